From an optimization exercise on the open Yosys and OpenROAD flow, aimed at small area, a short achievable clock period and few clock cycles; shortcuts taken in it are not production practice.
Only simulation tests tie the RTL to the original design; equivalence was not proved.
Runs are listed by start time; runs that overlapped did not see each other's results, and the first one shown may already differ from the original design.
Not every run is shown, and edits may drop behaviour that the tests do not exercise.
Power is estimated from default activity; no workload was simulated.

**run.sh**
```bash
#!/bin/bash
# synth_recipe.tcl (not shown) runs the flow's synth.tcl, then flattens the netlist and writes it again
# the make line also repeats each setting of config.mk as NAME=value (left out here)
make -C /OpenROAD-flow-scripts/flow DESIGN_CONFIG=/design/flow/config.mk WORK_HOME=/design/flow/orfs CLKGATE_MAP_FILE= SYNTH_SCRIPT=/design/flow/synth_recipe.tcl finish
```
**config.mk**
```make
export PLATFORM = sky130hd
export DESIGN_NAME = bfx
export DESIGN_NICKNAME = bfx
export VERILOG_FILES = /design/flow/design.v
export SDC_FILE = /design/flow/constraint.sdc
export NUM_CORES = 4
export LEC_CHECK = 0
export CAP_MARGIN = 20
export CORE_MARGIN = 2
export CORE_UTILIZATION = 30
export SLEW_MARGIN = 20
```
**constraint.sdc**
```tcl
create_clock -name core_clock -period 10.0 [get_ports {clk}]
set_input_delay 2.0000 -clock core_clock [delete_from_list [all_inputs] [get_ports {clk}]]
set_output_delay 2.0000 -clock core_clock [all_outputs]
set_load 0.01 [all_outputs]
```
**design.v**
```verilog
module bfx (
    input  wire         clk,
    input  wire         rst,           
    input  wire         we,
    input  wire [25:0]  addr,
    input  wire [31:0]  wdata,
    output reg  [31:0]  rdata,
    output wire         busy,
    output wire [31:0]  status,
    output wire [127:0] res
);
    localparam CAP_BYTES = 32;
    localparam CAP_BITS  = 8 * CAP_BYTES;
    localparam NATIVE_LE = 1;
    localparam OP_NOP      = 8'h00;
    localparam OP_ZEROS    = 8'h01;
    localparam OP_LOAD     = 8'h02;
    localparam OP_GET_BIT  = 8'h08;
    localparam OP_GBR      = 8'h09;
    localparam OP_EXTRACT  = 8'h0A;
    localparam OP_READ_U   = 8'h10;
    localparam OP_READ_I   = 8'h11;
    localparam OP_FIND     = 8'h30;
    localparam OP_RFIND    = 8'h31;
    localparam OP_FA_FIRST = 8'h32;
    localparam OP_FA_NEXT  = 8'h33;
    localparam E_NONE      = 4'd0;
    localparam E_CREATION  = 4'd1;
    localparam E_INTERPRET = 4'd2;
    localparam E_BYTEALIGN = 4'd4;
    localparam E_INDEX     = 4'd5;
    localparam E_ILLEGAL   = 4'd6;
    localparam E_VALUE     = 4'd7;
    localparam S_IDLE  = 3'd0;
    localparam S_START = 3'd1;    
    localparam S_FCH   = 3'd2;    
    localparam S_SIGN  = 3'd3;    
    localparam S_SCMP  = 3'd4;    
    localparam W  = 48;           
    localparam K  = 16;           
    localparam NW = 32;           
    reg [CAP_BITS-1:0] stor0, stor1;
    reg [31:0]  cmd_r, arg0, arg1, arg2;
    reg [127:0] res_r;
    reg         st_busy, st_err, st_found, st_ovr;
    reg [3:0]   st_errcode;
    reg [2:0]   off0, off1;
    reg [8:0]   len0, len1;
    reg [8:0]   fa_next, fa_end;
    reg         fa_ba, fa_active;
    reg [2:0]   state;
    reg [7:0]   t;            
    reg [7:0]   fn;           
    reg [1:0]   fc;           
    reg [8:0]   s_lo, s_hi;
    reg         s_rev, s_ba;
    reg [3:0]   fb, cb;       
    reg [2:0]   fch, cch;     
    reg [K-1:0] mv;
    reg [K+NW-2:0] win;
    wire [7:0] lastop = cmd_r[7:0];
    assign busy   = st_busy;
    assign status = {8'd0, lastop, 4'd0, st_errcode, 4'd0, st_ovr, st_found, st_err, st_busy};
    assign res    = res_r;
    wire [9:0] nb0_s = {7'd0, off0} + {1'b0, len0} + 10'd7;
    wire [9:0] nb1_s = {7'd0, off1} + {1'b0, len1} + 10'd7;
    wire [5:0] nb0 = (len0 == 9'd0) ? 6'd0 : nb0_s[8:3];
    wire [5:0] nb1 = (len1 == 9'd0) ? 6'd0 : nb1_s[8:3];
    wire        reg_sel  = (addr[25:12] == 14'd0) && (addr[1:0] == 2'b00);
    wire [11:0] roff     = addr[11:0];
    wire        win0_sel = (addr[25:24] == 2'd1) && (addr[23:5] == 19'd0) && (addr[1:0] == 2'b00);
    wire        win1_sel = (addr[25:24] == 2'd2) && (addr[23:5] == 19'd0) && (addr[1:0] == 2'b00);
    wire [2:0]  win_word = addr[4:2];
    wire wr_ctrl = we && reg_sel && (roff == 12'h010);
    wire wr_cmd  = we && reg_sel && (roff == 12'h014);
    wire wr_arg0 = we && reg_sel && (roff == 12'h018);
    wire wr_arg1 = we && reg_sel && (roff == 12'h01C);
    wire wr_arg2 = we && reg_sel && (roff == 12'h020);
    wire wr_win0 = we && win0_sel;
    wire wr_win1 = we && win1_sel;
    wire soft_rst = wr_ctrl && wdata[0];
    wire accept   = wr_cmd && !st_busy;
    wire dropped  = (wr_cmd || wr_win0 || wr_win1) && st_busy;
    function [31:0] stor_word(input [CAP_BITS-1:0] s, input [2:0] w);
        integer l, k;
        begin
            stor_word = 32'd0;
            for (l = 0; l < 4; l = l + 1)
                for (k = 0; k < 8; k = k + 1)
                    stor_word[8*l + 7 - k] = s[32*w + 8*l + k];
        end
    endfunction
    reg [31:0] wd_s;
    integer wl, wk;
    always @(*) begin
        for (wl = 0; wl < 4; wl = wl + 1)
            for (wk = 0; wk < 8; wk = wk + 1)
                wd_s[8*wl + wk] = wdata[8*wl + 7 - wk];
    end
    wire [7:0] w_op  = wdata[7:0];
    wire       w_l   = wdata[9];
    wire       w_ba  = wdata[10];
    wire       w_p   = wdata[11];
    wire       w_le  = (wdata[13:12] == 2'd1) || (wdata[13:12] == 2'd2 && NATIVE_LE == 1);
    wire [7:0] a0b = arg0[7:0];
    wire [7:0] a1b = arg1[7:0];
    wire [7:0] o0  = {5'd0, off0};
    wire [7:0] l0b = len0[7:0];
    wire [7:0] a1r8 = (a1b + 8'd7) & 8'hF8;
    wire [7:0] pad_a1 = (8'd0 - a1b) & 8'h07;
    wire [7:0] tA   = 8'd0 - (o0 + a0b + a1b);
    wire [7:0] tB   = a0b - o0 - l0b;
    wire [7:0] tG   = ~(o0 + a0b);
    wire [7:0] tAP  = 8'd0 - (o0 + a0b + a1r8);
    wire [7:0] tBP  = tB - pad_a1;
    wire [7:0] tLE0 = 8'd208 - o0 - a0b;
    wire [7:0] tLE1 = 8'd208 - o0 - l0b + a0b + a1b;
    wire [7:0] sbase = 8'd208 - o0 + {5'd0, off1};
    wire [8:0] a0ru  = {1'b0, a0b} + 9'd7;
    wire [8:0] fnru  = fa_next + 9'd7;
    wire [7:0] hraw  = a1b - len1[7:0];
    wire [3:0] tf_a0  = a0b[7:4];
    wire [3:0] tf_a0r = a0ru[7:4];
    wire [3:0] tf_hi  = hraw[7:4];
    wire [3:0] tf_fn  = fa_ba ? fnru[7:4] : fa_next[7:4];
    reg [7:0] t0;
    always @(*) begin
        case (w_op)
            OP_GET_BIT: t0 = w_l ? tB : tG;
            OP_EXTRACT: t0 = w_l ? (w_p ? tBP : tB) : (w_p ? tAP : tA);
            OP_READ_U, OP_READ_I:
                        t0 = w_le ? (w_l ? tLE1 : tLE0) : (w_l ? tB : tA);
            OP_RFIND:   t0 = {sbase[7:4] - tf_hi, sbase[3:0]};
            OP_FA_NEXT: t0 = {sbase[7:4] - tf_fn, sbase[3:0]};
            default:    t0 = {sbase[7:4] - (w_ba ? tf_a0r : tf_a0), sbase[3:0]};
        endcase
    end
    wire [CAP_BITS-1:0] rvec;
    genvar gi;
    generate
        for (gi = 0; gi < CAP_BITS; gi = gi + 1) begin : g_rev
            assign rvec[gi] = stor0[CAP_BITS-1-gi];
        end
    endgenerate
    wire [CAP_BITS+W-2:0] rs8 = {rvec[W-2:0], rvec};
    wire [W+127-1:0] rs7 = t[7] ? rs8[W+127-1+128:128] : rs8[W+127-1:0];
    wire [W+63-1:0]  rs6 = t[6] ? rs7[W+63-1+64:64]   : rs7[W+63-1:0];
    wire [W+31-1:0]  rs5 = t[5] ? rs6[W+31-1+32:32]   : rs6[W+31-1:0];
    wire [W+15-1:0]  rs4 = t[4] ? rs5[W+15-1+16:16]   : rs5[W+15-1:0];
    wire [W+7-1:0]   rs3 = t[3] ? rs4[W+7-1+8:8]      : rs4[W+7-1:0];
    wire [W+3-1:0]   rs2 = t[2] ? rs3[W+3-1+4:4]      : rs3[W+3-1:0];
    wire [W+1-1:0]   rs1 = t[1] ? rs2[W+1-1+2:2]      : rs2[W+1-1:0];
    wire [W-1:0]     rot = t[0] ? rs1[W-1+1:1]        : rs1[W-1:0];
    wire [7:0] op    = cmd_r[7:0];
    wire       f_b   = cmd_r[8];
    wire       f_l   = cmd_r[9];
    wire       f_bam = cmd_r[10];
    wire       f_p   = cmd_r[11];
    wire [1:0] f_end = cmd_r[13:12];
    reg       legal_op;
    reg [7:0] allowed;
    always @(*) begin
        legal_op = 1'b1;
        allowed  = 8'h00;
        case (op)
            OP_NOP, OP_FA_NEXT:             allowed = 8'h00;
            OP_ZEROS, OP_LOAD:              allowed = 8'h01;
            OP_GET_BIT, OP_GBR:             allowed = 8'h02;
            OP_EXTRACT:                     allowed = 8'h0A;
            OP_READ_U, OP_READ_I:           allowed = 8'h32;
            OP_FIND, OP_RFIND, OP_FA_FIRST: allowed = 8'h04;
            default:                        legal_op = 1'b0;
        endcase
    end
    wire illegal = !legal_op || (cmd_r[31:16] != 16'd0) || ((cmd_r[15:8] & ~allowed) != 8'd0)
                   || ((op == OP_READ_U || op == OP_READ_I) && f_end == 2'd3);
    wire is_read  = (op == OP_READ_U) || (op == OP_READ_I);
    wire is_field = is_read || (op == OP_EXTRACT) || (op == OP_GET_BIT);
    wire is_srch  = (op == OP_FIND) || (op == OP_RFIND) || (op == OP_FA_FIRST) || (op == OP_FA_NEXT);
    wire [33:0] a0_34 = {2'b0, arg0};
    wire [33:0] a1_34 = {2'b0, arg1};
    wire [33:0] a2_34 = {2'b0, arg2};
    wire [33:0] len0_34 = {25'd0, len0};
    wire [33:0] sum01 = a0_34 + a1_34;
    wire        z_bad = a0_34 > CAP_BITS;
    wire [5:0]  z_nb  = (arg0[8:0] + 9'd7) >> 3;
    wire        l_bad = (a2_34 > CAP_BYTES) || (a0_34 >= 8) || (sum01 > {a2_34[30:0], 3'b000});
    wire        gb_bad = a0_34 >= len0_34;
    wire        gr_bad = (a0_34 > a1_34) || (a1_34 > len0_34);
    wire [8:0]  gr_ns  = f_l ? (len0 - arg1[8:0]) : arg0[8:0];
    wire [8:0]  gr_ne  = f_l ? (len0 - arg0[8:0]) : arg1[8:0];
    wire [9:0]  gr_fs  = {7'd0, off0} + gr_ns;
    wire [9:0]  gr_fe  = {7'd0, off0} + gr_ne + 10'd7;
    wire [9:0]  gr_first = gr_fs >> 3;
    wire [9:0]  gr_count = (gr_ns == gr_ne) ? 10'd0 : ((gr_fe >> 3) - gr_first);
    wire        x_wide  = a1_34 > 128;
    wire        x_range = sum01 > len0_34;
    wire        r_align = (f_end == 2'd1 || f_end == 2'd2) && (arg1[2:0] != 3'd0);
    wire        fa_nx = (op == OP_FA_NEXT);
    wire [9:0]  s_st  = fa_nx ? {1'b0, fa_next} : {1'b0, arg0[8:0]};
    wire [9:0]  s_en  = fa_nx ? {1'b0, fa_end}  : {1'b0, arg1[8:0]};
    wire        s_bam = fa_nx ? fa_ba : f_bam;
    wire [10:0] s_lo0 = s_bam ? (({1'b0, s_st} + 11'd7) & ~11'd7) : {1'b0, s_st};
    wire [10:0] s_hi1 = {1'b0, s_en} - {2'b0, len1};
    wire [10:0] s_hi0 = s_bam ? (s_hi1 & ~11'd7) : s_hi1;
    wire        s_none = $signed(s_hi0) < $signed(s_lo0);
    wire        s_bad_index = gr_bad;
    reg  [3:0]  chk_err;
    always @(*) begin
        chk_err = E_NONE;
        if (illegal) chk_err = E_ILLEGAL;
        else case (op)
            OP_ZEROS:   if (z_bad) chk_err = E_CREATION;
            OP_LOAD:    if (l_bad) chk_err = E_CREATION;
            OP_GET_BIT: if (gb_bad) chk_err = E_INDEX;
            OP_GBR:     if (gr_bad) chk_err = E_INDEX;
            OP_EXTRACT: if (x_wide) chk_err = E_INTERPRET;
                        else if (x_range) chk_err = E_INDEX;
            OP_READ_U, OP_READ_I:
                        if (x_wide || arg1 == 32'd0) chk_err = E_INTERPRET;
                        else if (r_align) chk_err = E_BYTEALIGN;
                        else if (x_range) chk_err = E_INDEX;
            OP_FIND, OP_RFIND, OP_FA_FIRST:
                        if (len1 == 9'd0) chk_err = E_VALUE;
                        else if (s_bad_index) chk_err = E_INDEX;
            default: ;
        endcase
    end
    wire        f_le   = is_read && ((f_end == 2'd1) || (f_end == 2'd2 && NATIVE_LE == 1));
    wire        f_pp   = (op == OP_EXTRACT) && f_p;
    wire [7:0]  f_pad  = (8'd0 - fn) & 8'h07;
    wire [7:0]  f_mlo  = f_pp ? f_pad : 8'd0;
    wire [7:0]  f_mhi  = f_pp ? (fn + f_pad) : fn;
    wire [1:0]  f_last = (f_mhi > 8'd96) ? 2'd2 : (f_mhi > 8'd48) ? 2'd1 : 2'd0;
    reg [W-1:0] f_data;
    integer bi;
    always @(*) begin
        for (bi = 0; bi < W/8; bi = bi + 1)
            f_data[8*bi +: 8] = f_le ? rot[8*(W/8-1-bi) +: 8] : rot[8*bi +: 8];
    end
    reg [127:0] f_res;
    integer ri;
    always @(*) begin
        for (ri = 0; ri < 128; ri = ri + 1) begin
            if (ri / W == fc)
                f_res[ri] = (ri >= f_mlo && ri < f_mhi) ? f_data[ri % W] : 1'b0;
            else if (state == S_START)
                f_res[ri] = 1'b0;
            else
                f_res[ri] = res_r[ri];
        end
    end
    wire         f_sign = res_r[fn - 8'd1];
    wire [127:0] f_ext  = res_r | (f_sign ? (~128'd0 << fn) : 128'd0);
    wire [9:0]  n_end  = {7'd0, off1} + {1'b0, len1} - 10'd1;
    wire [2:0]  n_cl   = n_end[7:5];              
    wire [31:0] n_word = stor1[32*cch +: 32];
    reg  [31:0] n_mask;
    integer ni;
    always @(*) begin
        for (ni = 0; ni < 32; ni = ni + 1)
            n_mask[ni] = ((cch != 3'd0) || (ni >= off1)) && ((cch != n_cl) || (ni <= n_end[4:0]));
    end
    reg [K-1:0] s_match;
    integer ki, vi;
    always @(*) begin
        for (ki = 0; ki < K; ki = ki + 1) begin
            s_match[ki] = 1'b1;
            for (vi = 0; vi < NW; vi = vi + 1)
                if (n_mask[vi] && (win[ki + vi] != n_word[vi]))
                    s_match[ki] = 1'b0;
        end
    end
    reg [K-1:0] s_cmask;
    integer ci;
    always @(*) begin
        for (ci = 0; ci < K; ci = ci + 1)
            s_cmask[ci] = ((cb != s_lo[7:4]) || (ci >= s_lo[3:0]))
                       && ((cb != s_hi[7:4]) || (ci <= s_hi[3:0]))
                       && (!s_ba || (ci % 8 == 0));
    end
    wire [K-1:0] s_mv = s_match & s_cmask & ((cch == 3'd0) ? {K{1'b1}} : mv);
    wire         s_any = |s_mv;
    reg  [3:0]   s_idx;
    integer pi;
    always @(*) begin
        s_idx = 4'd0;
        if (s_rev) begin
            for (pi = 0; pi < K; pi = pi + 1)
                if (s_mv[pi]) s_idx = pi;
        end else begin
            for (pi = K - 1; pi >= 0; pi = pi - 1)
                if (s_mv[pi]) s_idx = pi;
        end
    end
    wire [8:0] s_pos  = {1'b0, cb, s_idx};
    wire [3:0] s_endb = s_rev ? s_lo[7:4] : s_hi[7:4];
    wire       s_lastw = (cch == n_cl);
    wire       f_more = (fch != n_cl);
    wire [7:0] t_nxt  = f_more ? (t - 8'd32)
                               : (t + {n_cl, 5'd0} + (s_rev ? 8'd16 : 8'hF0));
    wire [3:0] fb_nxt = f_more ? fb : (s_rev ? fb - 4'd1 : fb + 4'd1);
    wire [2:0] fch_nxt = f_more ? fch + 3'd1 : 3'd0;
    reg [K+NW-2:0] win_in;
    integer wi;
    always @(*) begin
        for (wi = 0; wi < K + NW - 1; wi = wi + 1)
            win_in[wi] = rot[W-1-wi];
    end
    wire [3:0] s_b0 = (op == OP_RFIND) ? s_hi0[7:4] : s_lo0[7:4];
    integer i;
    task complete_err(input [3:0] code);
        begin
            st_err     <= 1'b1;
            st_errcode <= code;
            st_busy    <= 1'b0;
            state      <= S_IDLE;
        end
    endtask
    task complete_ok;
        begin
            st_err     <= 1'b0;
            st_errcode <= E_NONE;
            st_busy    <= 1'b0;
            state      <= S_IDLE;
        end
    endtask
    task search_fail;
        begin
            st_found <= 1'b0;
            res_r    <= {96'd0, 32'hFFFF_FFFF};
            if (op == OP_FA_FIRST || op == OP_FA_NEXT) begin
                fa_next   <= fa_end;
                fa_active <= 1'b0;
            end
            complete_ok;
        end
    endtask
    always @(posedge clk) begin
        if (rst || soft_rst) begin
            cmd_r <= 32'd0; arg0 <= 32'd0; arg1 <= 32'd0; arg2 <= 32'd0;
            res_r <= 128'd0;
            st_busy <= 1'b0; st_err <= 1'b0; st_found <= 1'b0; st_ovr <= 1'b0;
            st_errcode <= 4'd0;
            off0 <= 3'd0; len0 <= 9'd0;
            off1 <= 3'd0; len1 <= 9'd0;
            fa_next <= 9'd0; fa_end <= 9'd0; fa_ba <= 1'b0; fa_active <= 1'b0;
            state <= S_IDLE;
        end else begin
            if (wr_ctrl && wdata[1])
                st_ovr <= 1'b0;
            else if (dropped)
                st_ovr <= 1'b1;
            if (wr_arg0) arg0 <= wdata;
            if (wr_arg1) arg1 <= wdata;
            if (wr_arg2) arg2 <= wdata;
            if (wr_win0 && !st_busy) stor0[32*win_word +: 32] <= wd_s;
            if (wr_win1 && !st_busy) stor1[32*win_word +: 32] <= wd_s;
            if (accept) begin
                cmd_r   <= wdata;
                st_busy <= 1'b1;
                state   <= S_START;
                t       <= t0;
                fn      <= (w_op == OP_GET_BIT) ? 8'd1 : arg1[7:0];
                fc      <= 2'd0;
            end
            case (state)
                S_START: begin
                    if (chk_err != E_NONE) begin
                        complete_err(chk_err);
                    end else begin
                        case (op)
                            OP_ZEROS: begin
                                for (i = 0; i < CAP_BYTES; i = i + 1)
                                    if (i < z_nb) begin
                                        if (f_b) stor1[8*i +: 8] <= 8'd0;
                                        else     stor0[8*i +: 8] <= 8'd0;
                                    end
                                if (f_b) begin off1 <= 3'd0; len1 <= arg0[8:0]; end
                                else     begin off0 <= 3'd0; len0 <= arg0[8:0]; end
                                fa_active <= 1'b0;
                                complete_ok;
                            end
                            OP_LOAD: begin
                                if (f_b) begin
                                    off1 <= (arg1 == 32'd0) ? 3'd0 : arg0[2:0];
                                    len1 <= arg1[8:0];
                                end else begin
                                    off0 <= (arg1 == 32'd0) ? 3'd0 : arg0[2:0];
                                    len0 <= arg1[8:0];
                                end
                                fa_active <= 1'b0;
                                complete_ok;
                            end
                            OP_GBR: begin
                                res_r <= {64'd0, 22'd0, gr_count, 22'd0, gr_first};
                                complete_ok;
                            end
                            OP_GET_BIT, OP_EXTRACT, OP_READ_U, OP_READ_I: begin
                                res_r <= f_res;
                                t     <= f_le ? (t - 8'd48) : (t + 8'd48);
                                fc    <= 2'd1;
                                if (f_last != 2'd0) state <= S_FCH;
                                else if (op == OP_READ_I) state <= S_SIGN;
                                else complete_ok;
                            end
                            OP_FIND, OP_RFIND, OP_FA_FIRST, OP_FA_NEXT: begin
                                if (op == OP_FA_FIRST) begin
                                    fa_end <= arg1[8:0];
                                    fa_ba  <= f_bam;
                                end
                                if ((fa_nx && !fa_active) || s_none) begin
                                    st_found <= 1'b0;
                                    res_r    <= {96'd0, 32'hFFFF_FFFF};
                                    if (op == OP_FA_FIRST) begin
                                        fa_next   <= arg1[8:0];
                                        fa_active <= 1'b0;
                                    end else if (fa_nx && fa_active) begin
                                        fa_next   <= fa_end;
                                        fa_active <= 1'b0;
                                    end
                                    complete_ok;
                                end else begin
                                    s_lo  <= s_lo0[8:0];
                                    s_hi  <= s_hi0[8:0];
                                    s_rev <= (op == OP_RFIND);
                                    s_ba  <= s_bam;
                                    win   <= win_in;
                                    cb    <= s_b0;
                                    cch   <= 3'd0;
                                    if (n_cl != 3'd0) begin
                                        fb  <= s_b0;
                                        fch <= 3'd1;
                                        t   <= t - 8'd32;
                                    end else begin
                                        fb  <= (op == OP_RFIND) ? s_b0 - 4'd1 : s_b0 + 4'd1;
                                        fch <= 3'd0;
                                        t   <= t + ((op == OP_RFIND) ? 8'd16 : 8'hF0);
                                    end
                                    state <= S_SCMP;
                                end
                            end
                            default: complete_ok;    
                        endcase
                    end
                end
                S_FCH: begin
                    res_r <= f_res;
                    t     <= f_le ? (t - 8'd48) : (t + 8'd48);
                    fc    <= fc + 2'd1;
                    if (fc == f_last) begin
                        if (op == OP_READ_I) state <= S_SIGN;
                        else complete_ok;
                    end
                end
                S_SIGN: begin
                    res_r <= f_ext;
                    complete_ok;
                end
                S_SCMP: begin
                    win <= win_in;
                    cb  <= fb;
                    cch <= fch;
                    fb  <= fb_nxt;
                    fch <= fch_nxt;
                    t   <= t_nxt;
                    mv  <= s_mv;
                    if (s_lastw && s_any) begin
                        st_found <= 1'b1;
                        res_r    <= {96'd0, 23'd0, s_pos};
                        if (op == OP_FA_FIRST || op == OP_FA_NEXT) begin
                            fa_next   <= s_pos + (s_ba ? 9'd8 : 9'd1);
                            fa_active <= 1'b1;
                        end
                        complete_ok;
                    end else if ((s_lastw || !s_any) && cb == s_endb) begin
                        search_fail;
                    end
                end
                default: ;
            endcase
        end
    end
    always @(posedge clk) begin
        rdata <= 32'd0;
        if (reg_sel) begin
            case (roff)
                12'h000: rdata <= 32'h4246_5831;
                12'h004: rdata <= 32'h0000_1000 | NATIVE_LE;
                12'h008: rdata <= CAP_BYTES;
                12'h00C: rdata <= status;
                12'h014: rdata <= cmd_r;
                12'h018: rdata <= arg0;
                12'h01C: rdata <= arg1;
                12'h020: rdata <= arg2;
                12'h030: rdata <= res_r[31:0];
                12'h034: rdata <= res_r[63:32];
                12'h038: rdata <= res_r[95:64];
                12'h03C: rdata <= res_r[127:96];
                12'h040: rdata <= {29'd0, off0};
                12'h044: rdata <= {23'd0, len0};
                12'h048: rdata <= {26'd0, nb0};
                12'h050: rdata <= {29'd0, off1};
                12'h054: rdata <= {23'd0, len1};
                12'h058: rdata <= {26'd0, nb1};
                12'h060: rdata <= {23'd0, fa_next};
                12'h064: rdata <= {23'd0, fa_end};
                12'h068: rdata <= {30'd0, fa_active, fa_ba};
                default: rdata <= 32'd0;
            endcase
        end else if (win0_sel) begin
            rdata <= stor_word(stor0, win_word);
        end else if (win1_sel) begin
            rdata <= stor_word(stor1, win_word);
        end
    end
endmodule
```
==> impl_metrics.py, run 1 <==
metrics = {
    "setup_path": {
        "crit_slowest_cell": "nor4_1",
        "critPathTopFamily": "compound AO/OA/AOI/OAI gates",
        "worstSetupStartpointType": "flip-flop",
        "crit-reg2reg-launch": "arg1[3]",
        "arrival_ns": 9.75,
        "worst_setup_path_end_kind": "flip-flop",
        "crit_path_max_fanout": 10,
        "r2r-end": "stor0[165]",
        "r2r_cells": 28,
        "cp.required_ns": 10.51,
        "critPathMaxStageDelay_ns": 0.91,
        "path_class": "reg -> reg",
        "path_common_cell": "a21o_1",
        "path_buf_inv": 2,
        "r2r_slack_ns": 0.77,
    },
    "floorplan": {
        "dieArea_um2": 279500,
        "rows": 192,
        "die_y_um": 528.7,
        "die-width_um": 528.7,
        "start_util_pct": 30.18,
        "ios": 254,
        "fp.coreArea_um2": 273600,
    },
    "logic_synthesis": {
        "synth-edff-count": 625,
        "post_synth.cell_area_avg_um2": 8.896,
        "synth-seq-area-share_pct": 31.04,
        "yosysWarningCount": 1,
        "synth-seq-cells": 968,
        "syn_inst": 9283,
        "ys_types": 103,
        "syn_area_um2": 82580,
        "yosys_most_used_dff": "edfxtp_1",
        "async_reset_ff_share_pct": 0,
    },
    "detailed_routing": {
        "vias": 84449,
        "dr.pass1.iters": 7,
        "via_per_inst": 6.521,
        "avgRoutedWirePerCell_um": 36.43,
        "drt_iter0_drc": 14534,
        "post-route-drc-count": 0,
        "wl_um": 471800,
        "ant_nets": 0,
    },
    "placed_design": {
        "place_inst": 12709,
        "dp_hpwl_um": 349100,
        "routabilityCongestion": 1.061,
        "port-buffer-count": 237,
    },
    "grt": {
        "grt_pass1_wl_um": 645100,
        "grt_max_degree": 126,
        "grt_overflow": 0,
        "antenna_found_initial": 51,
        "grtUsageTotal_pct": 32.43,
        "first_global_vias": 78497,
    },
    "clocking": {
        "clkLatencyLatePin_ns": 0.81,
        "cts_setup_buffers": 0,
        "cts_tree": "built",
        "cts_buffers": 116,
        "cts-resized-gates": 0,
        "clk_pin_slew_ns": 0.07,
        "cts_num_sinks": 968,
        "cts_root_buf": "clkbuf_16",
        "clock_path_buffers": 3,
        "htree_levels": 3,
        "holdBufCountCts": 0,
    },
    "final_layout": {
        "nNetsFinal": 9618,
        "nFillCells": 27990,
        "drive_gt1_share_pct": 13.01,
        "stdcell_count": 12951,
        "area_growth_syn_to_layout_pct": 13.87,
    },
    "hold_path": {
        "hold_path.class": "reg -> reg",
        "worstHoldStart": "cmd_r[0]",
        "hold_end": "cmd_r[0]",
        "holdPathStages": 2,
    },
    "power": {
        "power_mw": 10.93,
        "p_per_area_nw_per_um2": 116.3,
        "irDropWorstVdd_mv": 0.1575,
        "p_leak_nw": 33.86,
    },
    "outcome": {
        "status": "no timing/DRC/antenna violations",
    },
    "sta": {
        "min_period_over_period_pct": 92.34,
        "tns_ns": 0,
        "setup_viol": 0,
        "timing.fmax_ghz": 0.1083,
        "maxSlewViolCount": 0,
        "rsz0062_at_grt": "false",
        "relSlewSlack_pct": 9.185,
        "timing.final.crit_period_ns": 9.234,
        "tightest_slew_ns": 1.324,
        "final_hold_viol_count": 0,
        "fin_worst_skew_ns": 0.05162,
    },
    "flow_run": {
        "maxCapViolations": 0,
    },
}
-- stage by stage --
| stage | setup slack, ns | hold slack (ns) | utilization (%) | cell area, µm² |
|---|---|---|---|---|
| 5_1_grt | 0.4726 | 0.4926 | 34.35 | 94000 |
| 2_1_floorplan | 0.9993 | 0.4442 | - | 82640 |
| 6_report | 0.7659 | 0.4712 | 34.37 | 94040 |
| 4_1_cts | 0.9870 | 0.4689 | 34.31 | 93890 |
| 3_5_place_dp | 1.032 | 0.4592 | 32.84 | 89860 |
| 3_3_place_gp | 1.054 | 0.4525 | 32.84 | 89850 |
-- layout by cell type (no fill, tap or decap), drive strengths merged, types with 48 or more instances in the layout --
master | netlist | routed
a21o | 70 | 70
dfxtp | 343 | 343
clkbuf | 571 | 150
nor3 | 186 | 186
nand3 | 107 | 107
nand2 | 908 | 908
a21oi | 621 | 621
xnor2 | 435 | 435
nand4 | 87 | 87
nor2b | 52 | 52
nor4 | 79 | 79
buf | 272 | 436
xor2 | 300 | 300
ha | 282 | 282
clkdlybuf4s50 | 0 | 231
a221oi | 71 | 71
clkinv | 9 | 51
nor2 | 1169 | 1169
a22oi | 711 | 711
o22ai | 156 | 156
nand2b | 59 | 59
a32oi | 48 | 48
a211oi | 81 | 81
and2 | 79 | 79
mux2i | 253 | 253
mux4 | 401 | 401
o21ai | 341 | 341
inv | 295 | 300
o211ai | 50 | 50
edfxtp | 625 | 625
o221ai | 55 | 55
-- kinds of logic (layout without fill, tap and decap cells) --
group,after synthesis,in the layout,synth area share [%]
fa+ha+maj,315,315,5.072
mux,671,671,14.25
buf+inv,1147,1193,5.518
simple gates,2889,2889,15.42
compound gates,2555,2555,20.84
other cells,1,34,0.004541
xor+xnor,737,737,7.860
flops,968,968,31.04
-- layer usage --
metal	up-vias	global-route usage, %	wire, µm
li1	34469	-	-
met1	41653	40.94	175600
met2	6855	47.40	196800
met3	1420	12.00	66740
met4	52	18.18	31990
met5	-	0.3290	621
-- worst max-delay path by stage --
stage / depth (start not counted) / end / startpoint
4_1_cts: 30 / stor0[165] / arg1[7]
5_1_grt: 30 / stor0[165] / arg1[7]
2_1_floorplan: 28 / fb[0] / arg1[3]
3_3_place_gp: 29 / stor0[184] / arg1[7]
3_5_place_dp: 28 / stor0[160] / arg1[3]
6_report: 28 / stor0[165] / arg1[3]
-- cells in the mapped netlist, types with 26 or more instances --
| cell | instances | share of area [%] |
|---|---|---|
| a211oi_1 | 79 | 0.72 |
| a21o_1 | 70 | 0.64 |
| a21oi_1 | 617 | 3.7 |
| a221oi_1 | 71 | 0.75 |
| a22o_1 | 34 | 0.36 |
| a22oi_1 | 711 | 6.5 |
| a31oi_1 | 36 | 0.27 |
| a32oi_1 | 48 | 0.51 |
| and2_1 | 74 | 0.56 |
| and3_1 | 35 | 0.27 |
| buf_1 | 161 | 0.73 |
| buf_2 | 72 | 0.44 |
| buf_4 | 35 | 0.32 |
| clkbuf_1 | 571 | 2.6 |
| dfxtp_1 | 343 | 8.3 |
| edfxtp_1 | 625 | 23 |
| fa_1 | 33 | 0.80 |
| ha_1 | 282 | 4.3 |
| inv_1 | 289 | 1.3 |
| mux2i_1 | 252 | 3.1 |
| mux4_2 | 401 | 11 |
| nand2_1 | 908 | 4.1 |
| nand2b_1 | 59 | 0.45 |
| nand3_1 | 107 | 0.65 |
| nand4_1 | 87 | 0.66 |
| nor2_1 | 1164 | 5.3 |
| nor2b_1 | 51 | 0.39 |
| nor3_1 | 186 | 1.1 |
| nor4_1 | 73 | 0.55 |
| o211ai_1 | 50 | 0.45 |
| o21ai_0 | 292 | 1.8 |
| o21ai_1 | 45 | 0.27 |
| o21bai_1 | 37 | 0.34 |
| o221ai_1 | 55 | 0.58 |
| o22ai_1 | 156 | 1.2 |
| or3_1 | 26 | 0.20 |
| xnor2_1 | 434 | 4.6 |
| xor2_1 | 300 | 3.2 |
-- sequential cells by signal, indices dropped and copies added (netlist names), 9 cells and up --
signal,count
len1,9
arg0,32
arg1,32
cmd_r,32
fa_end,9
rdata,32
len0,9
arg2,32
mv,16
res_r,128
stor0,256
stor1,256
fa_next,9
win,47
-- power breakdown --
part	switching [mW]	total [mW]	leakage (nW)	internal (mW)
logic	1.16	1.74	23.1	0.584
clock network	2.02	4.67	1.95	2.65
registers	0.122	4.52	8.82	4.40
total	3.29	10.9	33.9	7.64
-- cell type report --
type                            count  area, µm²  area share (%)
Antenna cell                       18      45.04         0.04790
Clock buffer                      148       3156           3.356
Clock inverter                     72      879.6          0.9353
Inverter                          304       1151           1.224
Multi-Input combinational cell   7183      52900           56.25
Sequential cell                   968      25630           27.26
Tap cell                         3589       4491           4.775
Timing Repair Buffer              669       5786           6.152
-- worst register-to-register path, delay by kind of cell, from the launching register on --
kind	cells	cell delay [ns]
AOI/OAI and AO/OA	17	4.90
xor gates and xnor gates	1	0.19
adders and majority gates	2	0.61
buffers and inverters	2	0.43
DFF	1	0.59
and+or+nand+nor	6	2.23
Testbench counts, summed over its fixed seeds: cycles 12,671.
==> run 2, diff against run 1 <==
==> design.v (replaced) <==
module bfx (
    input  wire         clk,
    input  wire         rst,           
    input  wire         we,
    input  wire [25:0]  addr,
    input  wire [31:0]  wdata,
    output reg  [31:0]  rdata,
    output wire         busy,
    output wire [31:0]  status,
    output wire [127:0] res
);
    localparam CAP_BYTES = 32;
    localparam CAP_BITS  = 8 * CAP_BYTES;
    localparam NATIVE_LE = 1;
    localparam OP_NOP      = 8'h00;
    localparam OP_ZEROS    = 8'h01;
    localparam OP_LOAD     = 8'h02;
    localparam OP_GET_BIT  = 8'h08;
    localparam OP_GBR      = 8'h09;
    localparam OP_EXTRACT  = 8'h0A;
    localparam OP_READ_U   = 8'h10;
    localparam OP_READ_I   = 8'h11;
    localparam OP_FIND     = 8'h30;
    localparam OP_RFIND    = 8'h31;
    localparam OP_FA_FIRST = 8'h32;
    localparam OP_FA_NEXT  = 8'h33;
    localparam E_NONE      = 4'd0;
    localparam E_CREATION  = 4'd1;
    localparam E_INTERPRET = 4'd2;
    localparam E_BYTEALIGN = 4'd4;
    localparam E_INDEX     = 4'd5;
    localparam E_ILLEGAL   = 4'd6;
    localparam E_VALUE     = 4'd7;
    localparam S_IDLE  = 3'd0;
    localparam S_START = 3'd1;    
    localparam S_FCH   = 3'd2;    
    localparam S_SIGN  = 3'd3;    
    localparam S_SCMP  = 3'd4;    
    localparam W   = 48;          
    localparam K   = 32;          
    localparam KB  = 5;           
    localparam NW  = 16;          
    localparam NWB = 4;           
    localparam BW  = 8 - KB;      
    localparam WW  = 8 - NWB;     
    localparam WIN = K + NW - 1;  
    localparam [7:0] KP = K;      
    localparam [7:0] KM = 256 - K;
    reg [CAP_BITS-1:0] stor0, stor1;
    reg [31:0]  cmd_r, arg0, arg1, arg2;
    reg [127:0] res_r;
    reg         st_busy, st_err, st_found, st_ovr;
    reg [3:0]   st_errcode;
    reg [2:0]   off0, off1;
    reg [8:0]   len0, len1;
    reg [8:0]   fa_next, fa_end;
    reg         fa_ba, fa_active;
    reg [2:0]    state;
    reg [3:0]    d_err;       
    reg [7:0]    t;           
    reg [7:0]    fn;          
    reg [1:0]    fc;          
    reg [7:0]    s_lo, s_hi;  
    reg          s_none, s_ba;
    reg [BW-1:0] fb, cb;      
    reg [WW-1:0] fch, cch;    
    reg [K-1:0]  mv;
    reg [WIN-1:0] win;
    reg [NW-1:0] nw1_r, nw0_r;  
    reg          lw_r;        
    reg [WW-1:0] n_cl;        
    reg [NWB-1:0] n_elo;      
    reg          spec_ok;     
    reg          hit_r;       
    reg  [7:0] lastop;
    assign busy   = st_busy;
    assign status = {8'd0, lastop, 4'd0, st_errcode, 4'd0, st_ovr, st_found, st_err, st_busy};
    assign res    = res_r;
    wire [9:0] nb0_s = {7'd0, off0} + {1'b0, len0} + 10'd7;
    wire [9:0] nb1_s = {7'd0, off1} + {1'b0, len1} + 10'd7;
    wire [5:0] nb0 = (len0 == 9'd0) ? 6'd0 : nb0_s[8:3];
    wire [5:0] nb1 = (len1 == 9'd0) ? 6'd0 : nb1_s[8:3];
    wire        reg_sel  = (addr[25:12] == 14'd0) && (addr[1:0] == 2'b00);
    wire [11:0] roff     = addr[11:0];
    wire        win0_sel = (addr[25:24] == 2'd1) && (addr[23:5] == 19'd0) && (addr[1:0] == 2'b00);
    wire        win1_sel = (addr[25:24] == 2'd2) && (addr[23:5] == 19'd0) && (addr[1:0] == 2'b00);
    wire [2:0]  win_word = addr[4:2];
    wire wr_ctrl = we && reg_sel && (roff == 12'h010);
    wire wr_cmd  = we && reg_sel && (roff == 12'h014);
    wire wr_arg0 = we && reg_sel && (roff == 12'h018);
    wire wr_arg1 = we && reg_sel && (roff == 12'h01C);
    wire wr_arg2 = we && reg_sel && (roff == 12'h020);
    wire wr_win0 = we && win0_sel;
    wire wr_win1 = we && win1_sel;
    wire soft_rst = wr_ctrl && wdata[0];
    wire wr_cmdx  = we && (addr[6:2] == 5'h05);
    wire accept   = wr_cmd && !st_busy;
    wire dropped  = (wr_cmd || wr_win0 || wr_win1) && st_busy;
    function [31:0] bus_word(input [31:0] s);
        integer l, k;
        begin
            for (l = 0; l < 4; l = l + 1)
                for (k = 0; k < 8; k = k + 1)
                    bus_word[8*l + 7 - k] = s[8*l + k];
        end
    endfunction
    wire [31:0] wd_s = bus_word(wdata);    
    wire [2:0]  s1_sel  = st_busy ? (fch >> (5 - NWB)) : win_word;
    wire [31:0] s1_word = stor1[32*s1_sel +: 32];
    wire [31:0] s0_word = stor0[32*win_word +: 32];
    wire [7:0] w_op  = wdata[7:0];
    wire       w_l   = wdata[9];
    wire       w_ba  = wdata[10];
    wire       w_p   = wdata[11];
    wire [1:0] w_end = wdata[13:12];
    wire       w_le  = (w_end == 2'd1) || (w_end == 2'd2 && NATIVE_LE == 1);
    reg       w_legal;
    reg [7:0] w_allowed;
    always @(*) begin
        w_legal   = 1'b1;
        w_allowed = 8'h00;
        case (w_op)
            OP_NOP, OP_FA_NEXT:             w_allowed = 8'h00;
            OP_ZEROS, OP_LOAD:              w_allowed = 8'h01;
            OP_GET_BIT, OP_GBR:             w_allowed = 8'h02;
            OP_EXTRACT:                     w_allowed = 8'h0A;
            OP_READ_U, OP_READ_I:           w_allowed = 8'h32;
            OP_FIND, OP_RFIND, OP_FA_FIRST: w_allowed = 8'h04;
            default:                        w_legal = 1'b0;
        endcase
    end
    wire w_is_read = (w_op == OP_READ_U) || (w_op == OP_READ_I);
    wire w_illegal = !w_legal || (wdata[31:16] != 16'd0) || ((wdata[15:8] & ~w_allowed) != 8'd0)
                     || (w_is_read && w_end == 2'd3);
    wire       a0_hi = |arg0[31:9];
    wire       a1_hi = |arg1[31:9];
    wire [8:0] a0s   = arg0[8:0];
    wire [8:0] a1s   = arg1[8:0];
    wire [9:0] s01   = {1'b0, a0s} + {1'b0, a1s};
    wire c_z_bad  = a0_hi || (a0s > 9'd256);
    wire c_l_bad  = (|arg2[31:6]) || (arg2[5:0] > 6'd32) || (|arg0[31:3]) || a1_hi
                    || (s01 > {1'b0, arg2[5:0], 3'b000});
    wire c_gb_bad = a0_hi || (a0s >= len0);
    wire c_gr_bad = a0_hi || a1_hi || (a1s > len0) || (a0s > a1s);
    wire c_x_wide = a1_hi || (a1s > 9'd128);
    wire c_x_rng  = a0_hi || a1_hi || (s01 > {1'b0, len0});
    wire c_a1z    = (arg1 == 32'd0);
    wire c_align  = (arg1[2:0] != 3'd0);
    reg [3:0] w_err;
    always @(*) begin
        w_err = E_NONE;
        if (w_illegal) w_err = E_ILLEGAL;
        else case (w_op)
            OP_ZEROS, OP_LOAD:
                        if (w_op == OP_ZEROS ? c_z_bad : c_l_bad) w_err = E_CREATION;
            OP_GET_BIT: if (c_gb_bad) w_err = E_INDEX;
            OP_GBR:     if (c_gr_bad) w_err = E_INDEX;
            OP_EXTRACT: if (c_x_wide) w_err = E_INTERPRET;
                        else if (c_x_rng) w_err = E_INDEX;
            OP_READ_U, OP_READ_I:
                        if (c_x_wide || c_a1z) w_err = E_INTERPRET;
                        else if (w_le && c_align) w_err = E_BYTEALIGN;
                        else if (c_x_rng) w_err = E_INDEX;
            OP_FIND, OP_RFIND, OP_FA_FIRST:
                        if (len1 == 9'd0) w_err = E_VALUE;
                        else if (c_gr_bad) w_err = E_INDEX;
            default: ;
        endcase
    end
    wire [7:0] a0b  = arg0[7:0];
    wire [7:0] a1b  = arg1[7:0];
    wire [7:0] o0   = {5'd0, off0};
    wire [7:0] a1r8 = (a1b + 8'd7) & 8'hF8;
    wire [7:0] pad1 = (8'd0 - a1b) & 8'h07;
    wire [7:0] tU   = o0 + a0b;
    wire [7:0] tA   = 8'd0 - (tU + a1b);           
    wire [7:0] tB   = a0b - (o0 + len0[7:0]);      
    wire [7:0] tG   = ~tU;                         
    wire [7:0] tAP  = 8'd0 - (tU + a1r8);          
    wire [7:0] tBP  = tB - pad1;                   
    wire [7:0] tLE0 = 8'd208 - tU;                 
    wire [7:0] tLE1 = tB + a1b + 8'd208;           
    wire [10:0] lo_a  = {2'b0, a0s};
    wire [10:0] hi_a  = {2'b0, a1s} - {2'b0, len1};
    wire [10:0] lo_b  = (lo_a + 11'd7) & ~11'd7;
    wire [10:0] hi_b  = hi_a & ~11'd7;
    wire [10:0] lo_f0 = {2'b0, fa_next};
    wire [10:0] hi_f0 = {2'b0, fa_end} - {2'b0, len1};
    wire [10:0] lo_f  = fa_ba ? ((lo_f0 + 11'd7) & ~11'd7) : lo_f0;
    wire [10:0] hi_f  = fa_ba ? (hi_f0 & ~11'd7) : hi_f0;
    wire none_a = $signed(hi_a) < $signed(lo_a);
    wire none_b = $signed(hi_b) < $signed(lo_b);
    wire none_f = ($signed(hi_f) < $signed(lo_f)) || !fa_active;
    wire [7:0] sbase = 8'd208 - o0 + {5'd0, off1};
    wire [7:0] t_sa  = {sbase[7:KB] - lo_a[7:KB], sbase[KB-1:0]};
    wire [7:0] t_sb  = {sbase[7:KB] - lo_b[7:KB], sbase[KB-1:0]};
    wire [7:0] t_sf  = {sbase[7:KB] - lo_f[7:KB], sbase[KB-1:0]};
    wire [7:0] t_sr  = {sbase[7:KB] - hi_a[7:KB], sbase[KB-1:0]};
    wire w_fa_nx = (w_op == OP_FA_NEXT);
    wire [7:0] t0_rd = w_le ? (w_l ? tLE1 : tLE0) : (w_l ? tB : tA);
    wire [7:0] t0_ex = w_l ? (w_p ? tBP : tB) : (w_p ? tAP : tA);
    wire [7:0] t0_gb = w_l ? tB : tG;
    wire [7:0] t0_fl = w_op[4] ? t0_rd : (w_op[1] ? t0_ex : t0_gb);
    wire [7:0] t0_sr = (w_op[1:0] == 2'b11) ? t_sf : (w_op[1:0] == 2'b01) ? t_sr : (w_ba ? t_sb : t_sa);
    wire [7:0] t0    = w_op[5] ? t0_sr : t0_fl;
    wire [7:0]    t_spec = fa_active ? t_sf : t_sa;
    wire [BW-1:0] b_spec = fa_active ? lo_f[7:KB] : lo_a[7:KB];
    wire          w_hit  = spec_ok && (fa_active ? (w_op == OP_FA_NEXT)
                                                 : ((w_op == OP_FIND || w_op == OP_FA_FIRST)
                                                    && (!w_ba || lo_b[7:KB] == lo_a[7:KB])));
    wire [CAP_BITS-1:0] rvec;
    genvar gi;
    generate
        for (gi = 0; gi < CAP_BITS; gi = gi + 1) begin : g_rev
            assign rvec[gi] = stor0[CAP_BITS-1-gi];
        end
    endgenerate
    wire [CAP_BITS+W-2:0] rs8 = {rvec[W-2:0], rvec};
    wire [W+127-1:0] rs7 = t[7] ? rs8[W+127-1+128:128] : rs8[W+127-1:0];
    wire [W+63-1:0]  rs6 = t[6] ? rs7[W+63-1+64:64]   : rs7[W+63-1:0];
    wire [W+31-1:0]  rs5 = t[5] ? rs6[W+31-1+32:32]   : rs6[W+31-1:0];
    wire [W+15-1:0]  rs4 = t[4] ? rs5[W+15-1+16:16]   : rs5[W+15-1:0];
    wire [W+7-1:0]   rs3 = t[3] ? rs4[W+7-1+8:8]      : rs4[W+7-1:0];
    wire [W+3-1:0]   rs2 = t[2] ? rs3[W+3-1+4:4]      : rs3[W+3-1:0];
    wire [W+1-1:0]   rs1 = t[1] ? rs2[W+1-1+2:2]      : rs2[W+1-1:0];
    wire [W-1:0]     rot = t[0] ? rs1[W-1+1:1]        : rs1[W-1:0];
    wire [7:0] op    = cmd_r[7:0];
    wire       f_b   = cmd_r[8];
    wire       f_l   = cmd_r[9];
    wire       f_bam = cmd_r[10];
    wire       f_p   = cmd_r[11];
    wire [1:0] f_end = cmd_r[13:12];
    wire       is_read = (op == OP_READ_U) || (op == OP_READ_I);
    wire       fa_nx = (op == OP_FA_NEXT);
    wire       s_rev = (op == OP_RFIND);
    wire [5:0]  z_nb  = (arg0[8:0] + 9'd7) >> 3;
    wire [8:0]  gr_ns  = f_l ? (len0 - a1s) : a0s;
    wire [8:0]  gr_ne  = f_l ? (len0 - a0s) : a1s;
    wire [9:0]  gr_fs  = {7'd0, off0} + gr_ns;
    wire [9:0]  gr_fe  = {7'd0, off0} + gr_ne + 10'd7;
    wire [9:0]  gr_first = gr_fs >> 3;
    wire [9:0]  gr_count = (gr_ns == gr_ne) ? 10'd0 : ((gr_fe >> 3) - gr_first);
    wire        f_le   = is_read && ((f_end == 2'd1) || (f_end == 2'd2 && NATIVE_LE == 1));
    wire        f_pp   = (op == OP_EXTRACT) && f_p;
    wire [7:0]  f_pad  = (8'd0 - fn) & 8'h07;
    wire [7:0]  f_mlo  = f_pp ? f_pad : 8'd0;
    wire [7:0]  f_mhi  = f_pp ? (fn + f_pad) : fn;
    wire [1:0]  f_last = (f_mhi > 8'd96) ? 2'd2 : (f_mhi > 8'd48) ? 2'd1 : 2'd0;
    reg [W-1:0] f_data;
    integer bi;
    always @(*) begin
        for (bi = 0; bi < W/8; bi = bi + 1)
            f_data[8*bi +: 8] = f_le ? rot[8*(W/8-1-bi) +: 8] : rot[8*bi +: 8];
    end
    wire [7:0] f_base = (fc == 2'd0) ? 8'd0 : (fc == 2'd1) ? 8'd48 : 8'd96;
    wire [7:0] f_rem  = f_mhi - f_base;
    reg  [W-1:0] f_cm;
    integer mi;
    always @(*) begin
        for (mi = 0; mi < W; mi = mi + 1)
            f_cm[mi] = (mi < f_rem) && ((fc != 2'd0) || (mi >= f_mlo));
    end
    wire [W-1:0] f_md = f_data & f_cm;
    wire [7:0] t_sign = f_le ? (t + 8'd55 - f_rem) : (t + f_rem - 8'd1);
    wire [7:0] t_fnx  = (fc == f_last && op == OP_READ_I) ? t_sign
                                                           : (f_le ? (t - 8'd48) : (t + 8'd48));
    wire       f_sign = rot[0];
    reg [127:0] f_res, f_ext;
    integer ri;
    always @(*) begin
        for (ri = 0; ri < 128; ri = ri + 1) begin
            if (ri / W == fc)
                f_res[ri] = f_md[ri % W];
            else if (state == S_START)
                f_res[ri] = 1'b0;
            else
                f_res[ri] = res_r[ri];
            f_ext[ri] = res_r[ri] | (f_sign && ((ri / W > fc) || (ri / W == fc && !f_cm[ri % W])));
        end
    end
    wire [9:0]    n_end = {7'd0, off1} + {1'b0, len1} - 10'd1;
    wire [NW-1:0] n_word = st_busy ? s1_word[NW*(fch % (32/NW)) +: NW] : stor1[NW-1:0];
    reg [WIN-1:0] win_in;
    integer wi;
    always @(*) begin
        for (wi = 0; wi < WIN; wi = wi + 1)
            win_in[wi] = rot[W-1-wi];
    end
    reg [NW-1:0] n_want1, n_want0;
    integer ni;
    always @(*) begin
        for (ni = 0; ni < NW; ni = ni + 1) begin
            n_want1[ni] = ((fch != 0) || (ni >= off1)) && ((fch != n_cl) || (ni <= n_elo)) && n_word[ni];
            n_want0[ni] = ((fch != 0) || (ni >= off1)) && ((fch != n_cl) || (ni <= n_elo)) && !n_word[ni];
        end
    end
    reg [K-1:0] s_match;
    reg [NW-1:0] s_bad;
    integer ki, vi;
    always @(*) begin
        for (ki = 0; ki < K; ki = ki + 1) begin
            for (vi = 0; vi < NW; vi = vi + 1)
                s_bad[vi] = win[ki + vi] ? nw0_r[vi] : nw1_r[vi];
            s_match[ki] = ~|s_bad;
        end
    end
    reg [K-1:0] s_cmask;
    integer ci;
    always @(*) begin
        for (ci = 0; ci < K; ci = ci + 1)
            s_cmask[ci] = ((cb != s_lo[7:KB]) || (ci >= s_lo[KB-1:0]))
                       && ((cb != s_hi[7:KB]) || (ci <= s_hi[KB-1:0]))
                       && (!s_ba || (ci % 8 == 0));
    end
    wire [K-1:0] s_mv  = s_match & s_cmask & ((cch == 0) ? {K{1'b1}} : mv);
    wire         s_any = |s_mv;
    reg  [K-1:0]  s_oh;
    reg           s_seen;
    integer pi;
    always @(*) begin
        s_seen = 1'b0;
        for (pi = 0; pi < K; pi = pi + 1) begin
            s_oh[pi] = s_mv[pi] && !s_seen;
            s_seen   = s_seen || s_mv[pi];
        end
        if (s_rev) begin
            s_seen = 1'b0;
            for (pi = K - 1; pi >= 0; pi = pi - 1) begin
                s_oh[pi] = s_mv[pi] && !s_seen;
                s_seen   = s_seen || s_mv[pi];
            end
        end
    end
    reg  [KB-1:0] s_idx, s_idxn;
    reg           s_cy;
    integer qi;
    always @(*) begin
        s_idx = 0; s_idxn = 0; s_cy = 1'b0;
        for (qi = 0; qi < K; qi = qi + 1)
            if (s_oh[qi]) begin
                s_idx  = s_idx | qi;
                s_idxn = s_idxn | ((qi + (s_ba ? 8 : 1)) % K);
                s_cy   = s_cy | ((qi + (s_ba ? 8 : 1)) >= K);
            end
    end
    wire [8:0]    s_pos  = {1'b0, cb, s_idx};
    wire [BW:0]   cb1    = {1'b0, cb} + 1'b1;
    wire [8:0]    s_nxt  = s_cy ? {cb1, s_idxn} : {1'b0, cb, s_idxn};
    wire [BW-1:0] s_endb = s_rev ? s_lo[7:KB] : s_hi[7:KB];
    wire          s_lastw = lw_r;
    wire          f_more  = (fch != n_cl);
    wire [7:0]    t_nxt   = f_more ? (t - NW)
                                   : (t + ({n_cl, {NWB{1'b0}}}) + (s_rev ? KP : KM));
    wire [BW-1:0] fb_nxt  = f_more ? fb : (s_rev ? fb - 1'b1 : fb + 1'b1);
    wire [WW-1:0] fch_nxt = f_more ? fch + 1'b1 : 0;
    wire [BW-1:0] s_b0 = s_rev ? s_hi[7:KB] : s_lo[7:KB];
    wire        zclr  = (state == S_START) && (d_err == E_NONE) && (op == OP_ZEROS);
    wire [31:0] bus_d = zclr ? 32'd0 : wd_s;
    reg  [CAP_BYTES-1:0] en0, en1;
    integer i;
    always @(*) begin
        for (i = 0; i < CAP_BYTES; i = i + 1) begin
            en0[i] = !rst && ((wr_win0 && !st_busy && win_word == i / 4) || (zclr && !f_b && i < z_nb));
            en1[i] = !rst && ((wr_win1 && !st_busy && win_word == i / 4) || (zclr &&  f_b && i < z_nb));
        end
    end
    always @(posedge clk) begin
        for (i = 0; i < CAP_BYTES; i = i + 1) begin
            if (en0[i]) stor0[8*i +: 8] <= bus_d[8*(i%4) +: 8];
            if (en1[i]) stor1[8*i +: 8] <= bus_d[8*(i%4) +: 8];
        end
    end
    task complete_err(input [3:0] code);
        begin
            st_err     <= 1'b1;
            st_errcode <= code;
            lastop     <= op;
            st_busy    <= 1'b0;
            state      <= S_IDLE;
        end
    endtask
    task complete_ok;
        begin
            st_err     <= 1'b0;
            st_errcode <= E_NONE;
            lastop     <= op;
            st_busy    <= 1'b0;
            state      <= S_IDLE;
        end
    endtask
    always @(posedge clk) begin
        if (rst || soft_rst) begin
            cmd_r <= 32'd0; arg0 <= 32'd0; arg1 <= 32'd0; arg2 <= 32'd0;
            res_r <= 128'd0;
            st_busy <= 1'b0; st_err <= 1'b0; st_found <= 1'b0; st_ovr <= 1'b0;
            st_errcode <= 4'd0; lastop <= 8'd0; spec_ok <= 1'b0;
            off0 <= 3'd0; len0 <= 9'd0;
            off1 <= 3'd0; len1 <= 9'd0;
            fa_next <= 9'd0; fa_end <= 9'd0; fa_ba <= 1'b0; fa_active <= 1'b0;
            state <= S_IDLE;
        end else begin
            if (wr_ctrl && wdata[1])
                st_ovr <= 1'b0;
            else if (dropped)
                st_ovr <= 1'b1;
            if (wr_arg0) arg0 <= wdata;
            if (wr_arg1) arg1 <= wdata;
            if (wr_arg2) arg2 <= wdata;
            if (accept) begin
                cmd_r   <= wdata;
                st_busy <= 1'b1;
                state   <= S_START;
            end
            if (!st_busy) begin
                d_err   <= w_err;
                n_cl    <= n_end[7:NWB];
                n_elo   <= n_end[NWB-1:0];
                fn      <= (w_op == OP_GET_BIT) ? 8'd1 : a1b;
                fc      <= 2'd0;
                hit_r   <= w_hit;
                spec_ok <= !wr_arg0 && !wr_cmdx;
                win     <= win_in;
                nw1_r   <= n_want1;
                nw0_r   <= n_want0;
                lw_r    <= (n_cl == 0);
                cb      <= b_spec;
                cch     <= 0;
                fb      <= (n_cl != 0) ? b_spec : b_spec + 1'b1;
                if (wr_cmdx && w_hit) begin
                    fch <= (n_cl != 0) ? 1 : 0;
                    t   <= (n_cl != 0) ? t - NW : t + KM;
                end else begin
                    fch <= 0;
                    t   <= wr_cmdx ? t0 : t_spec;
                end
                s_lo    <= w_fa_nx ? lo_f[7:0] : w_ba ? lo_b[7:0] : lo_a[7:0];
                s_hi    <= w_fa_nx ? hi_f[7:0] : w_ba ? hi_b[7:0] : hi_a[7:0];
                s_none  <= w_fa_nx ? none_f : w_ba ? none_b : none_a;
                s_ba    <= w_fa_nx ? fa_ba : w_ba;
            end
            case (state)
                S_START: begin
                    if (d_err != E_NONE) begin
                        complete_err(d_err);
                    end else begin
                        case (op)
                            OP_ZEROS: begin
                                if (f_b) begin off1 <= 3'd0; len1 <= a0s; end
                                else     begin off0 <= 3'd0; len0 <= a0s; end
                                fa_active <= 1'b0;
                                complete_ok;
                            end
                            OP_LOAD: begin
                                if (f_b) begin
                                    off1 <= c_a1z ? 3'd0 : arg0[2:0];
                                    len1 <= a1s;
                                end else begin
                                    off0 <= c_a1z ? 3'd0 : arg0[2:0];
                                    len0 <= a1s;
                                end
                                fa_active <= 1'b0;
                                complete_ok;
                            end
                            OP_GBR: begin
                                res_r <= {64'd0, 22'd0, gr_count, 22'd0, gr_first};
                                complete_ok;
                            end
                            OP_GET_BIT, OP_EXTRACT, OP_READ_U, OP_READ_I: begin
                                res_r <= f_res;
                                t     <= t_fnx;
                                if (f_last != 2'd0) begin
                                    fc    <= 2'd1;
                                    state <= S_FCH;
                                end else if (op == OP_READ_I) state <= S_SIGN;
                                else complete_ok;
                            end
                            OP_FIND, OP_RFIND, OP_FA_FIRST, OP_FA_NEXT: begin
                                if (op == OP_FA_FIRST) begin
                                    fa_end <= a1s;
                                    fa_ba  <= f_bam;
                                end
                                if (s_none) begin
                                    st_found <= 1'b0;
                                    res_r    <= {96'd0, 32'hFFFF_FFFF};
                                    if (op == OP_FA_FIRST) begin
                                        fa_next   <= a1s;
                                        fa_active <= 1'b0;
                                    end else if (fa_nx) begin
                                        if (fa_active) fa_next <= fa_end;
                                        fa_active <= 1'b0;
                                    end
                                    complete_ok;
                                end else if (hit_r) begin
                                    res_r[127:32] <= 96'd0;
                                    search_step;
                                end else begin
                                    win  <= win_in;
                                    nw1_r <= n_want1;
                                    nw0_r <= n_want0;
                                    lw_r <= (fch == n_cl);
                                    res_r[127:32] <= 96'd0;
                                    cb   <= s_b0;
                                    cch  <= 0;
                                    if (n_cl != 0) begin
                                        fb  <= s_b0;
                                        fch <= 1;
                                        t   <= t - NW;
                                    end else begin
                                        fb  <= s_rev ? s_b0 - 1'b1 : s_b0 + 1'b1;
                                        fch <= 0;
                                        t   <= t + (s_rev ? KP : KM);
                                    end
                                    state <= S_SCMP;
                                end
                            end
                            default: complete_ok;    
                        endcase
                    end
                end
                S_FCH: begin
                    res_r <= f_res;
                    t     <= t_fnx;
                    if (fc == f_last) begin
                        if (op == OP_READ_I) state <= S_SIGN;
                        else complete_ok;
                    end else
                        fc <= fc + 2'd1;
                end
                S_SIGN: begin
                    res_r <= f_ext;
                    complete_ok;
                end
                S_SCMP: search_step;
                default: ;
            endcase
        end
    end
    task search_step;
        begin
                    state <= S_SCMP;
                    win  <= win_in;
                    nw1_r <= n_want1;
                    nw0_r <= n_want0;
                    lw_r <= (fch == n_cl);
                    cb   <= fb;
                    cch  <= fch;
                    fb   <= fb_nxt;
                    fch  <= fch_nxt;
                    t    <= t_nxt;
                    mv   <= s_mv;
                    if (s_lastw && s_any) begin
                        st_found <= 1'b1;
                        res_r[31:0] <= {23'd0, s_pos};
                        if (op == OP_FA_FIRST || op == OP_FA_NEXT) begin
                            fa_next   <= s_nxt;
                            fa_active <= 1'b1;
                        end
                        complete_ok;
                    end else if ((s_lastw || !s_any) && cb == s_endb) begin
                        st_found <= 1'b0;
                        res_r[31:0] <= 32'hFFFF_FFFF;
                        if (op == OP_FA_FIRST || op == OP_FA_NEXT) begin
                            fa_next   <= (state == S_START && op == OP_FA_FIRST) ? a1s : fa_end;
                            fa_active <= 1'b0;
                        end
                        complete_ok;
                    end
        end
    endtask
    always @(posedge clk) begin
        rdata <= 32'd0;
        if (reg_sel) begin
            case (roff)
                12'h000: rdata <= 32'h4246_5831;
                12'h004: rdata <= 32'h0000_1000 | NATIVE_LE;
                12'h008: rdata <= CAP_BYTES;
                12'h00C: rdata <= status;
                12'h014: rdata <= cmd_r;
                12'h018: rdata <= arg0;
                12'h01C: rdata <= arg1;
                12'h020: rdata <= arg2;
                12'h030: rdata <= res_r[31:0];
                12'h034: rdata <= res_r[63:32];
                12'h038: rdata <= res_r[95:64];
                12'h03C: rdata <= res_r[127:96];
                12'h040: rdata <= {29'd0, off0};
                12'h044: rdata <= {23'd0, len0};
                12'h048: rdata <= {26'd0, nb0};
                12'h050: rdata <= {29'd0, off1};
                12'h054: rdata <= {23'd0, len1};
                12'h058: rdata <= {26'd0, nb1};
                12'h060: rdata <= {23'd0, fa_next};
                12'h064: rdata <= {23'd0, fa_end};
                12'h068: rdata <= {30'd0, fa_active, fa_ba};
                default: rdata <= 32'd0;
            endcase
        end else if (win0_sel) begin
            rdata <= bus_word(s0_word);
        end else if (win1_sel) begin
            rdata <= bus_word(s1_word);
        end
    end
endmodule
==> flow/run.sh (new file) <==
#!/bin/bash
# The standard layout (standard.sh, all steps unchanged), except that
# the port buffers are buf_4 cells instead of the default delay buffers.
# make's full output goes to flow.log in the work folder; ORFS keeps each
# step's log under orfs/logs/.
set -euo pipefail
cd "$(dirname "$0")/.."
bash standard.sh "BUFFER_PORTS_ARGS=-buffer_cell sky130_fd_sc_hd__buf_4" finish > flow.log 2>&1
==> standard.sh (new file) <==
#!/bin/bash
# synth_recipe.tcl (not shown) runs the flow's synth.tcl, then flattens the netlist and writes it again
# the make line also repeats each setting of config.mk as NAME=value (left out here)
make -C /OpenROAD-flow-scripts/flow DESIGN_CONFIG=/design/flow/config.mk WORK_HOME=/design/flow/orfs CLKGATE_MAP_FILE= SYNTH_SCRIPT=/design/flow/synth_recipe.tcl "${@:-finish}"
--- a/config.mk
+++ b/config.mk
@@ -7,5 +7,7 @@
 export LEC_CHECK = 0
+export ABC_CLOCK_PERIOD_IN_PS = 3500
 export CAP_MARGIN = 20
 export CORE_MARGIN = 2
-export CORE_UTILIZATION = 30
+export CORE_UTILIZATION = 45
+export SETUP_SLACK_MARGIN = 5
 export SLEW_MARGIN = 20
removed: run.sh
==> impl_metrics.py, run 2 <==
metrics = {
    "sta": {
        "rsz0062_at_grt": "true",
        "worst_slack_ns": 4.839,
        "fin_worst_skew_ns": 0.07161,
        "tightest_slew_ns": 1.304,
        "final_hold_viol_count": 0,
        "setup_viol": 0,
        "timing.fmax_ghz": 0.1938,
        "tns_ns": 0,
        "min_period_over_period_pct": 51.61,
        "relSlewSlack_pct": 13.06,
        "timing.final.crit_period_ns": 5.161,
        "maxSlewViolCount": 0,
    },
    "final_layout": {
        "nFillCells": 14964,
        "area_growth_syn_to_layout_pct": 15.85,
        "layout_common_cells": "nand2_1 (1048), edfxtp_1 (686), a21oi_1 (669)",
        "final_common_cell": "nand2_1",
        "largestRegisters": "stor0 (256), stor1 (256), res_r (128)",
        "final_cell_area_um2": 87360,
        "nNetsFinal": 8556,
        "drive_gt1_share_pct": 19.64,
        "multi_input_area_um2": 45890,
        "area.sequential_um2": 27660,
    },
    "detailed_routing": {
        "via_per_inst": 7.341,
        "post-route-drc-count": 0,
        "dr.pass1.iters": 7,
        "ant_nets": 0,
        "vias": 77614,
        "avgRoutedWirePerCell_um": 41.62,
        "drt_iter0_drc": 14609,
        "wl_um": 440000,
    },
    "logic_synthesis": {
        "synth-edff-count": 686,
        "ys_types": 110,
        "syn_area_um2": 75400,
        "yosys_most_used_dff": "edfxtp_1",
        "synth_commonest_cells": "nand2_1 (1059), a21oi_1 (704), edfxtp_1 (686)",
        "async_reset_ff_share_pct": 0,
        "yosysWarningCount": 1,
        "synth-seq-area-share_pct": 36.66,
        "post_synth.cell_area_avg_um2": 9.367,
        "synth_top_area_share_pct": 27.32,
        "post-synth-top-count-cell": "nand2_1",
        "syn_inst": 8050,
        "synth-seq-cells": 1038,
        "synthTopCellsByArea": "edfxtp_1 (27%), mux4_2 (9.5%), dfxtp_1 (9.3%)",
        "netlist.top_cell.by_area": "edfxtp_1",
    },
    "clocking": {
        "cts_tree": "built",
        "clkLatencyLatePin_ns": 0.84,
        "cts_root_buf": "clkbuf_16",
        "clock_path_buffers": 3,
        "cts_buffers": 116,
        "clk_pin_slew_ns": 0.07,
        "htree_levels": 3,
        "cts_num_sinks": 1038,
    },
    "power": {
        "combPwrFrac_pct": 13.0,
        "switching_power_mw": 3.054,
        "p_leak_nw": 32.40,
        "p_int_mw": 7.594,
        "swShare_pct": 28.68,
        "p_per_area_nw_per_um2": 121.9,
        "irDropWorstVdd_mv": 0.2211,
        "clkPwrFrac_pct": 43.4,
        "p_seq_share_pct": 43.6,
        "power_mw": 10.65,
    },
    "grt": {
        "grt_overflow": 0,
        "grt_max_degree": 94,
        "grt_use_met1_pct": 65.04,
        "grt_pass1_wl_um": 586800,
        "use_met3_pct": 21.82,
        "grtUsageTotal_pct": 49.69,
        "first_global_vias": 68979,
        "antenna_found_initial": 59,
        "grtUsageMet2_pct": 67.78,
        "grt.busiest_layer": "met2",
    },
    "flow_run": {
        "maxCapViolations": 0,
    },
    "setup_path": {
        "path_class": "reg -> reg",
        "path_common_cell": "ha_1",
        "crit_path_max_fanout": 5,
        "worstSetupStartpointType": "flip-flop",
        "critPathTopFamily": "compound AO/OA/AOI/OAI gates",
        "cp.required_ns": 10.51,
        "path_cells": "clkinvlp_4 > fa_1 > ha_1 > a21o_1 > a21oi_2 > xnor2_2 > ha_1 > inv_1 > ha_1 > inv_1 > o21bai_2 > a21o_1 > a21oi_2 > xnor2_1 > nand2_1 > xnor2_1 > nand2_1 > o211ai_1 > a311oi_4 > o21ai_1",
        "worst_setup_path_end_kind": "flip-flop",
        "r2r_slack_ns": 4.84,
        "arrival_ns": 5.67,
        "critPathMaxStageDelay_ns": 0.62,
        "crit_slowest_cell": "a311oi_4",
        "path_buf_inv": 3,
    },
    "outcome": {
        "status": "no timing/DRC/antenna violations",
    },
    "placed_design": {
        "port-buffer-count": 237,
        "post_dp_cell_area_um2": 80230,
        "routabilityCongestion": 1.077,
        "dp_hpwl_um": 325400,
        "post-place-ws_ns": 3.278,
    },
    "floorplan": {
        "start_util_pct": 45.19,
        "die_y_um": 413.3,
        "rows": 150,
        "fp.coreArea_um2": 166800,
        "dieArea_um2": 170900,
        "ios": 254,
        "die-width_um": 413.3,
    },
    "hold_path": {
        "hold_path.class": "reg -> reg",
    },
}
[run 2: changes by cell type after synthesis, moves of 61 or more]
cell and delta:
a21oi_1 +87, a22oi_1 -619, buf_1 -66, clkbuf_1 -77, edfxtp_1 +61, mux2i_1 +342
mux4_2 -84, nand2_1 +151, nand4_1 +85, nor2_1 -568, o21ai_0 +179, o22ai_1 -128
xnor2_1 -306, xor2_1 -238
[run 2: worst min-delay path, stage by stage, from the launching register on]
cell     delay, ns
dfxtp_1       0.31
nand2_1       0.05
a21oi_1       0.05
[run 2: stage by stage]
| stage | util (%) | instances | hold slack [ns] |
|---|---|---|---|
| 2_1_floorplan | - | 8065 | 0.4359 |
| 5_1_grt | 52.33 | 10552 | 0.4721 |
| 4_1_cts | 51.44 | 10463 | 0.4554 |
| 6_report | 52.36 | 10573 | 0.4577 |
| 3_3_place_gp | 48.07 | 10181 | 0.4410 |
| 3_5_place_dp | 48.09 | 10181 | 0.4464 |
[run 2: cell families (layout without fill, tap and decap cells)]
kind of cell	count (synthesis)	in the layout	synth area share, %
and+or+nand+nor	2544	2545	15.46
AOI/OAI and AO/OA	2130	2132	18.13
DFF	1038	1038	36.66
muxes	963	963	18.13
buffers and inverters	922	1192	4.795
adders and majority gates	260	260	4.553
xor gates and xnor gates	192	192	2.258
other	1	47	0.004973
[run 2: repair_timing]
action / 4_1_cts / 5_1_grt
gates cloned: 4 / 7
hold endpoints to repair: 0 / 0
setup buffers: 57 / 65
pin swaps: 23 / 38
setup endpoints to repair: 426 / 377
hold buffers: 0 / 0
gates resized for setup: 232 / 156
[run 2: layer usage]
metal,vias to the layer above,share of wire (%)
li1,30707,-
met1,37956,37
met2,7308,39
met3,1609,16
met4,34,7.5
met5,-,0.12
[run 2: worst paths after layout]
path                            startpoint        end  depth (start not counted)
worst max-delay path               off0[2]       t[7]                         20
worst min register to register   cmd_r[31]  cmd_r[31]                          2
worst max register to register     off0[2]       t[7]                         20
worst min-delay path             cmd_r[31]  cmd_r[31]                          2
[run 2: power groups by stage]
stage / sequential [mW] / combinational [mW] / clock (mW)
CTS: 4.65 / 1.26 / 4.60
floorplan: 4.70 / 0.746 / 0
detailed placement: 4.75 / 1.21 / 0
global placement: 4.75 / 1.20 / 0
global route: 4.64 / 1.40 / 4.76
finish: 4.64 / 1.38 / 4.62
[run 2: area by class of cell]
class,instances,share of cell area [%]
diodes,31,0.08880
clock buffers,146,3.641
clock inverters,75,0.9811
inverters,265,1.210
multi-input cells,6108,52.53
flip-flops and latches,1038,31.67
well taps,2204,3.157
repair buffers,706,6.727
Testbench counts for the RTL of run 2, summed over its fixed seeds: cycles 11,507.
==> run 3, diff against run 2 <==
--- a/config.mk
+++ b/config.mk
@@ -10,3 +10,3 @@
 export CORE_MARGIN = 2
-export CORE_UTILIZATION = 45
+export CORE_UTILIZATION = 40
 export SETUP_SLACK_MARGIN = 5
==> impl_metrics.py, run 3 <==
metrics = {
    "outcome": {
        "status": "no timing/DRC/antenna violations",
    },
    "logic_synthesis": {
        "ys_types": 110,
        "synth_commonest_cells": "nand2_1 (1059), a21oi_1 (704), edfxtp_1 (686)",
        "synth-seq-area-share_pct": 36.66,
        "syn_area_um2": 75400,
        "post-synth-top-count-cell": "nand2_1",
        "post_synth.cell_area_avg_um2": 9.367,
        "synth_top_area_share_pct": 27.32,
        "synth-edff-count": 686,
        "syn_inst": 8050,
        "synthTopCellsByArea": "edfxtp_1 (27%), mux4_2 (9.5%), dfxtp_1 (9.3%)",
        "synth-seq-cells": 1038,
        "yosysWarningCount": 1,
        "yosys_most_used_dff": "edfxtp_1",
        "async_reset_ff_share_pct": 0,
        "netlist.top_cell.by_area": "edfxtp_1",
    },
    "placed_design": {
        "place_inst": 10433,
        "post-place-ws_ns": 3.358,
        "routabilityCongestion": 1.064,
        "dp_hpwl_um": 324500,
        "port-buffer-count": 237,
    },
    "final_layout": {
        "nNetsFinal": 8545,
        "final_common_cell": "nand2_1",
        "fin_util_pct": 46.78,
        "stdcell_count": 10844,
        "drive_gt1_share_pct": 19.81,
        "largestRegisters": "stor0 (256), stor1 (256), res_r (128)",
        "layout_common_cells": "nand2_1 (1051), edfxtp_1 (686), a21oi_1 (661)",
        "area_growth_syn_to_layout_pct": 16.39,
    },
    "flow_run": {
        "maxCapViolations": 0,
    },
    "setup_path": {
        "worstSetupStartpointType": "flip-flop",
        "path_class": "reg -> reg",
        "path_cells": "inv_1 > nor2_4 > nand2_1 > buf_4 > clkinv_1 > buf_4 > nor3_1 > a221o_1 > o31ai_1 > buf_4 > nor4_4 > buf_4 > a21oi_1 > buf_4 > o21ai_0 > a2111oi_1 > nand2_1 > a21oi_1 > nor2_1",
        "r2r_cells": 19,
        "r2r-end": "res_r[13]",
        "arrival_ns": 5.75,
        "critPathMaxStageDelay_ns": 0.67,
        "path_common_cell": "buf_4",
        "crit_slowest_cell": "dfxtp_1",
        "critPathTopFamily": "buffers and inverters",
        "crit_path_max_fanout": 26,
        "startpoint": "cmd_r[0]",
        "cp.required_ns": 10.65,
        "path_buf_inv": 7,
        "crit-reg2reg-launch": "cmd_r[0]",
        "r2r_slack_ns": 4.91,
        "worst_setup_path_end_kind": "flip-flop",
    },
    "clocking": {
        "holdBufCountCts": 0,
        "cts_num_sinks": 1038,
        "cts_tree": "built",
        "cts_buffers": 119,
        "clock_path_buffers": 3,
        "clk_pin_slew_ns": 0.06,
        "clkLatencyLatePin_ns": 0.83,
        "cts_root_buf": "clkbuf_16",
        "htree_levels": 3,
    },
    "floorplan": {
        "ios": 254,
        "die-width_um": 438.2,
        "fp.coreArea_um2": 187600,
        "die_y_um": 438.2,
        "start_util_pct": 40.19,
        "dieArea_um2": 192000,
        "rows": 159,
    },
    "sta": {
        "setup_viol": 0,
        "min_period_over_period_pct": 50.92,
        "worst_slack_ns": 4.908,
        "rsz0062_at_grt": "true",
        "fin_worst_skew_ns": 0.05248,
        "tightest_slew_ns": 1.301,
        "final_hold_viol_count": 0,
        "maxSlewViolCount": 0,
        "timing.fmax_ghz": 0.1964,
        "timing.final.crit_period_ns": 5.092,
        "relSlewSlack_pct": 12.37,
        "tns_ns": 0,
    },
    "grt": {
        "grt_pass1_wl_um": 589300,
        "grt_overflow": 0,
        "grtUsageTotal_pct": 44.14,
        "antenna_found_initial": 47,
        "grt_max_degree": 133,
        "first_global_vias": 69154,
    },
    "detailed_routing": {
        "via_per_inst": 6.953,
        "vias": 75399,
        "post-route-drc-count": 0,
        "wl_um": 439400,
        "dr.pass1.iters": 7,
        "ant_nets": 0,
        "drt_iter0_drc": 12054,
        "avgRoutedWirePerCell_um": 40.52,
    },
    "power": {
        "irDropWorstVdd_mv": 0.2076,
        "power_mw": 10.70,
        "p_per_area_nw_per_um2": 121.9,
        "p_leak_nw": 32.27,
    },
    "hold_path": {
        "hold_end": "cmd_r[15]",
        "holdPathStages": 2,
        "hold_path.class": "reg -> reg",
        "worstHoldStart": "cmd_r[15]",
    },
}
[run 3: cell types whose count changed in the layout (fill, tap and decap cells not counted), sizes merged]
cell	before	now
clkinvlp	16	21
clkinv	57	41
a21o	63	62
or3	38	39
bufinv	11	8
inv	256	242
diode	31	18
buf	695	687
clkbuf	156	185
nor2	597	598
or2	21	20
[run 3: repair_timing]
item / CTS / global route
setup endpoints to repair: 481 / 264
cloned: 4 / 4
pin swaps: 17 / 55
setup buffers: 67 / 87
gates resized for setup: 185 / 191
hold endpoints to repair: 0 / 0
[run 3: worst max-delay path by stage]
| stage | to | depth (start not counted) |
|---|---|---|
| floorplan | res_r[12] | 23 |
| global placement | nw1_r[0] | 11 |
| CTS | state[0] | 10 |
| finish | res_r[13] | 19 |
| detailed placement | res_r[2] | 17 |
| global route | res_r[13] | 20 |
[run 3: cells by family after synthesis]
family                     share of synthesized area, %
and+or+nand+nor                                   15.46
other                                          0.004973
xor gates and xnor gates                          2.258
adders and majority gates                         4.553
DFF                                               36.66
buffers and inverters                             4.795
AOI/OAI and AO/OA                                 18.13
muxes                                             18.13
[run 3: worst reg2reg max path, cell delays in order (launching register included)]
cell       delay (ns)
dfxtp_1          0.67
inv_1            0.36
nor2_4           0.43
nand2_1          0.09
buf_4            0.23
clkinv_1         0.19
buf_4            0.30
nor3_1           0.10
a221o_1          0.30
o31ai_1          0.08
buf_4            0.34
nor4_4           0.06
buf_4            0.27
a21oi_1          0.26
buf_4            0.27
o21ai_0          0.16
a2111oi_1        0.52
nand2_1          0.10
a21oi_1          0.17
nor2_1           0.05
[run 3: stage by stage]
stage               hold slack (ns)  area [µm²]
floorplan                    0.4359       75470
CTS                          0.4542       86010
global route                 0.4709       87720
detailed placement           0.4460       80360
finish                       0.4546       87760
global placement             0.4417       80300
[run 3: routing by layer]
metal / up-vias / GRT usage, % / wire (µm)
li1: 30670 / - / -
met5: - / 0.02481 / 122
met1: 37432 / 53.55 / 157100
met3: 1515 / 11.17 / 48440
met2: 5764 / 66.19 / 186900
met4: 18 / 36.28 / 46820
[run 3: area by class of cell]
| type | count | area, µm² |
|---|---|---|
| Fill cell | 17751 | 99840 |
| Multi-Input combinational cell | 6108 | 46000 |
| Sequential cell | 1038 | 27690 |
| Timing Repair Buffer | 692 | 5645 |
| Clock buffer | 181 | 3565 |
| Tap cell | 2495 | 3122 |
| Inverter | 265 | 1074 |
| Clock inverter | 47 | 616.8 |
| Antenna cell | 18 | 45.04 |
[run 3: report_power, final]
part / internal, mW / switching, mW
clock network: 2.68 / 2.03
registers: 4.59 / 0.0378
logic: 0.431 / 0.924
total: 7.70 / 2.99

## re-timing with driven ports
Ports are ideal in the flow. The routed layouts listed here were re-timed in OpenROAD.
Step 1 assumes that a clkbuf_16 drives the clock port and a buf_2 every other input.
Step 2, shift: input delay + t, output delay - t, t = (earliest + latest rising clock arrival at the registers) / 2. This alone moves slack from input paths to output paths.
Slacks: ideal / step 1 / step 2; pairs: ideal / step 1.
run	t (ns)	slack for setup (ns)	worst data-port slew with drivers (ns)
run 1	0.875	0.766 / 0.766 / 0.766	0.28
run 2	0.893	4.839 / 4.839 / 4.026	0.16
run 3	0.893	4.908 / 4.908 / 4.153	0.15
After both steps setup and hold are still met in every run listed. For run 2, which loses most, drivers alone change the setup slack by 0.000 ns; drivers and shift together by -0.813 ns.
